From an optimization exercise on the open Yosys and OpenROAD flow, aimed at small area; shortcuts taken in it are not production practice.
Only simulation tests tie the RTL to the original design; equivalence was not proved.
The runs stand in the order in which they began. Some may have run side by side, so a run need not build on the results above it, and the first need not be the original design.
The series may have gaps, and a smaller design here may also do less where the tests do not look.
No activity file was given, so power comes from the tool's default toggle rates.

File: flow/design.v
module epdseq_rom (
    input  wire [2:0] prog,
    input  wire [7:0] pc,
    input  wire       lut_part,
    input  wire [6:0] lut_idx,
    output reg  [3:0] uop_kind,
    output reg  [7:0] uop_arg,
    output reg  [7:0] lut_byte
);
    localparam [3:0] UOP_CSA = 4'd0;
    localparam [3:0] UOP_TX = 4'd1;
    localparam [3:0] UOP_TXW = 4'd2;
    localparam [3:0] UOP_TXLUT = 4'd3;
    localparam [3:0] UOP_CSD = 4'd4;
    localparam [3:0] UOP_DELAY = 4'd5;
    localparam [3:0] UOP_SETRST = 4'd6;
    localparam [3:0] UOP_WAIT = 4'd7;
    localparam [3:0] UOP_STREAM = 4'd8;
    localparam [3:0] UOP_FINISH = 4'd9;
    always @(*) begin
        uop_kind = UOP_FINISH;
        uop_arg  = 8'd0;
        case (prog)
        3'd1: begin  
            case (pc)
            8'd0: begin uop_kind = UOP_SETRST; uop_arg = 8'h00; end
            8'd1: begin uop_kind = UOP_DELAY; uop_arg = 8'h02; end
            8'd2: begin uop_kind = UOP_SETRST; uop_arg = 8'h01; end
            8'd3: begin uop_kind = UOP_DELAY; uop_arg = 8'h01; end
            8'd4: begin uop_kind = UOP_WAIT; uop_arg = 8'h00; end
            8'd5: begin uop_kind = UOP_CSA; uop_arg = 8'h00; end
            8'd6: begin uop_kind = UOP_TX; uop_arg = 8'h12; end
            8'd7: begin uop_kind = UOP_CSD; uop_arg = 8'h00; end
            8'd8: begin uop_kind = UOP_WAIT; uop_arg = 8'h00; end
            8'd9: begin uop_kind = UOP_FINISH; uop_arg = 8'h02; end
            default: begin uop_kind = UOP_FINISH; uop_arg = 8'd0; end
            endcase
        end
        3'd2: begin  
            case (pc)
            8'd0: begin uop_kind = UOP_CSA; uop_arg = 8'h00; end
            8'd1: begin uop_kind = UOP_TX; uop_arg = 8'h74; end
            8'd2: begin uop_kind = UOP_CSD; uop_arg = 8'h00; end
            8'd3: begin uop_kind = UOP_CSA; uop_arg = 8'h01; end
            8'd4: begin uop_kind = UOP_TX; uop_arg = 8'h54; end
            8'd5: begin uop_kind = UOP_CSD; uop_arg = 8'h00; end
            8'd6: begin uop_kind = UOP_CSA; uop_arg = 8'h00; end
            8'd7: begin uop_kind = UOP_TX; uop_arg = 8'h7E; end
            8'd8: begin uop_kind = UOP_CSD; uop_arg = 8'h00; end
            8'd9: begin uop_kind = UOP_CSA; uop_arg = 8'h01; end
            8'd10: begin uop_kind = UOP_TX; uop_arg = 8'h3B; end
            8'd11: begin uop_kind = UOP_CSD; uop_arg = 8'h00; end
            8'd12: begin uop_kind = UOP_CSA; uop_arg = 8'h00; end
            8'd13: begin uop_kind = UOP_TX; uop_arg = 8'h01; end
            8'd14: begin uop_kind = UOP_CSD; uop_arg = 8'h00; end
            8'd15: begin uop_kind = UOP_CSA; uop_arg = 8'h01; end
            8'd16: begin uop_kind = UOP_TX; uop_arg = 8'h07; end
            8'd17: begin uop_kind = UOP_TX; uop_arg = 8'h00; end
            8'd18: begin uop_kind = UOP_TX; uop_arg = 8'h00; end
            8'd19: begin uop_kind = UOP_CSD; uop_arg = 8'h00; end
            8'd20: begin uop_kind = UOP_CSA; uop_arg = 8'h00; end
            8'd21: begin uop_kind = UOP_TX; uop_arg = 8'h11; end
            8'd22: begin uop_kind = UOP_CSD; uop_arg = 8'h00; end
            8'd23: begin uop_kind = UOP_CSA; uop_arg = 8'h01; end
            8'd24: begin uop_kind = UOP_TX; uop_arg = 8'h03; end
            8'd25: begin uop_kind = UOP_CSD; uop_arg = 8'h00; end
            8'd26: begin uop_kind = UOP_CSA; uop_arg = 8'h00; end
            8'd27: begin uop_kind = UOP_TX; uop_arg = 8'h3C; end
            8'd28: begin uop_kind = UOP_CSD; uop_arg = 8'h00; end
            8'd29: begin uop_kind = UOP_CSA; uop_arg = 8'h01; end
            8'd30: begin uop_kind = UOP_TX; uop_arg = 8'h01; end
            8'd31: begin uop_kind = UOP_CSD; uop_arg = 8'h00; end
            8'd32: begin uop_kind = UOP_CSA; uop_arg = 8'h00; end
            8'd33: begin uop_kind = UOP_TX; uop_arg = 8'h2C; end
            8'd34: begin uop_kind = UOP_CSD; uop_arg = 8'h00; end
            8'd35: begin uop_kind = UOP_CSA; uop_arg = 8'h01; end
            8'd36: begin uop_kind = UOP_TX; uop_arg = 8'h55; end
            8'd37: begin uop_kind = UOP_CSD; uop_arg = 8'h00; end
            8'd38: begin uop_kind = UOP_CSA; uop_arg = 8'h00; end
            8'd39: begin uop_kind = UOP_TX; uop_arg = 8'h03; end
            8'd40: begin uop_kind = UOP_CSD; uop_arg = 8'h00; end
            8'd41: begin uop_kind = UOP_CSA; uop_arg = 8'h01; end
            8'd42: begin uop_kind = UOP_TX; uop_arg = 8'h15; end
            8'd43: begin uop_kind = UOP_CSD; uop_arg = 8'h00; end
            8'd44: begin uop_kind = UOP_CSA; uop_arg = 8'h00; end
            8'd45: begin uop_kind = UOP_TX; uop_arg = 8'h04; end
            8'd46: begin uop_kind = UOP_CSD; uop_arg = 8'h00; end
            8'd47: begin uop_kind = UOP_CSA; uop_arg = 8'h01; end
            8'd48: begin uop_kind = UOP_TX; uop_arg = 8'h41; end
            8'd49: begin uop_kind = UOP_TX; uop_arg = 8'hA8; end
            8'd50: begin uop_kind = UOP_TX; uop_arg = 8'h32; end
            8'd51: begin uop_kind = UOP_CSD; uop_arg = 8'h00; end
            8'd52: begin uop_kind = UOP_CSA; uop_arg = 8'h00; end
            8'd53: begin uop_kind = UOP_TX; uop_arg = 8'h3A; end
            8'd54: begin uop_kind = UOP_CSD; uop_arg = 8'h00; end
            8'd55: begin uop_kind = UOP_CSA; uop_arg = 8'h01; end
            8'd56: begin uop_kind = UOP_TX; uop_arg = 8'h30; end
            8'd57: begin uop_kind = UOP_CSD; uop_arg = 8'h00; end
            8'd58: begin uop_kind = UOP_CSA; uop_arg = 8'h00; end
            8'd59: begin uop_kind = UOP_TX; uop_arg = 8'h3B; end
            8'd60: begin uop_kind = UOP_CSD; uop_arg = 8'h00; end
            8'd61: begin uop_kind = UOP_CSA; uop_arg = 8'h01; end
            8'd62: begin uop_kind = UOP_TX; uop_arg = 8'h0A; end
            8'd63: begin uop_kind = UOP_CSD; uop_arg = 8'h00; end
            8'd64: begin uop_kind = UOP_CSA; uop_arg = 8'h00; end
            8'd65: begin uop_kind = UOP_TX; uop_arg = 8'h32; end
            8'd66: begin uop_kind = UOP_CSD; uop_arg = 8'h00; end
            8'd67: begin uop_kind = UOP_CSA; uop_arg = 8'h01; end
            8'd68: begin uop_kind = UOP_TXLUT; uop_arg = 8'h00; end
            8'd69: begin uop_kind = UOP_CSD; uop_arg = 8'h00; end
            8'd70: begin uop_kind = UOP_CSA; uop_arg = 8'h00; end
            8'd71: begin uop_kind = UOP_TX; uop_arg = 8'h22; end
            8'd72: begin uop_kind = UOP_CSD; uop_arg = 8'h00; end
            8'd73: begin uop_kind = UOP_CSA; uop_arg = 8'h01; end
            8'd74: begin uop_kind = UOP_TX; uop_arg = 8'hC0; end
            8'd75: begin uop_kind = UOP_CSD; uop_arg = 8'h00; end
            8'd76: begin uop_kind = UOP_CSA; uop_arg = 8'h00; end
            8'd77: begin uop_kind = UOP_TX; uop_arg = 8'h20; end
            8'd78: begin uop_kind = UOP_CSD; uop_arg = 8'h00; end
            8'd79: begin uop_kind = UOP_WAIT; uop_arg = 8'h00; end
            8'd80: begin uop_kind = UOP_CSA; uop_arg = 8'h00; end
            8'd81: begin uop_kind = UOP_TX; uop_arg = 8'h44; end
            8'd82: begin uop_kind = UOP_CSD; uop_arg = 8'h00; end
            8'd83: begin uop_kind = UOP_CSA; uop_arg = 8'h01; end
            8'd84: begin uop_kind = UOP_TXW; uop_arg = 8'h00; end
            8'd85: begin uop_kind = UOP_TXW; uop_arg = 8'h01; end
            8'd86: begin uop_kind = UOP_CSD; uop_arg = 8'h00; end
            8'd87: begin uop_kind = UOP_CSA; uop_arg = 8'h00; end
            8'd88: begin uop_kind = UOP_TX; uop_arg = 8'h45; end
            8'd89: begin uop_kind = UOP_CSD; uop_arg = 8'h00; end
            8'd90: begin uop_kind = UOP_CSA; uop_arg = 8'h01; end
            8'd91: begin uop_kind = UOP_TXW; uop_arg = 8'h02; end
            8'd92: begin uop_kind = UOP_TXW; uop_arg = 8'h03; end
            8'd93: begin uop_kind = UOP_TXW; uop_arg = 8'h04; end
            8'd94: begin uop_kind = UOP_TXW; uop_arg = 8'h05; end
            8'd95: begin uop_kind = UOP_CSD; uop_arg = 8'h00; end
            8'd96: begin uop_kind = UOP_CSA; uop_arg = 8'h00; end
            8'd97: begin uop_kind = UOP_TX; uop_arg = 8'h4E; end
            8'd98: begin uop_kind = UOP_CSD; uop_arg = 8'h00; end
            8'd99: begin uop_kind = UOP_CSA; uop_arg = 8'h01; end
            8'd100: begin uop_kind = UOP_TXW; uop_arg = 8'h00; end
            8'd101: begin uop_kind = UOP_CSD; uop_arg = 8'h00; end
            8'd102: begin uop_kind = UOP_CSA; uop_arg = 8'h00; end
            8'd103: begin uop_kind = UOP_TX; uop_arg = 8'h4F; end
            8'd104: begin uop_kind = UOP_CSD; uop_arg = 8'h00; end
            8'd105: begin uop_kind = UOP_CSA; uop_arg = 8'h01; end
            8'd106: begin uop_kind = UOP_TXW; uop_arg = 8'h02; end
            8'd107: begin uop_kind = UOP_TXW; uop_arg = 8'h03; end
            8'd108: begin uop_kind = UOP_CSD; uop_arg = 8'h00; end
            8'd109: begin uop_kind = UOP_CSA; uop_arg = 8'h00; end
            8'd110: begin uop_kind = UOP_TX; uop_arg = 8'h24; end
            8'd111: begin uop_kind = UOP_CSD; uop_arg = 8'h00; end
            8'd112: begin uop_kind = UOP_CSA; uop_arg = 8'h01; end
            8'd113: begin uop_kind = UOP_STREAM; uop_arg = 8'h00; end
            8'd114: begin uop_kind = UOP_CSD; uop_arg = 8'h00; end
            8'd115: begin uop_kind = UOP_CSA; uop_arg = 8'h00; end
            8'd116: begin uop_kind = UOP_TX; uop_arg = 8'h22; end
            8'd117: begin uop_kind = UOP_CSD; uop_arg = 8'h00; end
            8'd118: begin uop_kind = UOP_CSA; uop_arg = 8'h01; end
            8'd119: begin uop_kind = UOP_TX; uop_arg = 8'hF7; end
            8'd120: begin uop_kind = UOP_CSD; uop_arg = 8'h00; end
            8'd121: begin uop_kind = UOP_CSA; uop_arg = 8'h00; end
            8'd122: begin uop_kind = UOP_TX; uop_arg = 8'h20; end
            8'd123: begin uop_kind = UOP_CSD; uop_arg = 8'h00; end
            8'd124: begin uop_kind = UOP_WAIT; uop_arg = 8'h00; end
            8'd125: begin uop_kind = UOP_FINISH; uop_arg = 8'h02; end
            default: begin uop_kind = UOP_FINISH; uop_arg = 8'd0; end
            endcase
        end
        3'd3: begin  
            case (pc)
            8'd0: begin uop_kind = UOP_CSA; uop_arg = 8'h00; end
            8'd1: begin uop_kind = UOP_TX; uop_arg = 8'h74; end
            8'd2: begin uop_kind = UOP_CSD; uop_arg = 8'h00; end
            8'd3: begin uop_kind = UOP_CSA; uop_arg = 8'h01; end
            8'd4: begin uop_kind = UOP_TX; uop_arg = 8'h54; end
            8'd5: begin uop_kind = UOP_CSD; uop_arg = 8'h00; end
            8'd6: begin uop_kind = UOP_CSA; uop_arg = 8'h00; end
            8'd7: begin uop_kind = UOP_TX; uop_arg = 8'h7E; end
            8'd8: begin uop_kind = UOP_CSD; uop_arg = 8'h00; end
            8'd9: begin uop_kind = UOP_CSA; uop_arg = 8'h01; end
            8'd10: begin uop_kind = UOP_TX; uop_arg = 8'h3B; end
            8'd11: begin uop_kind = UOP_CSD; uop_arg = 8'h00; end
            8'd12: begin uop_kind = UOP_CSA; uop_arg = 8'h00; end
            8'd13: begin uop_kind = UOP_TX; uop_arg = 8'h01; end
            8'd14: begin uop_kind = UOP_CSD; uop_arg = 8'h00; end
            8'd15: begin uop_kind = UOP_CSA; uop_arg = 8'h01; end
            8'd16: begin uop_kind = UOP_TX; uop_arg = 8'h07; end
            8'd17: begin uop_kind = UOP_TX; uop_arg = 8'h00; end
            8'd18: begin uop_kind = UOP_TX; uop_arg = 8'h00; end
            8'd19: begin uop_kind = UOP_CSD; uop_arg = 8'h00; end
            8'd20: begin uop_kind = UOP_CSA; uop_arg = 8'h00; end
            8'd21: begin uop_kind = UOP_TX; uop_arg = 8'h11; end
            8'd22: begin uop_kind = UOP_CSD; uop_arg = 8'h00; end
            8'd23: begin uop_kind = UOP_CSA; uop_arg = 8'h01; end
            8'd24: begin uop_kind = UOP_TX; uop_arg = 8'h03; end
            8'd25: begin uop_kind = UOP_CSD; uop_arg = 8'h00; end
            8'd26: begin uop_kind = UOP_CSA; uop_arg = 8'h00; end
            8'd27: begin uop_kind = UOP_TX; uop_arg = 8'h3C; end
            8'd28: begin uop_kind = UOP_CSD; uop_arg = 8'h00; end
            8'd29: begin uop_kind = UOP_CSA; uop_arg = 8'h01; end
            8'd30: begin uop_kind = UOP_TX; uop_arg = 8'h01; end
            8'd31: begin uop_kind = UOP_CSD; uop_arg = 8'h00; end
            8'd32: begin uop_kind = UOP_CSA; uop_arg = 8'h00; end
            8'd33: begin uop_kind = UOP_TX; uop_arg = 8'h2C; end
            8'd34: begin uop_kind = UOP_CSD; uop_arg = 8'h00; end
            8'd35: begin uop_kind = UOP_CSA; uop_arg = 8'h01; end
            8'd36: begin uop_kind = UOP_TX; uop_arg = 8'h55; end
            8'd37: begin uop_kind = UOP_CSD; uop_arg = 8'h00; end
            8'd38: begin uop_kind = UOP_CSA; uop_arg = 8'h00; end
            8'd39: begin uop_kind = UOP_TX; uop_arg = 8'h03; end
            8'd40: begin uop_kind = UOP_CSD; uop_arg = 8'h00; end
            8'd41: begin uop_kind = UOP_CSA; uop_arg = 8'h01; end
            8'd42: begin uop_kind = UOP_TX; uop_arg = 8'h15; end
            8'd43: begin uop_kind = UOP_CSD; uop_arg = 8'h00; end
            8'd44: begin uop_kind = UOP_CSA; uop_arg = 8'h00; end
            8'd45: begin uop_kind = UOP_TX; uop_arg = 8'h04; end
            8'd46: begin uop_kind = UOP_CSD; uop_arg = 8'h00; end
            8'd47: begin uop_kind = UOP_CSA; uop_arg = 8'h01; end
            8'd48: begin uop_kind = UOP_TX; uop_arg = 8'h41; end
            8'd49: begin uop_kind = UOP_TX; uop_arg = 8'hA8; end
            8'd50: begin uop_kind = UOP_TX; uop_arg = 8'h32; end
            8'd51: begin uop_kind = UOP_CSD; uop_arg = 8'h00; end
            8'd52: begin uop_kind = UOP_CSA; uop_arg = 8'h00; end
            8'd53: begin uop_kind = UOP_TX; uop_arg = 8'h3A; end
            8'd54: begin uop_kind = UOP_CSD; uop_arg = 8'h00; end
            8'd55: begin uop_kind = UOP_CSA; uop_arg = 8'h01; end
            8'd56: begin uop_kind = UOP_TX; uop_arg = 8'h30; end
            8'd57: begin uop_kind = UOP_CSD; uop_arg = 8'h00; end
            8'd58: begin uop_kind = UOP_CSA; uop_arg = 8'h00; end
            8'd59: begin uop_kind = UOP_TX; uop_arg = 8'h3B; end
            8'd60: begin uop_kind = UOP_CSD; uop_arg = 8'h00; end
            8'd61: begin uop_kind = UOP_CSA; uop_arg = 8'h01; end
            8'd62: begin uop_kind = UOP_TX; uop_arg = 8'h0A; end
            8'd63: begin uop_kind = UOP_CSD; uop_arg = 8'h00; end
            8'd64: begin uop_kind = UOP_CSA; uop_arg = 8'h00; end
            8'd65: begin uop_kind = UOP_TX; uop_arg = 8'h32; end
            8'd66: begin uop_kind = UOP_CSD; uop_arg = 8'h00; end
            8'd67: begin uop_kind = UOP_CSA; uop_arg = 8'h01; end
            8'd68: begin uop_kind = UOP_TXLUT; uop_arg = 8'h01; end
            8'd69: begin uop_kind = UOP_CSD; uop_arg = 8'h00; end
            8'd70: begin uop_kind = UOP_CSA; uop_arg = 8'h00; end
            8'd71: begin uop_kind = UOP_TX; uop_arg = 8'h2C; end
            8'd72: begin uop_kind = UOP_CSD; uop_arg = 8'h00; end
            8'd73: begin uop_kind = UOP_CSA; uop_arg = 8'h01; end
            8'd74: begin uop_kind = UOP_TX; uop_arg = 8'h26; end
            8'd75: begin uop_kind = UOP_CSD; uop_arg = 8'h00; end
            8'd76: begin uop_kind = UOP_CSA; uop_arg = 8'h00; end
            8'd77: begin uop_kind = UOP_TX; uop_arg = 8'h22; end
            8'd78: begin uop_kind = UOP_CSD; uop_arg = 8'h00; end
            8'd79: begin uop_kind = UOP_CSA; uop_arg = 8'h01; end
            8'd80: begin uop_kind = UOP_TX; uop_arg = 8'hC0; end
            8'd81: begin uop_kind = UOP_CSD; uop_arg = 8'h00; end
            8'd82: begin uop_kind = UOP_CSA; uop_arg = 8'h00; end
            8'd83: begin uop_kind = UOP_TX; uop_arg = 8'h20; end
            8'd84: begin uop_kind = UOP_CSD; uop_arg = 8'h00; end
            8'd85: begin uop_kind = UOP_WAIT; uop_arg = 8'h00; end
            8'd86: begin uop_kind = UOP_CSA; uop_arg = 8'h00; end
            8'd87: begin uop_kind = UOP_TX; uop_arg = 8'h44; end
            8'd88: begin uop_kind = UOP_CSD; uop_arg = 8'h00; end
            8'd89: begin uop_kind = UOP_CSA; uop_arg = 8'h01; end
            8'd90: begin uop_kind = UOP_TXW; uop_arg = 8'h00; end
            8'd91: begin uop_kind = UOP_TXW; uop_arg = 8'h01; end
            8'd92: begin uop_kind = UOP_CSD; uop_arg = 8'h00; end
            8'd93: begin uop_kind = UOP_CSA; uop_arg = 8'h00; end
            8'd94: begin uop_kind = UOP_TX; uop_arg = 8'h45; end
            8'd95: begin uop_kind = UOP_CSD; uop_arg = 8'h00; end
            8'd96: begin uop_kind = UOP_CSA; uop_arg = 8'h01; end
            8'd97: begin uop_kind = UOP_TXW; uop_arg = 8'h02; end
            8'd98: begin uop_kind = UOP_TXW; uop_arg = 8'h03; end
            8'd99: begin uop_kind = UOP_TXW; uop_arg = 8'h04; end
            8'd100: begin uop_kind = UOP_TXW; uop_arg = 8'h05; end
            8'd101: begin uop_kind = UOP_CSD; uop_arg = 8'h00; end
            8'd102: begin uop_kind = UOP_CSA; uop_arg = 8'h00; end
            8'd103: begin uop_kind = UOP_TX; uop_arg = 8'h4E; end
            8'd104: begin uop_kind = UOP_CSD; uop_arg = 8'h00; end
            8'd105: begin uop_kind = UOP_CSA; uop_arg = 8'h01; end
            8'd106: begin uop_kind = UOP_TXW; uop_arg = 8'h00; end
            8'd107: begin uop_kind = UOP_CSD; uop_arg = 8'h00; end
            8'd108: begin uop_kind = UOP_CSA; uop_arg = 8'h00; end
            8'd109: begin uop_kind = UOP_TX; uop_arg = 8'h4F; end
            8'd110: begin uop_kind = UOP_CSD; uop_arg = 8'h00; end
            8'd111: begin uop_kind = UOP_CSA; uop_arg = 8'h01; end
            8'd112: begin uop_kind = UOP_TXW; uop_arg = 8'h02; end
            8'd113: begin uop_kind = UOP_TXW; uop_arg = 8'h03; end
            8'd114: begin uop_kind = UOP_CSD; uop_arg = 8'h00; end
            8'd115: begin uop_kind = UOP_CSA; uop_arg = 8'h00; end
            8'd116: begin uop_kind = UOP_TX; uop_arg = 8'h24; end
            8'd117: begin uop_kind = UOP_CSD; uop_arg = 8'h00; end
            8'd118: begin uop_kind = UOP_CSA; uop_arg = 8'h01; end
            8'd119: begin uop_kind = UOP_STREAM; uop_arg = 8'h00; end
            8'd120: begin uop_kind = UOP_CSD; uop_arg = 8'h00; end
            8'd121: begin uop_kind = UOP_CSA; uop_arg = 8'h00; end
            8'd122: begin uop_kind = UOP_TX; uop_arg = 8'h22; end
            8'd123: begin uop_kind = UOP_CSD; uop_arg = 8'h00; end
            8'd124: begin uop_kind = UOP_CSA; uop_arg = 8'h01; end
            8'd125: begin uop_kind = UOP_TX; uop_arg = 8'hFF; end
            8'd126: begin uop_kind = UOP_CSD; uop_arg = 8'h00; end
            8'd127: begin uop_kind = UOP_CSA; uop_arg = 8'h00; end
            8'd128: begin uop_kind = UOP_TX; uop_arg = 8'h20; end
            8'd129: begin uop_kind = UOP_CSD; uop_arg = 8'h00; end
            8'd130: begin uop_kind = UOP_WAIT; uop_arg = 8'h00; end
            8'd131: begin uop_kind = UOP_FINISH; uop_arg = 8'h02; end
            default: begin uop_kind = UOP_FINISH; uop_arg = 8'd0; end
            endcase
        end
        3'd4: begin  
            case (pc)
            8'd0: begin uop_kind = UOP_CSA; uop_arg = 8'h00; end
            8'd1: begin uop_kind = UOP_TX; uop_arg = 8'h22; end
            8'd2: begin uop_kind = UOP_CSD; uop_arg = 8'h00; end
            8'd3: begin uop_kind = UOP_CSA; uop_arg = 8'h01; end
            8'd4: begin uop_kind = UOP_TX; uop_arg = 8'hC3; end
            8'd5: begin uop_kind = UOP_CSD; uop_arg = 8'h00; end
            8'd6: begin uop_kind = UOP_CSA; uop_arg = 8'h00; end
            8'd7: begin uop_kind = UOP_TX; uop_arg = 8'h20; end
            8'd8: begin uop_kind = UOP_CSD; uop_arg = 8'h00; end
            8'd9: begin uop_kind = UOP_WAIT; uop_arg = 8'h00; end
            8'd10: begin uop_kind = UOP_FINISH; uop_arg = 8'h05; end
            default: begin uop_kind = UOP_FINISH; uop_arg = 8'd0; end
            endcase
        end
        default: ;
        endcase
    end
    always @(*) begin
        lut_byte = 8'h00;
        if (!lut_part) begin
            case (lut_idx)
            7'd0: lut_byte = 8'h63;
            7'd1: lut_byte = 8'hC0;
            7'd2: lut_byte = 8'hA7;
            7'd3: lut_byte = 8'hA6;
            7'd4: lut_byte = 8'h8D;
            7'd5: lut_byte = 8'hD8;
            7'd6: lut_byte = 8'hA7;
            7'd7: lut_byte = 8'h7E;
            7'd8: lut_byte = 8'h1C;
            7'd9: lut_byte = 8'hA3;
            7'd10: lut_byte = 8'hB6;
            7'd11: lut_byte = 8'h37;
            7'd12: lut_byte = 8'h27;
            7'd13: lut_byte = 8'hCB;
            7'd14: lut_byte = 8'h34;
            7'd15: lut_byte = 8'h55;
            7'd16: lut_byte = 8'h48;
            7'd17: lut_byte = 8'h26;
            7'd18: lut_byte = 8'h9F;
            7'd19: lut_byte = 8'hD0;
            7'd20: lut_byte = 8'h07;
            7'd21: lut_byte = 8'hB3;
            7'd22: lut_byte = 8'hE5;
            7'd23: lut_byte = 8'h6C;
            7'd24: lut_byte = 8'h07;
            7'd25: lut_byte = 8'h54;
            7'd26: lut_byte = 8'h6A;
            7'd27: lut_byte = 8'hD7;
            7'd28: lut_byte = 8'hF3;
            7'd29: lut_byte = 8'h49;
            7'd30: lut_byte = 8'hD7;
            7'd31: lut_byte = 8'h84;
            7'd32: lut_byte = 8'h26;
            7'd33: lut_byte = 8'h70;
            7'd34: lut_byte = 8'hA8;
            7'd35: lut_byte = 8'h4A;
            7'd36: lut_byte = 8'h1C;
            7'd37: lut_byte = 8'h3F;
            7'd38: lut_byte = 8'h74;
            7'd39: lut_byte = 8'hBB;
            7'd40: lut_byte = 8'h9D;
            7'd41: lut_byte = 8'h7D;
            7'd42: lut_byte = 8'hFB;
            7'd43: lut_byte = 8'h45;
            7'd44: lut_byte = 8'hA3;
            7'd45: lut_byte = 8'hC3;
            7'd46: lut_byte = 8'hF2;
            7'd47: lut_byte = 8'h0B;
            7'd48: lut_byte = 8'h10;
            7'd49: lut_byte = 8'hB6;
            7'd50: lut_byte = 8'h8D;
            7'd51: lut_byte = 8'h81;
            7'd52: lut_byte = 8'h11;
            7'd53: lut_byte = 8'h01;
            7'd54: lut_byte = 8'hD0;
            7'd55: lut_byte = 8'hCA;
            7'd56: lut_byte = 8'h4F;
            7'd57: lut_byte = 8'h15;
            7'd58: lut_byte = 8'h96;
            7'd59: lut_byte = 8'hD1;
            7'd60: lut_byte = 8'hDC;
            7'd61: lut_byte = 8'hA0;
            7'd62: lut_byte = 8'h5E;
            7'd63: lut_byte = 8'h29;
            7'd64: lut_byte = 8'hD8;
            7'd65: lut_byte = 8'hCE;
            7'd66: lut_byte = 8'hD9;
            7'd67: lut_byte = 8'hA5;
            7'd68: lut_byte = 8'hE7;
            7'd69: lut_byte = 8'h42;
            7'd70: lut_byte = 8'h34;
            7'd71: lut_byte = 8'hB7;
            7'd72: lut_byte = 8'h53;
            7'd73: lut_byte = 8'hD3;
            7'd74: lut_byte = 8'h25;
            7'd75: lut_byte = 8'h89;
            7'd76: lut_byte = 8'h00;
            7'd77: lut_byte = 8'h07;
            7'd78: lut_byte = 8'hB7;
            7'd79: lut_byte = 8'hDD;
            7'd80: lut_byte = 8'h13;
            7'd81: lut_byte = 8'h50;
            7'd82: lut_byte = 8'hD6;
            7'd83: lut_byte = 8'hA5;
            7'd84: lut_byte = 8'h61;
            7'd85: lut_byte = 8'h08;
            7'd86: lut_byte = 8'h9A;
            7'd87: lut_byte = 8'h62;
            7'd88: lut_byte = 8'h99;
            7'd89: lut_byte = 8'h2E;
            7'd90: lut_byte = 8'h54;
            7'd91: lut_byte = 8'h3D;
            7'd92: lut_byte = 8'h32;
            7'd93: lut_byte = 8'hDE;
            7'd94: lut_byte = 8'h59;
            7'd95: lut_byte = 8'hE6;
            7'd96: lut_byte = 8'h13;
            7'd97: lut_byte = 8'h92;
            7'd98: lut_byte = 8'h90;
            7'd99: lut_byte = 8'h30;
            default: lut_byte = 8'h00;
            endcase
        end else begin
            case (lut_idx)
            7'd0: lut_byte = 8'h03;
            7'd1: lut_byte = 8'h1B;
            7'd2: lut_byte = 8'hBE;
            7'd3: lut_byte = 8'h69;
            7'd4: lut_byte = 8'hD7;
            7'd5: lut_byte = 8'h5D;
            7'd6: lut_byte = 8'h8C;
            7'd7: lut_byte = 8'h7A;
            7'd8: lut_byte = 8'h55;
            7'd9: lut_byte = 8'hCD;
            7'd10: lut_byte = 8'h5D;
            7'd11: lut_byte = 8'hC3;
            7'd12: lut_byte = 8'hEA;
            7'd13: lut_byte = 8'hAC;
            7'd14: lut_byte = 8'hD2;
            7'd15: lut_byte = 8'hB4;
            7'd16: lut_byte = 8'h10;
            7'd17: lut_byte = 8'h00;
            7'd18: lut_byte = 8'h1A;
            7'd19: lut_byte = 8'h2C;
            7'd20: lut_byte = 8'h7D;
            7'd21: lut_byte = 8'h57;
            7'd22: lut_byte = 8'hFA;
            7'd23: lut_byte = 8'h92;
            7'd24: lut_byte = 8'h0C;
            7'd25: lut_byte = 8'h3B;
            7'd26: lut_byte = 8'hA0;
            7'd27: lut_byte = 8'hB4;
            7'd28: lut_byte = 8'h6C;
            7'd29: lut_byte = 8'h74;
            7'd30: lut_byte = 8'h27;
            7'd31: lut_byte = 8'h62;
            7'd32: lut_byte = 8'h8B;
            7'd33: lut_byte = 8'h00;
            7'd34: lut_byte = 8'hE9;
            7'd35: lut_byte = 8'hC9;
            7'd36: lut_byte = 8'hC0;
            7'd37: lut_byte = 8'hD3;
            7'd38: lut_byte = 8'h89;
            7'd39: lut_byte = 8'h91;
            7'd40: lut_byte = 8'hBB;
            7'd41: lut_byte = 8'h4F;
            7'd42: lut_byte = 8'hBC;
            7'd43: lut_byte = 8'hB6;
            7'd44: lut_byte = 8'h2D;
            7'd45: lut_byte = 8'h82;
            7'd46: lut_byte = 8'hDA;
            7'd47: lut_byte = 8'h27;
            7'd48: lut_byte = 8'h36;
            7'd49: lut_byte = 8'h21;
            7'd50: lut_byte = 8'h28;
            7'd51: lut_byte = 8'h21;
            7'd52: lut_byte = 8'h93;
            7'd53: lut_byte = 8'h48;
            7'd54: lut_byte = 8'hE2;
            7'd55: lut_byte = 8'h48;
            7'd56: lut_byte = 8'h84;
            7'd57: lut_byte = 8'hEF;
            7'd58: lut_byte = 8'h0B;
            7'd59: lut_byte = 8'h8A;
            7'd60: lut_byte = 8'h7E;
            7'd61: lut_byte = 8'h2C;
            7'd62: lut_byte = 8'hF5;
            7'd63: lut_byte = 8'hB4;
            7'd64: lut_byte = 8'h95;
            7'd65: lut_byte = 8'h2B;
            7'd66: lut_byte = 8'h8F;
            7'd67: lut_byte = 8'hD0;
            7'd68: lut_byte = 8'hA7;
            7'd69: lut_byte = 8'hED;
            7'd70: lut_byte = 8'h72;
            7'd71: lut_byte = 8'h45;
            7'd72: lut_byte = 8'h49;
            7'd73: lut_byte = 8'hC3;
            7'd74: lut_byte = 8'hAA;
            7'd75: lut_byte = 8'hAE;
            7'd76: lut_byte = 8'h73;
            7'd77: lut_byte = 8'h89;
            7'd78: lut_byte = 8'h44;
            7'd79: lut_byte = 8'h76;
            7'd80: lut_byte = 8'hEB;
            7'd81: lut_byte = 8'hA3;
            7'd82: lut_byte = 8'h9C;
            7'd83: lut_byte = 8'h38;
            7'd84: lut_byte = 8'h72;
            7'd85: lut_byte = 8'hB9;
            7'd86: lut_byte = 8'h63;
            7'd87: lut_byte = 8'hD8;
            7'd88: lut_byte = 8'hB0;
            7'd89: lut_byte = 8'h32;
            7'd90: lut_byte = 8'h73;
            7'd91: lut_byte = 8'h60;
            7'd92: lut_byte = 8'hDF;
            7'd93: lut_byte = 8'h71;
            7'd94: lut_byte = 8'h52;
            7'd95: lut_byte = 8'h9D;
            7'd96: lut_byte = 8'h3A;
            7'd97: lut_byte = 8'hD2;
            7'd98: lut_byte = 8'h88;
            7'd99: lut_byte = 8'h76;
            default: lut_byte = 8'h00;
            endcase
        end
    end
endmodule
module epdseq #(
    parameter integer WIDTH           = 122,
    parameter integer HEIGHT          = 8,
    parameter integer CLKS_PER_MS     = 16,
    parameter integer BUSY_LEVEL      = 1,
    parameter integer BUSY_POLL_LIMIT = 200
) (
    input  wire        clk,
    input  wire        rst_n,
    input  wire        bus_we,
    input  wire        bus_re,
    input  wire [23:0] bus_addr,
    input  wire [31:0] bus_wdata,
    output reg  [31:0] bus_rdata,
    output reg         epd_cs_n,
    output reg         epd_dc,
    output reg         epd_sclk,
    output reg         epd_mosi,
    output reg         epd_rst_n,
    input  wire        epd_busy,
    input  wire        epd_tx_err
);
    localparam integer ROW_BYTES = (WIDTH + 7) / 8;
    localparam integer FB_BYTES  = ROW_BYTES * HEIGHT;
    localparam [2:0] ST_UNINIT   = 3'd0;
    localparam [2:0] ST_RESET    = 3'd1;
    localparam [2:0] ST_READY    = 3'd2;
    localparam [2:0] ST_UPD_FULL = 3'd3;
    localparam [2:0] ST_UPD_PART = 3'd4;
    localparam [2:0] ST_SLEEP    = 3'd5;
    localparam [2:0] ST_FAULT    = 3'd6;
    localparam [2:0] ST_ENTER_SL = 3'd7;
    localparam [3:0] E_OK      = 4'd0;
    localparam [3:0] E_ILLEGAL = 4'd1;
    localparam [3:0] E_BUSY    = 4'd2;
    localparam [3:0] E_STATE   = 4'd3;
    localparam [3:0] E_WINDOW  = 4'd4;
    localparam [3:0] E_BUSFLT  = 4'd5;
    localparam [3:0] E_TIMEOUT = 4'd6;
    localparam [3:0] OP_INIT     = 4'h1;
    localparam [3:0] OP_FILL     = 4'h2;
    localparam [3:0] OP_SETPX    = 4'h3;
    localparam [3:0] OP_UPD_FULL = 4'h4;
    localparam [3:0] OP_UPD_PART = 4'h5;
    localparam [3:0] OP_SLEEP    = 4'h6;
    localparam [2:0] PROG_NONE  = 3'd0;
    localparam [2:0] PROG_INIT  = 3'd1;
    localparam [2:0] PROG_FULL  = 3'd2;
    localparam [2:0] PROG_PART  = 3'd3;
    localparam [2:0] PROG_SLEEP = 3'd4;
    localparam [3:0] UOP_CSA    = 4'd0;
    localparam [3:0] UOP_TX     = 4'd1;
    localparam [3:0] UOP_TXW    = 4'd2;
    localparam [3:0] UOP_TXLUT  = 4'd3;
    localparam [3:0] UOP_CSD    = 4'd4;
    localparam [3:0] UOP_DELAY  = 4'd5;
    localparam [3:0] UOP_SETRST = 4'd6;
    localparam [3:0] UOP_WAIT   = 4'd7;
    localparam [3:0] UOP_STREAM = 4'd8;
    localparam [3:0] UOP_FINISH = 4'd9;
    reg [31:0] arg0, arg1;
    reg [2:0]  state;
    reg [3:0]  err;
    reg [2:0]  prog;
    reg [7:0]  pc;
    reg [3:0]  bitcnt;       
    reg        fault_pend;   
    reg [6:0]  lut_idx;
    reg [15:0] dcnt;
    reg [31:0] pcnt;
    reg [15:0] gen_r;
    reg [7:0]  gen_c;
    reg [7:0]  win_xs, win_xe;
    reg [15:0] win_ys, win_ye;
    reg [7:0]  fb [0:FB_BYTES-1];
    wire active = (state == ST_RESET) || (state == ST_UPD_FULL) ||
                  (state == ST_UPD_PART) || (state == ST_ENTER_SL);
    wire [15:0] wc_x = arg0[15:0];
    wire [15:0] wc_y = arg0[31:16];
    wire [15:0] wc_w = arg1[15:0];
    wire [15:0] wc_h = arg1[31:16];
    wire [16:0] wc_xsum = {1'b0, wc_x} + {1'b0, wc_w};
    wire [16:0] wc_ysum = {1'b0, wc_y} + {1'b0, wc_h};
    wire [16:0] wc_xend = ((wc_xsum < WIDTH)  ? wc_xsum : WIDTH)  - 17'd1;
    wire [16:0] wc_yend = ((wc_ysum < HEIGHT) ? wc_ysum : HEIGHT) - 17'd1;
    wire        wc_valid = (wc_x < WIDTH) && (wc_y < HEIGHT) &&
                           (wc_w != 16'd0) && (wc_h != 16'd0);
    wire [7:0]  wc_xs = wc_x[10:3];
    wire [7:0]  wc_xe = wc_xend[10:3];
    wire [15:0] wc_ys = wc_y;
    wire [15:0] wc_ye = wc_yend[15:0];
    wire [21:0] waddr   = bus_addr[23:2];
    wire        cmd_wr  = bus_we && (waddr == 22'd0);
    wire [3:0]  cmd_op  = bus_wdata[3:0];
    wire        cmd_blk = bus_wdata[4];
    wire [7:0]  cmd_fill = bus_wdata[15:8];
    wire op_defined = (cmd_op >= OP_INIT) && (cmd_op <= OP_SLEEP);
    wire op_legal_state =
        (cmd_op == OP_INIT || cmd_op == OP_FILL || cmd_op == OP_SETPX) ? 1'b1 :
        (state == ST_READY);
    reg [3:0] host_err;
    reg       host_accept;
    always @(*) begin
        host_accept = 1'b0;
        host_err    = E_OK;
        if (!op_defined)
            host_err = E_ILLEGAL;
        else if (active)
            host_err = E_BUSY;
        else if (!op_legal_state)
            host_err = E_STATE;
        else if (cmd_op == OP_UPD_PART && !wc_valid)
            host_err = E_WINDOW;
        else
            host_accept = 1'b1;
    end
    wire acc_init  = cmd_wr && host_accept && (cmd_op == OP_INIT);
    wire acc_fill  = cmd_wr && host_accept && (cmd_op == OP_FILL);
    wire acc_setpx = cmd_wr && host_accept && (cmd_op == OP_SETPX);
    wire acc_full  = cmd_wr && host_accept && (cmd_op == OP_UPD_FULL);
    wire acc_part  = cmd_wr && host_accept && (cmd_op == OP_UPD_PART);
    wire acc_sleep = cmd_wr && host_accept && (cmd_op == OP_SLEEP);
    wire        px_in_range = (wc_x < WIDTH) && (wc_y < HEIGHT);
    wire [31:0] px_index    = wc_y * ROW_BYTES + (wc_x >> 3);
    wire [2:0]  px_bit      = 3'd7 - wc_x[2:0];
    integer i;
    always @(posedge clk) begin
        if (acc_init) begin
            for (i = 0; i < FB_BYTES; i = i + 1)
                fb[i] <= 8'hFF;
        end else if (acc_fill) begin
            for (i = 0; i < FB_BYTES; i = i + 1)
                fb[i] <= cmd_fill;
        end else if (acc_setpx && px_in_range) begin
            fb[px_index][px_bit] <= !cmd_blk;
        end
    end
    function [7:0] fb_read;
        input [31:0] idx;
        begin
            if (idx < FB_BYTES)
                fb_read = fb[idx];
            else
                fb_read = 8'hFF;
        end
    endfunction
    wire [3:0] uop_kind;
    wire [7:0] uop_arg;
    wire [7:0] lut_byte;
    epdseq_rom u_rom (
        .prog     (prog),
        .pc       (pc),
        .lut_part (prog == PROG_PART),
        .lut_idx  (lut_idx),
        .uop_kind (uop_kind),
        .uop_arg  (uop_arg),
        .lut_byte (lut_byte)
    );
    wire [31:0] stream_index = gen_r * ROW_BYTES + gen_c;
    reg [7:0] win_byte;
    always @(*) begin
        case (uop_arg[2:0])
            3'd0:    win_byte = win_xs;
            3'd1:    win_byte = win_xe;
            3'd2:    win_byte = win_ys[7:0];
            3'd3:    win_byte = win_ys[15:8];
            3'd4:    win_byte = win_ye[7:0];
            default: win_byte = win_ye[15:8];
        endcase
    end
    reg [7:0] tx_byte;
    always @(*) begin
        case (uop_kind)
            UOP_TX:     tx_byte = uop_arg;
            UOP_TXW:    tx_byte = win_byte;
            UOP_TXLUT:  tx_byte = lut_byte;
            default:    tx_byte = fb_read(stream_index);
        endcase
    end
    wire        tx_last   = (bitcnt == 4'd15);
    wire        busy_seen = (epd_busy == BUSY_LEVEL);
    wire [31:0] pcnt_inc  = (pcnt == 32'hFFFF_FFFF) ? pcnt : pcnt + 32'd1;
    wire [15:0] delay_len = uop_arg * CLKS_PER_MS;
    always @(posedge clk) begin
        if (!rst_n) begin
            arg0      <= 32'd0;
            arg1      <= 32'd0;
            state     <= ST_UNINIT;
            err       <= E_OK;
            prog      <= PROG_NONE;
            pc        <= 8'd0;
            bitcnt    <= 4'd0;
            fault_pend <= 1'b0;
            lut_idx   <= 7'd0;
            dcnt      <= 16'd0;
            pcnt      <= 32'd0;
            gen_r     <= 16'd0;
            gen_c     <= 8'd0;
            win_xs    <= 8'd0;
            win_xe    <= 8'd0;
            win_ys    <= 16'd0;
            win_ye    <= 16'd0;
            epd_cs_n  <= 1'b1;
            epd_dc    <= 1'b0;
            epd_sclk  <= 1'b0;
            epd_mosi  <= 1'b0;
            epd_rst_n <= 1'b1;
        end else begin
            if (bus_we && waddr == 22'd1) arg0 <= bus_wdata;
            if (bus_we && waddr == 22'd2) arg1 <= bus_wdata;
            if (cmd_wr) begin
                err <= host_err;
                if (acc_init) begin
                    state <= ST_RESET;
                    pcnt  <= 32'd0;
                    prog  <= PROG_INIT;
                    pc    <= 8'd0;
                end
                if (acc_full) begin
                    state  <= ST_UPD_FULL;
                    pcnt   <= 32'd0;
                    prog   <= PROG_FULL;
                    pc     <= 8'd0;
                    win_xs <= 8'd0;
                    win_xe <= ROW_BYTES - 1;
                    win_ys <= 16'd0;
                    win_ye <= HEIGHT - 1;
                    gen_r  <= 16'd0;
                    gen_c  <= 8'd0;
                end
                if (acc_part) begin
                    state  <= ST_UPD_PART;
                    pcnt   <= 32'd0;
                    prog   <= PROG_PART;
                    pc     <= 8'd0;
                    win_xs <= wc_xs;
                    win_xe <= wc_xe;
                    win_ys <= wc_ys;
                    win_ye <= wc_ye;
                    gen_r  <= wc_ys;
                    gen_c  <= wc_xs;
                end
                if (acc_sleep) begin
                    state <= ST_ENTER_SL;
                    pcnt  <= 32'd0;
                    prog  <= PROG_SLEEP;
                    pc    <= 8'd0;
                end
            end
            if (active && fault_pend) begin
                fault_pend <= 1'b0;
                epd_sclk   <= 1'b0;
                epd_cs_n   <= 1'b1;
                lut_idx    <= 7'd0;
                pcnt       <= 32'd0;
                state      <= ST_FAULT;
                err        <= E_BUSFLT;
                prog       <= PROG_NONE;
                pc         <= 8'd0;
            end else if (active) begin
                epd_sclk <= 1'b0;
                case (uop_kind)
                    UOP_CSA: begin
                        epd_dc   <= uop_arg[0];
                        epd_cs_n <= 1'b0;
                        pc       <= pc + 8'd1;
                    end
                    UOP_CSD: begin
                        epd_cs_n <= 1'b1;
                        pc       <= pc + 8'd1;
                    end
                    UOP_SETRST: begin
                        epd_rst_n <= uop_arg[0];
                        pc        <= pc + 8'd1;
                    end
                    UOP_DELAY: begin
                        if (dcnt == delay_len - 16'd1) begin
                            dcnt <= 16'd0;
                            pc   <= pc + 8'd1;
                        end else begin
                            dcnt <= dcnt + 16'd1;
                        end
                    end
                    UOP_WAIT: begin
                        if (!busy_seen) begin
                            pcnt <= 32'd0;
                            pc   <= pc + 8'd1;
                        end else begin
                            pcnt <= pcnt_inc;
                            if (pcnt_inc >= BUSY_POLL_LIMIT) begin
                                pcnt  <= 32'd0;
                                state <= ST_FAULT;
                                err   <= E_TIMEOUT;
                                prog  <= PROG_NONE;
                                pc    <= 8'd0;
                            end
                        end
                    end
                    UOP_FINISH: begin
                        state <= uop_arg[2:0];
                        err   <= E_OK;
                        prog  <= PROG_NONE;
                        pc    <= 8'd0;
                    end
                    default: begin
                        if (!bitcnt[0])
                            epd_mosi <= tx_byte[3'd7 - bitcnt[3:1]];
                        else
                            epd_sclk <= 1'b1;
                        bitcnt <= bitcnt + 4'd1;
                        if (tx_last) begin
                            if (epd_tx_err) begin
                                fault_pend <= 1'b1;
                            end else if (uop_kind == UOP_TXLUT) begin
                                if (lut_idx == 7'd99) begin
                                    lut_idx <= 7'd0;
                                    pc      <= pc + 8'd1;
                                end else begin
                                    lut_idx <= lut_idx + 7'd1;
                                end
                            end else if (uop_kind == UOP_STREAM) begin
                                if (gen_c < win_xe) begin
                                    gen_c <= gen_c + 8'd1;
                                end else if (gen_r < win_ye) begin
                                    gen_c <= win_xs;
                                    gen_r <= gen_r + 16'd1;
                                end else begin
                                    pc <= pc + 8'd1;
                                end
                            end else begin
                                pc <= pc + 8'd1;
                            end
                        end
                    end
                endcase
            end
        end
    end
    wire [31:0] status_word = {20'd0, epd_rst_n, epd_dc, epd_cs_n, epd_busy,
                               err, active, state};
    wire [23:0] word_addr   = {bus_addr[23:2], 2'b00};
    wire [31:0] win_index   = {8'd0, word_addr} - 32'h1000;
    reg [31:0] read_word;
    always @(*) begin
        read_word = 32'd0;
        if (word_addr >= 24'h1000) begin
            read_word = {fb_read(win_index + 32'd3), fb_read(win_index + 32'd2),
                         fb_read(win_index + 32'd1), fb_read(win_index)};
        end else begin
            case (word_addr)
                24'h004: read_word = arg0;
                24'h008: read_word = arg1;
                24'h00C: read_word = status_word;
                24'h010: read_word = {HEIGHT[15:0], WIDTH[15:0]};
                24'h014: read_word = FB_BYTES;
                24'h018: read_word = {29'd0, 1'b1, BUSY_LEVEL[0], 1'b1};
                default: read_word = 32'd0;
            endcase
        end
    end
    always @(posedge clk) begin
        if (!rst_n)
            bus_rdata <= 32'd0;
        else if (bus_re)
            bus_rdata <= read_word;
    end
endmodule
File: flow/run.sh
#!/bin/bash
# synth_recipe.tcl (not shown) runs the flow's synth.tcl, then flattens the netlist and writes it again
# the make line also repeats each setting of config.mk as NAME=value (left out here)
make -C /OpenROAD-flow-scripts/flow DESIGN_CONFIG=/design/flow/config.mk WORK_HOME=/design/flow/orfs CLKGATE_MAP_FILE= SYNTH_SCRIPT=/design/flow/synth_recipe.tcl finish
File: flow/config.mk
export PLATFORM = sky130hd
export DESIGN_NAME = epdseq
export DESIGN_NICKNAME = epdseq
export VERILOG_FILES = /design/flow/design.v
export SDC_FILE = /design/flow/constraint.sdc
export NUM_CORES = 4
export LEC_CHECK = 0
export CAP_MARGIN = 20
export CORE_MARGIN = 2
export CORE_UTILIZATION = 45
export SLEW_MARGIN = 20
File: flow/constraint.sdc
create_clock -name core_clock -period 10.0 [get_ports {clk}]
set_input_delay 2.0000 -clock core_clock [delete_from_list [all_inputs] [get_ports {clk}]]
set_output_delay 2.0000 -clock core_clock [all_outputs]
set_load 0.01 [all_outputs]
==> qor.yml, run 1 <==
synth_seq_area_share_pct: 43.5
synth_fp_nets: 8295
finalCritPeriodShare_pct: 80.8
synthesis.area_sq_um: 84800
path_max_fanout: 18
root_buffer: "sky130_fd_sc_hd__clkbuf_16"
synth.largest_area_cell: "sky130_fd_sc_hd__edfxtp_1"
cell_mode_on_critical_path: "sky130_fd_sc_hd__nor3_1"
grt_overflow_total: 0
proportion_of_register_bits_with_asynchronous_set_or_reset_after_synthesis_pct: 0
hpwl_microns: 232000
io_buffers: 96
wl_per_cell_microns: 34.2
clock_sink_count: 1331
total_power_mw: 12.2
syn-mean-instance-area_sq_um: 10.4
fill_cells: 16650
pwr_density_cell_nw_per_um2: 132
delay_of_the_slowest_critical_path_stage_ns: 0.98
max_slew_margin_pct: 6.54
synth_seq_cells: 1331
worst_skew_pair.late_latency_ns: 0.85
routed-via-count: 74034
cts_inserted_buffers: 154
maximum_number_of_pins_on_one_net_before_global_route_repair: 271
cts_hold_buffers: 0
cts_repair_resize_count: 0
rows: 159
drtAntennaViolNets: 0
crit_chain: "clkdlybuf4s50_1, nor3_1, nand4_1, nor3_1, nand4_1, mux2_2, a21oi_1, a311oi_4, buf_4, inv_1, ha_1, inv_1, nand2_1, and2_1, o211ai_1, a221oi_1, nor3_1"
clock_path_buffers: 3
clock.fmax_ghz: 0.124
overall_die_area_sq_um: 192000
post-synth-top-area-fraction_pct: 36.3
netlist-cell-type-count: 115
vias_in_the_first_global_route: 68324
number_of_synthesized_flops_with_an_enable_pin: 1024
final_hold_violations: 0
crit_path_top_delay_cell: "sky130_fd_sc_hd__nor3_1"
status: "finished clean"
grt.total_usage_pct: 35.8
leakage_power_figure_nw: 33.5
critPathKind: "input port to register"
area_growth_pct: 9.00
core_area_sq_um: 188000
grt_setup_unrepaired: "false"
ys_dominant_reg_cell: "sky130_fd_sc_hd__edfxtp_1"
number_of_design_rule_violations_left_by_the_first_detailed_router_iteration: 13197
drt_pass1_iterations: 7
floorplan.die.width_microns: 438
synth_warn: 2
via_per_inst: 7.17
finalCriticalPeriod_ns: 8.08
post-place-cells: 10024
ios: 99
setup.worst_path.start_class: "input port"
initial_core_util_pct: 45.2
cp_data_required_time_ns: 10.67
synth.most_common_cell: "sky130_fd_sc_hd__a21oi_1"
setup_tns_final_ns: 0
crit_path_end_kind: "register"
wire_length_of_the_first_global_routing_pass_microns: 499000
wirelength_microns: 353000
cts_post_setup_buffers_inserted: 0
setup-violations-final: 0
finish.cell_count_without_fillers: 10327
final_max_slew_viol_count: 0
post_synth_most_frequent_cells: "sky130_fd_sc_hd__a21oi_1 (1,033), sky130_fd_sc_hd__edfxtp_1 (1,024), sky130_fd_sc_hd__nand2_1 (962)"
routabilityCongestion: 1.04
cap_viol_max_count: 0
hold_path_class: "register to register"
clock_skew_ns: 0.0611
layout-drive-gt1-share_pct: 16.5
clock_tree_from_tritoncts: "built"
worst_pin_slew_ns: 1.40
floorplan.die.height_microns: 438
num-nets-final: 7850
ir_drop_worst_case_vdd_mv: 0.195
clk_pin_slew_ns: 0.05
antenna_violations_before_repair: 25
cts_htree_levels: 4
cp_data_arrival_time_ns: 8.75
post_synth_main_area_contributors: "sky130_fd_sc_hd__edfxtp_1 (36%), sky130_fd_sc_hd__mux4_2 (18%), sky130_fd_sc_hd__dfxtp_1 (7.2%), sky130_fd_sc_hd__a21oi_1 (6.1%), sky130_fd_sc_hd__o21ai_0 (5.5%)"
post_syn_instances: 8136
detail_route.drc_violations: 0
worst paths after layout:
check              startpoint        to  slack [ns]  depth (start not counted)
hold reg to reg      epd_mosi  epd_mosi        0.48                          2
setup reg to reg      prog[2]  register        2.37                         20
setup / recovery  bus_addr[7]  register        1.92                         17
hold / removal       epd_mosi  epd_mosi        0.48                          2
state kept, by name (all words and copies together) (netlist names), 16 cells and up, named ones only:
signal,count
fb,1024
pcnt,32
dcnt,16
win_ye,16
win_ys,16
gen_r,16
arg1,32
bus_rdata,32
arg0,32
metrics by stage:
stage	hold WS, ns	utilization, %	instance area [sq um]	setup slack (ns)
after floorplan	0.443	-	84800	4.40
after global placement	0.461	46.5	87300	1.68
after detailed placement	0.463	46.6	87300	1.68
after CTS	0.471	49.2	92300	2.53
after global routing	0.490	49.3	92400	1.87
final	0.475	49.3	92500	1.92
layer usage:
| metal | vias to the layer above | wire length, microns | global-route usage (%) | share of wire [%] |
|---|---|---|---|---|
| met5 | - | 248 | 0.199 | 0.070 |
| met4 | 20 | 22600 | 19.4 | 6.4 |
| met1 | 36582 | 127000 | 47.6 | 36 |
| met2 | 6109 | 145000 | 49.7 | 41 |
| li1 | 30288 | - | - | - |
| met3 | 1035 | 57900 | 14.2 | 16 |
layout by cell type (no fill, tap or decap), types with 22 or more instances in the layout:
cell,netlist,routed
sky130_fd_sc_hd__clkinv_1,1,32
sky130_fd_sc_hd__nand2_1,962,957
sky130_fd_sc_hd__edfxtp_1,1024,1024
sky130_fd_sc_hd__nor4_1,41,41
sky130_fd_sc_hd__o221a_2,28,28
sky130_fd_sc_hd__a31oi_1,297,297
sky130_fd_sc_hd__and3_1,84,80
sky130_fd_sc_hd__o21ai_0,929,929
sky130_fd_sc_hd__nor2_2,5,22
sky130_fd_sc_hd__a21oi_1,1033,1032
sky130_fd_sc_hd__a211oi_1,35,35
sky130_fd_sc_hd__inv_1,171,164
sky130_fd_sc_hd__nand3_1,96,89
sky130_fd_sc_hd__clkdlybuf4s50_1,0,88
sky130_fd_sc_hd__o211ai_1,43,43
sky130_fd_sc_hd__clkinv_2,0,32
sky130_fd_sc_hd__nand4_1,34,34
sky130_fd_sc_hd__nor2b_1,40,39
sky130_fd_sc_hd__buf_4,2,203
sky130_fd_sc_hd__a22oi_1,63,63
sky130_fd_sc_hd__o22ai_1,30,30
sky130_fd_sc_hd__mux2i_1,296,296
sky130_fd_sc_hd__nand2b_1,25,25
sky130_fd_sc_hd__clkbuf_1,782,34
sky130_fd_sc_hd__a21boi_0,30,30
sky130_fd_sc_hd__dfxtp_1,307,303
sky130_fd_sc_hd__nor3_1,84,79
sky130_fd_sc_hd__and2_1,31,26
sky130_fd_sc_hd__ha_1,93,92
sky130_fd_sc_hd__xor2_1,32,30
sky130_fd_sc_hd__clkbuf_16,0,156
sky130_fd_sc_hd__nor2_1,362,330
sky130_fd_sc_hd__mux4_2,662,662
sky130_fd_sc_hd__xnor2_1,36,33
power breakdown:
part           internal (mW)  switching, mW  leakage [nW]
Clock                   3.17           2.55          2.43
Sequential              5.91         0.0136          13.2
Combinational          0.204          0.337          17.9
Total                   9.29           2.90          33.5
critical path: cells and delay by family:
kind,cells,cell delay [ns]
simple gates,7,3.62
mux,1,0.55
fa+ha+maj,1,0.42
buf+inv,4,1.13
compound gates,4,0.99
cell families after synthesis:
group / count (synthesis) / share of synthesized area, %
AO/OA/AOI/OAI: 2688 / 18.0
AND/OR/NAND/NOR: 1888 / 10.0
flip-flops: 1331 / 43.5
buffers and inverters: 1085 / 4.93
multiplexers: 975 / 21.3
adder cells (fa/ha/maj): 97 / 1.47
XOR/XNOR: 72 / 0.800
area by class of cell:
cell class,instances,area (sq um),area share (%)
Sequential cell,1331,36900,39.9
Inverter,175,657,0.710
Multi-Input combinational cell,5720,44100,47.7
Tap cell,2495,3120,3.38
Timing Repair Buffer,309,2680,2.90
Antenna cell,14,35.0,0.0379
Clock inverter,87,852,0.922
Clock buffer,196,4110,4.45
==> run 2: changes to the inputs <==
==> flow/design.v (replaced) <==
module epdseq_rom (
    input  wire [7:0] pc,
    input  wire       lut_part,
    input  wire [6:0] lut_idx,
    input  wire [7:0] trig_arg,
    output reg  [3:0] uop_kind,
    output reg  [7:0] uop_arg,
    output reg  [7:0] lut_byte
);
    always @(*) begin
        case (pc)
        8'd0: begin uop_kind = 4'd0; uop_arg = 8'h00; end
        8'd1: begin uop_kind = 4'd8; uop_arg = 8'h74; end
        8'd2: begin uop_kind = 4'd1; uop_arg = 8'h00; end
        8'd3: begin uop_kind = 4'd0; uop_arg = 8'h01; end
        8'd4: begin uop_kind = 4'd8; uop_arg = 8'h54; end
        8'd5: begin uop_kind = 4'd1; uop_arg = 8'h00; end
        8'd6: begin uop_kind = 4'd0; uop_arg = 8'h00; end
        8'd7: begin uop_kind = 4'd8; uop_arg = 8'h7E; end
        8'd8: begin uop_kind = 4'd1; uop_arg = 8'h00; end
        8'd9: begin uop_kind = 4'd0; uop_arg = 8'h01; end
        8'd10: begin uop_kind = 4'd8; uop_arg = 8'h3B; end
        8'd11: begin uop_kind = 4'd1; uop_arg = 8'h00; end
        8'd12: begin uop_kind = 4'd0; uop_arg = 8'h00; end
        8'd13: begin uop_kind = 4'd8; uop_arg = 8'h01; end
        8'd14: begin uop_kind = 4'd1; uop_arg = 8'h00; end
        8'd15: begin uop_kind = 4'd0; uop_arg = 8'h01; end
        8'd16: begin uop_kind = 4'd8; uop_arg = 8'h07; end
        8'd17: begin uop_kind = 4'd8; uop_arg = 8'h00; end
        8'd18: begin uop_kind = 4'd8; uop_arg = 8'h00; end
        8'd19: begin uop_kind = 4'd1; uop_arg = 8'h00; end
        8'd20: begin uop_kind = 4'd0; uop_arg = 8'h00; end
        8'd21: begin uop_kind = 4'd8; uop_arg = 8'h11; end
        8'd22: begin uop_kind = 4'd1; uop_arg = 8'h00; end
        8'd23: begin uop_kind = 4'd0; uop_arg = 8'h01; end
        8'd24: begin uop_kind = 4'd8; uop_arg = 8'h03; end
        8'd25: begin uop_kind = 4'd1; uop_arg = 8'h00; end
        8'd26: begin uop_kind = 4'd0; uop_arg = 8'h00; end
        8'd27: begin uop_kind = 4'd8; uop_arg = 8'h3C; end
        8'd28: begin uop_kind = 4'd1; uop_arg = 8'h00; end
        8'd29: begin uop_kind = 4'd0; uop_arg = 8'h01; end
        8'd30: begin uop_kind = 4'd8; uop_arg = 8'h01; end
        8'd31: begin uop_kind = 4'd1; uop_arg = 8'h00; end
        8'd32: begin uop_kind = 4'd0; uop_arg = 8'h00; end
        8'd33: begin uop_kind = 4'd8; uop_arg = 8'h2C; end
        8'd34: begin uop_kind = 4'd1; uop_arg = 8'h00; end
        8'd35: begin uop_kind = 4'd0; uop_arg = 8'h01; end
        8'd36: begin uop_kind = 4'd8; uop_arg = 8'h55; end
        8'd37: begin uop_kind = 4'd1; uop_arg = 8'h00; end
        8'd38: begin uop_kind = 4'd0; uop_arg = 8'h00; end
        8'd39: begin uop_kind = 4'd8; uop_arg = 8'h03; end
        8'd40: begin uop_kind = 4'd1; uop_arg = 8'h00; end
        8'd41: begin uop_kind = 4'd0; uop_arg = 8'h01; end
        8'd42: begin uop_kind = 4'd8; uop_arg = 8'h15; end
        8'd43: begin uop_kind = 4'd1; uop_arg = 8'h00; end
        8'd44: begin uop_kind = 4'd0; uop_arg = 8'h00; end
        8'd45: begin uop_kind = 4'd8; uop_arg = 8'h04; end
        8'd46: begin uop_kind = 4'd1; uop_arg = 8'h00; end
        8'd47: begin uop_kind = 4'd0; uop_arg = 8'h01; end
        8'd48: begin uop_kind = 4'd8; uop_arg = 8'h41; end
        8'd49: begin uop_kind = 4'd8; uop_arg = 8'hA8; end
        8'd50: begin uop_kind = 4'd8; uop_arg = 8'h32; end
        8'd51: begin uop_kind = 4'd1; uop_arg = 8'h00; end
        8'd52: begin uop_kind = 4'd0; uop_arg = 8'h00; end
        8'd53: begin uop_kind = 4'd8; uop_arg = 8'h3A; end
        8'd54: begin uop_kind = 4'd1; uop_arg = 8'h00; end
        8'd55: begin uop_kind = 4'd0; uop_arg = 8'h01; end
        8'd56: begin uop_kind = 4'd8; uop_arg = 8'h30; end
        8'd57: begin uop_kind = 4'd1; uop_arg = 8'h00; end
        8'd58: begin uop_kind = 4'd0; uop_arg = 8'h00; end
        8'd59: begin uop_kind = 4'd8; uop_arg = 8'h3B; end
        8'd60: begin uop_kind = 4'd1; uop_arg = 8'h00; end
        8'd61: begin uop_kind = 4'd0; uop_arg = 8'h01; end
        8'd62: begin uop_kind = 4'd8; uop_arg = 8'h0A; end
        8'd63: begin uop_kind = 4'd1; uop_arg = 8'h00; end
        8'd64: begin uop_kind = 4'd0; uop_arg = 8'h00; end
        8'd65: begin uop_kind = 4'd8; uop_arg = 8'h32; end
        8'd66: begin uop_kind = 4'd1; uop_arg = 8'h00; end
        8'd67: begin uop_kind = 4'd0; uop_arg = 8'h01; end
        8'd68: begin uop_kind = 4'd10; uop_arg = 8'h00; end
        8'd69: begin uop_kind = 4'd1; uop_arg = 8'h00; end
        8'd70: begin uop_kind = 4'd0; uop_arg = 8'h00; end
        8'd71: begin uop_kind = 4'd8; uop_arg = 8'h2C; end
        8'd72: begin uop_kind = 4'd1; uop_arg = 8'h00; end
        8'd73: begin uop_kind = 4'd0; uop_arg = 8'h01; end
        8'd74: begin uop_kind = 4'd8; uop_arg = 8'h26; end
        8'd75: begin uop_kind = 4'd1; uop_arg = 8'h00; end
        8'd76: begin uop_kind = 4'd0; uop_arg = 8'h00; end
        8'd77: begin uop_kind = 4'd8; uop_arg = 8'h22; end
        8'd78: begin uop_kind = 4'd1; uop_arg = 8'h00; end
        8'd79: begin uop_kind = 4'd0; uop_arg = 8'h01; end
        8'd80: begin uop_kind = 4'd8; uop_arg = 8'hC0; end
        8'd81: begin uop_kind = 4'd1; uop_arg = 8'h00; end
        8'd82: begin uop_kind = 4'd0; uop_arg = 8'h00; end
        8'd83: begin uop_kind = 4'd8; uop_arg = 8'h20; end
        8'd84: begin uop_kind = 4'd1; uop_arg = 8'h00; end
        8'd85: begin uop_kind = 4'd4; uop_arg = 8'h00; end
        8'd86: begin uop_kind = 4'd0; uop_arg = 8'h00; end
        8'd87: begin uop_kind = 4'd8; uop_arg = 8'h44; end
        8'd88: begin uop_kind = 4'd1; uop_arg = 8'h00; end
        8'd89: begin uop_kind = 4'd0; uop_arg = 8'h01; end
        8'd90: begin uop_kind = 4'd9; uop_arg = 8'h00; end
        8'd91: begin uop_kind = 4'd9; uop_arg = 8'h01; end
        8'd92: begin uop_kind = 4'd1; uop_arg = 8'h00; end
        8'd93: begin uop_kind = 4'd0; uop_arg = 8'h00; end
        8'd94: begin uop_kind = 4'd8; uop_arg = 8'h45; end
        8'd95: begin uop_kind = 4'd1; uop_arg = 8'h00; end
        8'd96: begin uop_kind = 4'd0; uop_arg = 8'h01; end
        8'd97: begin uop_kind = 4'd9; uop_arg = 8'h02; end
        8'd98: begin uop_kind = 4'd9; uop_arg = 8'h03; end
        8'd99: begin uop_kind = 4'd9; uop_arg = 8'h04; end
        8'd100: begin uop_kind = 4'd9; uop_arg = 8'h05; end
        8'd101: begin uop_kind = 4'd1; uop_arg = 8'h00; end
        8'd102: begin uop_kind = 4'd0; uop_arg = 8'h00; end
        8'd103: begin uop_kind = 4'd8; uop_arg = 8'h4E; end
        8'd104: begin uop_kind = 4'd1; uop_arg = 8'h00; end
        8'd105: begin uop_kind = 4'd0; uop_arg = 8'h01; end
        8'd106: begin uop_kind = 4'd9; uop_arg = 8'h00; end
        8'd107: begin uop_kind = 4'd1; uop_arg = 8'h00; end
        8'd108: begin uop_kind = 4'd0; uop_arg = 8'h00; end
        8'd109: begin uop_kind = 4'd8; uop_arg = 8'h4F; end
        8'd110: begin uop_kind = 4'd1; uop_arg = 8'h00; end
        8'd111: begin uop_kind = 4'd0; uop_arg = 8'h01; end
        8'd112: begin uop_kind = 4'd9; uop_arg = 8'h02; end
        8'd113: begin uop_kind = 4'd9; uop_arg = 8'h03; end
        8'd114: begin uop_kind = 4'd1; uop_arg = 8'h00; end
        8'd115: begin uop_kind = 4'd0; uop_arg = 8'h00; end
        8'd116: begin uop_kind = 4'd8; uop_arg = 8'h24; end
        8'd117: begin uop_kind = 4'd1; uop_arg = 8'h00; end
        8'd118: begin uop_kind = 4'd0; uop_arg = 8'h01; end
        8'd119: begin uop_kind = 4'd11; uop_arg = 8'h00; end
        8'd120: begin uop_kind = 4'd1; uop_arg = 8'h00; end
        8'd121: begin uop_kind = 4'd0; uop_arg = 8'h00; end
        8'd122: begin uop_kind = 4'd8; uop_arg = 8'h22; end
        8'd123: begin uop_kind = 4'd1; uop_arg = 8'h00; end
        8'd124: begin uop_kind = 4'd0; uop_arg = 8'h01; end
        8'd125: begin uop_kind = 4'd8; uop_arg = trig_arg; end
        8'd126: begin uop_kind = 4'd1; uop_arg = 8'h00; end
        8'd127: begin uop_kind = 4'd0; uop_arg = 8'h00; end
        8'd128: begin uop_kind = 4'd8; uop_arg = 8'h20; end
        8'd129: begin uop_kind = 4'd1; uop_arg = 8'h00; end
        8'd130: begin uop_kind = 4'd4; uop_arg = 8'h00; end
        8'd131: begin uop_kind = 4'd5; uop_arg = 8'h00; end
        8'd132: begin uop_kind = 4'd2; uop_arg = 8'h00; end
        8'd133: begin uop_kind = 4'd3; uop_arg = 8'h01; end
        8'd134: begin uop_kind = 4'd2; uop_arg = 8'h01; end
        8'd135: begin uop_kind = 4'd3; uop_arg = 8'h00; end
        8'd136: begin uop_kind = 4'd4; uop_arg = 8'h00; end
        8'd137: begin uop_kind = 4'd0; uop_arg = 8'h00; end
        8'd138: begin uop_kind = 4'd8; uop_arg = 8'h12; end
        8'd139: begin uop_kind = 4'd1; uop_arg = 8'h00; end
        8'd140: begin uop_kind = 4'd4; uop_arg = 8'h00; end
        8'd141: begin uop_kind = 4'd5; uop_arg = 8'h00; end
        default: begin uop_kind = 4'd0; uop_arg = 8'h00; end
        endcase
    end
    always @(*) begin
        case ({lut_part, lut_idx})
        8'd0: lut_byte = 8'h63;
        8'd1: lut_byte = 8'hC0;
        8'd2: lut_byte = 8'hA7;
        8'd3: lut_byte = 8'hA6;
        8'd4: lut_byte = 8'h8D;
        8'd5: lut_byte = 8'hD8;
        8'd6: lut_byte = 8'hA7;
        8'd7: lut_byte = 8'h7E;
        8'd8: lut_byte = 8'h1C;
        8'd9: lut_byte = 8'hA3;
        8'd10: lut_byte = 8'hB6;
        8'd11: lut_byte = 8'h37;
        8'd12: lut_byte = 8'h27;
        8'd13: lut_byte = 8'hCB;
        8'd14: lut_byte = 8'h34;
        8'd15: lut_byte = 8'h55;
        8'd16: lut_byte = 8'h48;
        8'd17: lut_byte = 8'h26;
        8'd18: lut_byte = 8'h9F;
        8'd19: lut_byte = 8'hD0;
        8'd20: lut_byte = 8'h07;
        8'd21: lut_byte = 8'hB3;
        8'd22: lut_byte = 8'hE5;
        8'd23: lut_byte = 8'h6C;
        8'd24: lut_byte = 8'h07;
        8'd25: lut_byte = 8'h54;
        8'd26: lut_byte = 8'h6A;
        8'd27: lut_byte = 8'hD7;
        8'd28: lut_byte = 8'hF3;
        8'd29: lut_byte = 8'h49;
        8'd30: lut_byte = 8'hD7;
        8'd31: lut_byte = 8'h84;
        8'd32: lut_byte = 8'h26;
        8'd33: lut_byte = 8'h70;
        8'd34: lut_byte = 8'hA8;
        8'd35: lut_byte = 8'h4A;
        8'd36: lut_byte = 8'h1C;
        8'd37: lut_byte = 8'h3F;
        8'd38: lut_byte = 8'h74;
        8'd39: lut_byte = 8'hBB;
        8'd40: lut_byte = 8'h9D;
        8'd41: lut_byte = 8'h7D;
        8'd42: lut_byte = 8'hFB;
        8'd43: lut_byte = 8'h45;
        8'd44: lut_byte = 8'hA3;
        8'd45: lut_byte = 8'hC3;
        8'd46: lut_byte = 8'hF2;
        8'd47: lut_byte = 8'h0B;
        8'd48: lut_byte = 8'h10;
        8'd49: lut_byte = 8'hB6;
        8'd50: lut_byte = 8'h8D;
        8'd51: lut_byte = 8'h81;
        8'd52: lut_byte = 8'h11;
        8'd53: lut_byte = 8'h01;
        8'd54: lut_byte = 8'hD0;
        8'd55: lut_byte = 8'hCA;
        8'd56: lut_byte = 8'h4F;
        8'd57: lut_byte = 8'h15;
        8'd58: lut_byte = 8'h96;
        8'd59: lut_byte = 8'hD1;
        8'd60: lut_byte = 8'hDC;
        8'd61: lut_byte = 8'hA0;
        8'd62: lut_byte = 8'h5E;
        8'd63: lut_byte = 8'h29;
        8'd64: lut_byte = 8'hD8;
        8'd65: lut_byte = 8'hCE;
        8'd66: lut_byte = 8'hD9;
        8'd67: lut_byte = 8'hA5;
        8'd68: lut_byte = 8'hE7;
        8'd69: lut_byte = 8'h42;
        8'd70: lut_byte = 8'h34;
        8'd71: lut_byte = 8'hB7;
        8'd72: lut_byte = 8'h53;
        8'd73: lut_byte = 8'hD3;
        8'd74: lut_byte = 8'h25;
        8'd75: lut_byte = 8'h89;
        8'd76: lut_byte = 8'h00;
        8'd77: lut_byte = 8'h07;
        8'd78: lut_byte = 8'hB7;
        8'd79: lut_byte = 8'hDD;
        8'd80: lut_byte = 8'h13;
        8'd81: lut_byte = 8'h50;
        8'd82: lut_byte = 8'hD6;
        8'd83: lut_byte = 8'hA5;
        8'd84: lut_byte = 8'h61;
        8'd85: lut_byte = 8'h08;
        8'd86: lut_byte = 8'h9A;
        8'd87: lut_byte = 8'h62;
        8'd88: lut_byte = 8'h99;
        8'd89: lut_byte = 8'h2E;
        8'd90: lut_byte = 8'h54;
        8'd91: lut_byte = 8'h3D;
        8'd92: lut_byte = 8'h32;
        8'd93: lut_byte = 8'hDE;
        8'd94: lut_byte = 8'h59;
        8'd95: lut_byte = 8'hE6;
        8'd96: lut_byte = 8'h13;
        8'd97: lut_byte = 8'h92;
        8'd98: lut_byte = 8'h90;
        8'd99: lut_byte = 8'h30;
        8'd128: lut_byte = 8'h03;
        8'd129: lut_byte = 8'h1B;
        8'd130: lut_byte = 8'hBE;
        8'd131: lut_byte = 8'h69;
        8'd132: lut_byte = 8'hD7;
        8'd133: lut_byte = 8'h5D;
        8'd134: lut_byte = 8'h8C;
        8'd135: lut_byte = 8'h7A;
        8'd136: lut_byte = 8'h55;
        8'd137: lut_byte = 8'hCD;
        8'd138: lut_byte = 8'h5D;
        8'd139: lut_byte = 8'hC3;
        8'd140: lut_byte = 8'hEA;
        8'd141: lut_byte = 8'hAC;
        8'd142: lut_byte = 8'hD2;
        8'd143: lut_byte = 8'hB4;
        8'd144: lut_byte = 8'h10;
        8'd145: lut_byte = 8'h00;
        8'd146: lut_byte = 8'h1A;
        8'd147: lut_byte = 8'h2C;
        8'd148: lut_byte = 8'h7D;
        8'd149: lut_byte = 8'h57;
        8'd150: lut_byte = 8'hFA;
        8'd151: lut_byte = 8'h92;
        8'd152: lut_byte = 8'h0C;
        8'd153: lut_byte = 8'h3B;
        8'd154: lut_byte = 8'hA0;
        8'd155: lut_byte = 8'hB4;
        8'd156: lut_byte = 8'h6C;
        8'd157: lut_byte = 8'h74;
        8'd158: lut_byte = 8'h27;
        8'd159: lut_byte = 8'h62;
        8'd160: lut_byte = 8'h8B;
        8'd161: lut_byte = 8'h00;
        8'd162: lut_byte = 8'hE9;
        8'd163: lut_byte = 8'hC9;
        8'd164: lut_byte = 8'hC0;
        8'd165: lut_byte = 8'hD3;
        8'd166: lut_byte = 8'h89;
        8'd167: lut_byte = 8'h91;
        8'd168: lut_byte = 8'hBB;
        8'd169: lut_byte = 8'h4F;
        8'd170: lut_byte = 8'hBC;
        8'd171: lut_byte = 8'hB6;
        8'd172: lut_byte = 8'h2D;
        8'd173: lut_byte = 8'h82;
        8'd174: lut_byte = 8'hDA;
        8'd175: lut_byte = 8'h27;
        8'd176: lut_byte = 8'h36;
        8'd177: lut_byte = 8'h21;
        8'd178: lut_byte = 8'h28;
        8'd179: lut_byte = 8'h21;
        8'd180: lut_byte = 8'h93;
        8'd181: lut_byte = 8'h48;
        8'd182: lut_byte = 8'hE2;
        8'd183: lut_byte = 8'h48;
        8'd184: lut_byte = 8'h84;
        8'd185: lut_byte = 8'hEF;
        8'd186: lut_byte = 8'h0B;
        8'd187: lut_byte = 8'h8A;
        8'd188: lut_byte = 8'h7E;
        8'd189: lut_byte = 8'h2C;
        8'd190: lut_byte = 8'hF5;
        8'd191: lut_byte = 8'hB4;
        8'd192: lut_byte = 8'h95;
        8'd193: lut_byte = 8'h2B;
        8'd194: lut_byte = 8'h8F;
        8'd195: lut_byte = 8'hD0;
        8'd196: lut_byte = 8'hA7;
        8'd197: lut_byte = 8'hED;
        8'd198: lut_byte = 8'h72;
        8'd199: lut_byte = 8'h45;
        8'd200: lut_byte = 8'h49;
        8'd201: lut_byte = 8'hC3;
        8'd202: lut_byte = 8'hAA;
        8'd203: lut_byte = 8'hAE;
        8'd204: lut_byte = 8'h73;
        8'd205: lut_byte = 8'h89;
        8'd206: lut_byte = 8'h44;
        8'd207: lut_byte = 8'h76;
        8'd208: lut_byte = 8'hEB;
        8'd209: lut_byte = 8'hA3;
        8'd210: lut_byte = 8'h9C;
        8'd211: lut_byte = 8'h38;
        8'd212: lut_byte = 8'h72;
        8'd213: lut_byte = 8'hB9;
        8'd214: lut_byte = 8'h63;
        8'd215: lut_byte = 8'hD8;
        8'd216: lut_byte = 8'hB0;
        8'd217: lut_byte = 8'h32;
        8'd218: lut_byte = 8'h73;
        8'd219: lut_byte = 8'h60;
        8'd220: lut_byte = 8'hDF;
        8'd221: lut_byte = 8'h71;
        8'd222: lut_byte = 8'h52;
        8'd223: lut_byte = 8'h9D;
        8'd224: lut_byte = 8'h3A;
        8'd225: lut_byte = 8'hD2;
        8'd226: lut_byte = 8'h88;
        8'd227: lut_byte = 8'h76;
        default: lut_byte = 8'h00;
        endcase
    end
endmodule
module epdseq #(
    parameter integer WIDTH           = 122,
    parameter integer HEIGHT          = 8,
    parameter integer CLKS_PER_MS     = 16,
    parameter integer BUSY_LEVEL      = 1,
    parameter integer BUSY_POLL_LIMIT = 200
) (
    input  wire        clk,
    input  wire        rst_n,
    input  wire        bus_we,
    input  wire        bus_re,
    input  wire [23:0] bus_addr,
    input  wire [31:0] bus_wdata,
    output reg  [31:0] bus_rdata,
    output reg         epd_cs_n,
    output reg         epd_dc,
    output reg         epd_sclk,
    output reg         epd_mosi,
    output reg         epd_rst_n,
    input  wire        epd_busy,
    input  wire        epd_tx_err
);
    localparam [2:0] ST_UNINIT   = 3'd0;
    localparam [2:0] ST_RESET    = 3'd1;
    localparam [2:0] ST_READY    = 3'd2;
    localparam [2:0] ST_UPD_FULL = 3'd3;
    localparam [2:0] ST_UPD_PART = 3'd4;
    localparam [2:0] ST_SLEEP    = 3'd5;
    localparam [2:0] ST_FAULT    = 3'd6;
    localparam [2:0] ST_ENTER_SL = 3'd7;
    localparam [2:0] E_OK      = 3'd0;
    localparam [2:0] E_ILLEGAL = 3'd1;
    localparam [2:0] E_BUSY    = 3'd2;
    localparam [2:0] E_STATE   = 3'd3;
    localparam [2:0] E_WINDOW  = 3'd4;
    localparam [2:0] E_BUSFLT  = 3'd5;
    localparam [2:0] E_TIMEOUT = 3'd6;
    localparam [3:0] K_CSA    = 4'd0;
    localparam [3:0] K_CSD    = 4'd1;
    localparam [3:0] K_SETRST = 4'd2;
    localparam [3:0] K_DELAY  = 4'd3;
    localparam [3:0] K_WAIT   = 4'd4;
    localparam [3:0] K_FINISH = 4'd5;
    localparam [3:0] K_TX     = 4'd8;
    localparam [3:0] K_TXW    = 4'd9;
    localparam [3:0] K_TXLUT  = 4'd10;
    localparam [3:0] K_STREAM = 4'd11;
    localparam [7:0] PC_UPD      = 8'd0;
    localparam [7:0] PC_LUT      = 8'd68;
    localparam [7:0] PC_FULL_RET = 8'd75;
    localparam [7:0] PC_TRIG     = 8'd125;
    localparam [7:0] PC_SLEEP    = 8'd121;
    localparam [7:0] PC_STRM_CSA = 8'd118;
    localparam [7:0] PC_INIT     = 8'd132;
    reg [31:0] arg0, arg1;
    reg [2:0]  state;
    reg [2:0]  err;
    reg [7:0]  pc;
    reg [3:0]  bitcnt;
    reg        fault_pend;
    reg [7:0]  cnt;           
    reg [3:0]  win_xs, win_xe;
    reg [2:0]  win_ys, win_ye;
    wire active = (state == ST_RESET) || (state == ST_UPD_FULL) ||
                  (state == ST_UPD_PART) || (state == ST_ENTER_SL);
    wire [15:0] wc_x = arg0[15:0];
    wire [15:0] wc_y = arg0[31:16];
    wire [15:0] wc_w = arg1[15:0];
    wire [15:0] wc_h = arg1[31:16];
    wire        x_in = (wc_x < WIDTH);
    wire        y_in = (wc_y < HEIGHT);
    wire [7:0]  xsum = {1'b0, wc_x[6:0]} + {1'b0, wc_w[6:0]};
    wire        x_lt = (wc_w[15:7] == 9'd0) && (xsum < WIDTH);
    wire [7:0]  xsm1 = xsum - 8'd1;
    wire [3:0]  wc_xe = x_lt ? xsm1[6:3] : 4'd15;
    wire [3:0]  ysum = {1'b0, wc_y[2:0]} + {1'b0, wc_h[2:0]};
    wire        y_lt = (wc_h[15:3] == 13'd0) && !ysum[3];
    wire [2:0]  ysm1 = ysum[2:0] - 3'd1;
    wire [2:0]  wc_ye = y_lt ? ysm1 : 3'd7;
    wire        wc_valid = x_in && y_in && (wc_w != 16'd0) && (wc_h != 16'd0);
    wire        waddr0  = (bus_addr[23:2] == 22'd0);
    wire        cmd_wr  = bus_we && waddr0;
    wire [3:0]  cmd_op  = bus_wdata[3:0];
    wire        cmd_blk = bus_wdata[4];
    wire [7:0]  cmd_fill = bus_wdata[15:8];
    wire op_defined = (cmd_op >= 4'd1) && (cmd_op <= 4'd6);
    wire op_any_state = (cmd_op == 4'd1) || (cmd_op == 4'd2) || (cmd_op == 4'd3);
    reg [2:0] host_err;
    reg       host_accept;
    always @(*) begin
        host_accept = 1'b0;
        host_err    = E_OK;
        if (!op_defined)
            host_err = E_ILLEGAL;
        else if (active)
            host_err = E_BUSY;
        else if (!op_any_state && state != ST_READY)
            host_err = E_STATE;
        else if (cmd_op == 4'd5 && !wc_valid)
            host_err = E_WINDOW;
        else
            host_accept = 1'b1;
    end
    wire acc       = cmd_wr && host_accept;
    wire acc_init  = acc && (cmd_op == 4'd1);
    wire acc_fill  = acc && (cmd_op == 4'd2);
    wire acc_setpx = acc && (cmd_op == 4'd3);
    wire acc_full  = acc && (cmd_op == 4'd4);
    wire acc_part  = acc && (cmd_op == 4'd5);
    wire acc_sleep = acc && (cmd_op == 4'd6);
    wire [6:0]  rd_idx = active ? cnt[6:0] : {wc_y[2:0], wc_x[6:3]};
    wire       fill_all = acc_init || acc_fill;
    wire [7:0] fill_byte = acc_init ? 8'hFF : cmd_fill;
    wire       px_do = acc_setpx && x_in && y_in;
    wire [2:0] px_bit = ~wc_x[2:0];
    wire [7:0] rd_byte;
    reg  [7:0] px_byte;
    always @(*) begin
        px_byte = rd_byte;
        px_byte[px_bit] = !cmd_blk;
    end
    wire [1023:0] fbf;
    epdseq_fbmem u_fb (
        .clk(clk), .fill_all(fill_all), .fill_byte(fill_byte), .px_do(px_do),
        .px_idx({wc_y[2:0], wc_x[6:3]}), .px_byte(px_byte), .fbf(fbf)
    );
    epdseq_rdbyte u_rdb (.fbf(fbf), .idx(rd_idx), .q(rd_byte));
    wire [7:0] trig_arg = (state == ST_UPD_FULL) ? 8'hF7 :
                          (state == ST_UPD_PART) ? 8'hFF : 8'hC3;
    wire [3:0] uop_kind;
    wire [7:0] uop_arg;
    wire [7:0] lut_byte;
    epdseq_rom u_rom (
        .pc       (pc),
        .lut_part (state == ST_UPD_PART),
        .lut_idx  (cnt[6:0]),
        .trig_arg (trig_arg),
        .uop_kind (uop_kind),
        .uop_arg  (uop_arg),
        .lut_byte (lut_byte)
    );
    reg [7:0] win_byte;
    always @(*) begin
        case (uop_arg[2:0])
            3'd0:    win_byte = {4'd0, win_xs};
            3'd1:    win_byte = {4'd0, win_xe};
            3'd2:    win_byte = {5'd0, win_ys};
            3'd4:    win_byte = {5'd0, win_ye};
            default: win_byte = 8'd0;
        endcase
    end
    wire [7:0] tx_arg = uop_arg;
    reg [7:0] tx_byte;
    always @(*) begin
        case (uop_kind[1:0])
            2'd0:    tx_byte = tx_arg;
            2'd1:    tx_byte = win_byte;
            2'd2:    tx_byte = lut_byte;
            default: tx_byte = rd_byte;
        endcase
    end
    wire tx_last   = (bitcnt == 4'd15);
    wire busy_seen = (epd_busy == BUSY_LEVEL);
    wire [7:0] cnt_inc = cnt + 8'd1;
    always @(posedge clk) begin
        if (!rst_n) begin
            arg0       <= 32'd0;
            arg1       <= 32'd0;
            state      <= ST_UNINIT;
            err        <= E_OK;
            bitcnt     <= 4'd0;
            fault_pend <= 1'b0;
            cnt        <= 8'd0;
            epd_cs_n   <= 1'b1;
            epd_dc     <= 1'b0;
            epd_sclk   <= 1'b0;
            epd_mosi   <= 1'b0;
            epd_rst_n  <= 1'b1;
        end else begin
            if (bus_we && bus_addr[23:2] == 22'd1) arg0 <= bus_wdata;
            if (bus_we && bus_addr[23:2] == 22'd2) arg1 <= bus_wdata;
            if (cmd_wr) begin
                err <= host_err;
                if (acc_init) begin
                    state <= ST_RESET;
                    pc    <= PC_INIT;
                end
                if (acc_full) begin
                    state  <= ST_UPD_FULL;
                    pc     <= PC_UPD;
                    win_xs <= 4'd0;
                    win_xe <= 4'd15;
                    win_ys <= 3'd0;
                    win_ye <= 3'd7;
                end
                if (acc_part) begin
                    state  <= ST_UPD_PART;
                    pc     <= PC_UPD;
                    win_xs <= wc_x[6:3];
                    win_xe <= wc_xe;
                    win_ys <= wc_y[2:0];
                    win_ye <= wc_ye;
                end
                if (acc_sleep) begin
                    state <= ST_ENTER_SL;
                    pc    <= PC_SLEEP;
                end
            end
            if (active && fault_pend) begin
                fault_pend <= 1'b0;
                epd_sclk   <= 1'b0;
                epd_cs_n   <= 1'b1;
                cnt        <= 8'd0;
                state      <= ST_FAULT;
                err        <= E_BUSFLT;
            end else if (active) begin
                epd_sclk <= 1'b0;
                if (uop_kind[3]) begin
                    if (!bitcnt[0])
                        epd_mosi <= tx_byte[~bitcnt[3:1]];
                    else
                        epd_sclk <= 1'b1;
                    bitcnt <= bitcnt + 4'd1;
                    if (tx_last) begin
                        if (epd_tx_err) begin
                            fault_pend <= 1'b1;
                        end else if (uop_kind[1:0] == 2'd2) begin
                            if (cnt[6:0] == 7'd99) begin
                                cnt <= 8'd0;
                                pc  <= (state == ST_UPD_PART) ? pc + 8'd1 : PC_FULL_RET;
                            end else begin
                                cnt <= cnt_inc;
                            end
                        end else if (uop_kind[1:0] == 2'd3) begin
                            if (cnt[3:0] != win_xe) begin
                                cnt[3:0] <= cnt[3:0] + 4'd1;
                            end else if (cnt[6:4] != win_ye) begin
                                cnt[3:0] <= win_xs;
                                cnt[6:4] <= cnt[6:4] + 3'd1;
                            end else begin
                                cnt <= 8'd0;
                                pc  <= pc + 8'd1;
                            end
                        end else begin
                            pc <= pc + 8'd1;
                        end
                    end
                end else begin
                    case (uop_kind[2:0])
                        3'd0: begin  
                            epd_dc   <= uop_arg[0];
                            epd_cs_n <= 1'b0;
                            pc       <= pc + 8'd1;
                            if (pc == PC_STRM_CSA)
                                cnt <= {1'b0, win_ys, win_xs};
                        end
                        3'd1: begin  
                            epd_cs_n <= 1'b1;
                            pc       <= pc + 8'd1;
                        end
                        3'd2: begin  
                            epd_rst_n <= uop_arg[0];
                            pc        <= pc + 8'd1;
                        end
                        3'd3: begin  
                            if (cnt[4:0] == {uop_arg[0], 4'hF}) begin
                                cnt <= 8'd0;
                                pc  <= pc + 8'd1;
                            end else begin
                                cnt <= cnt_inc;
                            end
                        end
                        3'd4: begin  
                            if (!busy_seen) begin
                                cnt <= 8'd0;
                                pc  <= pc + 8'd1;
                            end else if (cnt == BUSY_POLL_LIMIT - 1) begin
                                cnt   <= 8'd0;
                                state <= ST_FAULT;
                                err   <= E_TIMEOUT;
                            end else begin
                                cnt <= cnt_inc;
                            end
                        end
                        default: begin  
                            state <= (state == ST_ENTER_SL) ? ST_SLEEP : ST_READY;
                            err   <= E_OK;
                        end
                    endcase
                end
            end
        end
    end
    wire [31:0] status_word = {20'd0, epd_rst_n, epd_dc, epd_cs_n, epd_busy,
                               1'b0, err, active, state};
    wire        fb_region = (bus_addr[23:12] != 12'd0);
    wire        fb_in     = (bus_addr[23:7] == 17'h00020);
    wire [4:0]  fb_word   = bus_addr[6:2];
    wire [31:0] fb_rword;
    epdseq_rdword u_rdw (.fbf(fbf), .widx(fb_word), .q(fb_rword));
    reg [31:0] read_word;
    always @(*) begin
        read_word = 32'd0;
        if (fb_region) begin
            read_word = fb_in ? fb_rword : 32'hFFFF_FFFF;
        end else if (bus_addr[11:5] == 7'd0) begin
            case (bus_addr[4:2])
                3'd1: read_word = arg0;
                3'd2: read_word = arg1;
                3'd3: read_word = status_word;
                3'd4: read_word = {HEIGHT[15:0], WIDTH[15:0]};
                3'd5: read_word = 32'd128;
                3'd6: read_word = {29'd0, 1'b1, BUSY_LEVEL[0], 1'b1};
                default: read_word = 32'd0;
            endcase
        end
    end
    always @(posedge clk) begin
        if (!rst_n)
            bus_rdata <= 32'd0;
        else if (bus_re)
            bus_rdata <= read_word;
    end
endmodule
module epdseq_fbmem (
    input  wire          clk,
    input  wire          fill_all,
    input  wire [7:0]    fill_byte,
    input  wire          px_do,
    input  wire [6:0]    px_idx,
    input  wire [7:0]    px_byte,
    output wire [1023:0] fbf
);
    wire [7:0] wdata = fill_all ? fill_byte : px_byte;
    reg  [5:0] pad;
    always @(posedge clk)
        if (fill_all)
            pad <= fill_byte[5:0];
    genvar g;
    generate
        for (g = 0; g < 128; g = g + 1) begin : g_fb
            wire we = fill_all || (px_do && px_idx == g);
            if ((g % 16) == 15) begin : g_last
                reg [1:0] q;
                always @(posedge clk)
                    if (we)
                        q <= wdata[7:6];
                assign fbf[g * 8 +: 8] = {q, pad};
            end else begin : g_full
                reg [7:0] q;
                always @(posedge clk)
                    if (we)
                        q <= wdata;
                assign fbf[g * 8 +: 8] = q;
            end
        end
    endgenerate
endmodule
module epdseq_rdbyte (
    input  wire [1023:0] fbf,
    input  wire [6:0]    idx,
    output wire [7:0]    q
);
    wire [7:0] lo = 8'd1 << idx[2:0];
    reg  [7:0] grp [0:15];
    integer i, j;
    always @(*) begin
        for (j = 0; j < 16; j = j + 1) begin
            grp[j] = 8'd0;
            for (i = 0; i < 8; i = i + 1)
                grp[j] = grp[j] | (fbf[(j * 8 + i) * 8 +: 8] & {8{lo[i]}});
        end
    end
    assign q = grp[idx[6:3]];
endmodule
module epdseq_rdword (
    input  wire [1023:0] fbf,
    input  wire [4:0]    widx,
    output wire [31:0]   q
);
    wire [15:0] lo = 16'd1 << widx[3:0];
    reg  [31:0] grp [0:1];
    integer i, j;
    always @(*) begin
        for (j = 0; j < 2; j = j + 1) begin
            grp[j] = 32'd0;
            for (i = 0; i < 16; i = i + 1)
                grp[j] = grp[j] | (fbf[(j * 16 + i) * 32 +: 32] & {32{lo[i]}});
        end
    end
    assign q = grp[widx[4]];
endmodule
==> flow/flow/run.sh (new file) <==
#!/bin/bash
# Own layout flow: the standard synthesis, then the combinational logic is
# re-mapped for area (registers, their names and cell types are kept), then the
# standard ORFS layout from floorplan to finish. Each tool logs to its own file.
set -euo pipefail
W=$(pwd)
F=$W/flow
R=$W/orfs/results/$FLOW_PLATFORM/epdseq/base
LIB=$FLOW_HOME/platforms/$FLOW_PLATFORM/lib/sky130_fd_sc_hd__tt_025C_1v80.lib
YOSYS=$FLOW_HOME/../tools/install/yosys/bin/yosys
[[ -x $YOSYS ]] || YOSYS=$(command -v yosys)

# 1. standard synthesis, unchanged
bash standard.sh synth > $W/flow_1_synth.log 2>&1
cp $R/1_2_yosys.v $W/std_1_2_yosys.v

# 2. area re-mapping of the combinational logic
RESYN_LIB=$LIB RESYN_IN=$W/std_1_2_yosys.v RESYN_OUT=$W/resyn.v \
RESYN_ABC=$F/area.abc RESYN_SEQ=$F/seq.txt RESYN_TOP=$FLOW_TOP \
RESYN_DONT_USE="$(tr '\n' ' ' < $F/dont_use.txt)" \
RESYN_STAT0=$W/resyn_stat0.txt RESYN_STAT=$W/resyn_stat.txt \
  $YOSYS -c $F/resyn.tcl > $W/flow_2_resyn.log 2>&1
cp $W/resyn.v $R/1_2_yosys.v
rm -f $R/1_synth.odb $R/1_synth.sdc

# 3. netlist database from the re-mapped netlist, then the standard layout
bash standard.sh synth > $W/flow_3_synth_odb.log 2>&1
bash standard.sh RECOVER_POWER=100 "BUFFER_PORTS_ARGS=-buffer_cell sky130_fd_sc_hd__buf_1" \
  "CTS_ARGS=-sink_clustering_enable -repair_clock_nets -dont_use_dummy_load -sink_clustering_size 25 -sink_clustering_max_diameter 80" \
  > $W/flow_4_layout.log 2>&1
==> flow/flow/area.abc (new file) <==
strash
dc2
resub -K 8
dch -f
amap -F 20 -A 30 -C 5000
topo
strash
dch -f
amap -F 20 -A 30 -C 5000
topo
strash
dch -f
amap -F 20 -A 30 -C 5000
topo
==> flow/flow/dont_use.txt (new file) <==
sky130_fd_sc_hd__probe_p_8
sky130_fd_sc_hd__probec_p_8
sky130_fd_sc_hd__lpflow_bleeder_1
sky130_fd_sc_hd__lpflow_clkbufkapwr_1
sky130_fd_sc_hd__lpflow_clkbufkapwr_16
sky130_fd_sc_hd__lpflow_clkbufkapwr_2
sky130_fd_sc_hd__lpflow_clkbufkapwr_4
sky130_fd_sc_hd__lpflow_clkbufkapwr_8
sky130_fd_sc_hd__lpflow_clkinvkapwr_1
sky130_fd_sc_hd__lpflow_clkinvkapwr_16
sky130_fd_sc_hd__lpflow_clkinvkapwr_2
sky130_fd_sc_hd__lpflow_clkinvkapwr_4
sky130_fd_sc_hd__lpflow_clkinvkapwr_8
sky130_fd_sc_hd__lpflow_decapkapwr_12
sky130_fd_sc_hd__lpflow_decapkapwr_3
sky130_fd_sc_hd__lpflow_decapkapwr_4
sky130_fd_sc_hd__lpflow_decapkapwr_6
sky130_fd_sc_hd__lpflow_decapkapwr_8
sky130_fd_sc_hd__lpflow_inputiso0n_1
sky130_fd_sc_hd__lpflow_inputiso0p_1
sky130_fd_sc_hd__lpflow_inputiso1n_1
sky130_fd_sc_hd__lpflow_inputiso1p_1
sky130_fd_sc_hd__lpflow_inputisolatch_1
sky130_fd_sc_hd__lpflow_isobufsrc_1
sky130_fd_sc_hd__lpflow_isobufsrc_16
sky130_fd_sc_hd__lpflow_isobufsrc_2
sky130_fd_sc_hd__lpflow_isobufsrc_4
sky130_fd_sc_hd__lpflow_isobufsrc_8
sky130_fd_sc_hd__lpflow_isobufsrckapwr_16
sky130_fd_sc_hd__lpflow_lsbuf_lh_hl_isowell_tap_1
sky130_fd_sc_hd__lpflow_lsbuf_lh_hl_isowell_tap_2
sky130_fd_sc_hd__lpflow_lsbuf_lh_hl_isowell_tap_4
sky130_fd_sc_hd__lpflow_lsbuf_lh_isowell_4
sky130_fd_sc_hd__lpflow_lsbuf_lh_isowell_tap_1
sky130_fd_sc_hd__lpflow_lsbuf_lh_isowell_tap_2
sky130_fd_sc_hd__lpflow_lsbuf_lh_isowell_tap_4
sky130_fd_sc_hd__fill_1
sky130_fd_sc_hd__fill_2
sky130_fd_sc_hd__fill_4
sky130_fd_sc_hd__fill_8
==> flow/flow/resyn.tcl (new file) <==
# Re-map the combinational logic of the standard synthesis netlist for area.
# Registers (and their names and cell types) are kept exactly as they are.
set lib $::env(RESYN_LIB)
set in  $::env(RESYN_IN)
set out $::env(RESYN_OUT)
set scr $::env(RESYN_ABC)
set seq [split [string trim [read [open $::env(RESYN_SEQ)]]] "\n"]
set dont_use {}
foreach c $::env(RESYN_DONT_USE) { lappend dont_use -dont_use $c }

yosys read_liberty -ignore_miss_func $lib
yosys read_verilog -noblackbox $in
yosys hierarchy -top $::env(RESYN_TOP)
foreach c $seq { yosys blackbox $c }
yosys flatten
yosys opt_clean -purge
yosys tee -o $::env(RESYN_STAT0) stat
yosys abc -liberty $lib {*}$dont_use -script $scr
yosys opt_clean -purge
yosys hilomap -singleton -hicell sky130_fd_sc_hd__conb_1 HI -locell sky130_fd_sc_hd__conb_1 LO
yosys insbuf -buf sky130_fd_sc_hd__buf_4 A X
yosys read_liberty -lib -overwrite $lib
yosys hierarchy -top $::env(RESYN_TOP)
yosys check -assert -mapped
yosys tee -o $::env(RESYN_STAT) stat -liberty $lib
yosys write_verilog -noattr -nohex -nodec $out
==> flow/flow/seq.txt (new file) <==
sky130_fd_sc_hd__dfbbn_1
sky130_fd_sc_hd__dfbbn_2
sky130_fd_sc_hd__dfbbp_1
sky130_fd_sc_hd__dfrbp_1
sky130_fd_sc_hd__dfrbp_2
sky130_fd_sc_hd__dfrtn_1
sky130_fd_sc_hd__dfrtp_1
sky130_fd_sc_hd__dfrtp_2
sky130_fd_sc_hd__dfrtp_4
sky130_fd_sc_hd__dfsbp_1
sky130_fd_sc_hd__dfsbp_2
sky130_fd_sc_hd__dfstp_1
sky130_fd_sc_hd__dfstp_2
sky130_fd_sc_hd__dfstp_4
sky130_fd_sc_hd__dfxbp_1
sky130_fd_sc_hd__dfxbp_2
sky130_fd_sc_hd__dfxtp_1
sky130_fd_sc_hd__dfxtp_2
sky130_fd_sc_hd__dfxtp_4
sky130_fd_sc_hd__dlclkp_1
sky130_fd_sc_hd__dlclkp_2
sky130_fd_sc_hd__dlclkp_4
sky130_fd_sc_hd__dlrbn_1
sky130_fd_sc_hd__dlrbn_2
sky130_fd_sc_hd__dlrbp_1
sky130_fd_sc_hd__dlrbp_2
sky130_fd_sc_hd__dlrtn_1
sky130_fd_sc_hd__dlrtn_2
sky130_fd_sc_hd__dlrtn_4
sky130_fd_sc_hd__dlrtp_1
sky130_fd_sc_hd__dlrtp_2
sky130_fd_sc_hd__dlrtp_4
sky130_fd_sc_hd__dlxbn_1
sky130_fd_sc_hd__dlxbn_2
sky130_fd_sc_hd__dlxbp_1
sky130_fd_sc_hd__dlxtn_1
sky130_fd_sc_hd__dlxtn_2
sky130_fd_sc_hd__dlxtn_4
sky130_fd_sc_hd__dlxtp_1
sky130_fd_sc_hd__edfxbp_1
sky130_fd_sc_hd__edfxtp_1
sky130_fd_sc_hd__lpflow_inputisolatch_1
sky130_fd_sc_hd__sdfbbn_1
sky130_fd_sc_hd__sdfbbn_2
sky130_fd_sc_hd__sdfbbp_1
sky130_fd_sc_hd__sdfrbp_1
sky130_fd_sc_hd__sdfrbp_2
sky130_fd_sc_hd__sdfrtn_1
sky130_fd_sc_hd__sdfrtp_1
sky130_fd_sc_hd__sdfrtp_2
sky130_fd_sc_hd__sdfrtp_4
sky130_fd_sc_hd__sdfsbp_1
sky130_fd_sc_hd__sdfsbp_2
sky130_fd_sc_hd__sdfstp_1
sky130_fd_sc_hd__sdfstp_2
sky130_fd_sc_hd__sdfstp_4
sky130_fd_sc_hd__sdfxbp_1
sky130_fd_sc_hd__sdfxbp_2
sky130_fd_sc_hd__sdfxtp_1
sky130_fd_sc_hd__sdfxtp_2
sky130_fd_sc_hd__sdfxtp_4
sky130_fd_sc_hd__sdlclkp_1
sky130_fd_sc_hd__sdlclkp_2
sky130_fd_sc_hd__sdlclkp_4
sky130_fd_sc_hd__sedfxbp_1
sky130_fd_sc_hd__sedfxbp_2
sky130_fd_sc_hd__sedfxtp_1
sky130_fd_sc_hd__sedfxtp_2
sky130_fd_sc_hd__sedfxtp_4
==> flow/standard.sh (new file) <==
#!/bin/bash
# synth_recipe.tcl (not shown) runs the flow's synth.tcl, then flattens the netlist and writes it again
# the make line also repeats each setting of config.mk as NAME=value (left out here)
make -C /OpenROAD-flow-scripts/flow DESIGN_CONFIG=/design/flow/config.mk WORK_HOME=/design/flow/orfs CLKGATE_MAP_FILE= SYNTH_SCRIPT=/design/flow/synth_recipe.tcl "${@:-finish}"
removed: flow/run.sh
==> run 2 against run 1 <==
Net effect:
- the layout now fails its checks (capacitance limit, slew limit)
- register-to-register slack worse by 1.2 ns
- die area down 39%
- clock skew up 0.090 ns
- sequential power down 15%
- power down 33%
- wire length down 12%
- setup slack worse by 1.3 ns
- non-clock buffer count up 99
- core utilization up 1.6 points
- sequential share of layout area up 17 points
==> qor.yml, run 2 <==
critical_path.reg2reg.startpoint: "state[2]"
grt_overflow_total: 0
core_area_sq_um: 113000
post_syn_instances: 4132
worst_skew_pair.late_latency_ns: 0.79
finalCriticalPeriod_ns: 9.38
clk_pin_slew_ns: 0.10
final_hold_violations: 0
clock_sink_count: 1124
largest-register: "u_fb.g_fb.g_full.q"
cp_data_required_time_ns: 10.45
number_of_design_rule_violations_left_by_the_first_detailed_router_iteration: 12579
io_buffers: 96
floorplan.die.height_microns: 341
final_max_slew_viol_count: 535
delay_of_the_slowest_critical_path_stage_ns: 1.64
clock_path_buffers: 3
routed-via-count: 50389
setup.worst_path.start_class: "input port"
grt.total_usage_pct: 51.8
status: "failed layout checks"
ios: 99
hpwl_microns: 218000
fill_cells: 10076
area_growth_pct: 11.9
layout-drive-gt1-share_pct: 6.88
syn-mean-instance-area_sq_um: 12.4
overall_die_area_sq_um: 117000
drt_pass1_iterations: 15
detail_route.drc_violations: 0
crit_path_end_kind: "register"
pwr_density_cell_nw_per_um2: 142
worst_pin_slew_ns: 2.10
check-failures: "capacitance limit, slew limit"
cts_inserted_buffers: 58
drtAntennaViolNets: 0
hold_path_class: "register to register"
crit_path_top_delay_cell: "sky130_fd_sc_hd__o21ai_0"
initial_core_util_pct: 45.5
cts_htree_levels: 2
wl_per_cell_microns: 50.8
cp_data_arrival_time_ns: 9.82
cts_post_setup_buffers_inserted: 0
setup-violations-final: 0
floorplan.die.width_microns: 341
layout.cells.most_common: "sky130_fd_sc_hd__edfxtp_1"
wirelength_microns: 309000
clock_skew_ns: 0.151
crit_buf_inv: 7
hold_path.startpoint: "arg1[13]"
synthesis.area_sq_um: 51200
cts_repair_resize_count: 0
layout_common_cells: "sky130_fd_sc_hd__edfxtp_1 (1,004), sky130_fd_sc_hd__a222oi_1 (379), sky130_fd_sc_hd__nor2_1 (371)"
wire_length_of_the_first_global_routing_pass_microns: 407000
crit_chain: "clkbuf_1, nor2_1, clkinv_1, nor2_1, buf_4, clkinv_1, clkbuf_1, nor2_4, clkinv_1, nor2_1, o21ai_0, nor4_1, nand4_1, or2_0, or3_1, o21ai_0, buf_4"
via_per_inst: 8.28
synth_fp_nets: 4194
whs_ns: 0.464
ir_drop_worst_case_vdd_mv: 0.172
clock.fmax_ghz: 0.107
rows: 123
num-nets-final: 4630
synth_warn: 7
cap_viol_max_count: 47
finalCritPeriodShare_pct: 93.8
cp_launch_point: "bus_addr[2]"
maximum_number_of_pins_on_one_net_before_global_route_repair: 129
routabilityCongestion: 1.12
vias_in_the_first_global_route: 46240
r2r_setup_slack_ns: 1.14
leakage_power_figure_nw: 17.0
cts_hold_buffers: 0
critPathKind: "input port to register"
antenna_violations_before_repair: 29
path_max_fanout: 16
max_slew_margin_pct: -41.6
clock_tree_from_tritoncts: "built"
largest_reg_flops: 960
setup_tns_final_ns: 0
root_buffer: "sky130_fd_sc_hd__clkbuf_16"
grt_setup_unrepaired: "false"
crit_family: "simple AND/OR/NAND/NOR gates"
[run 2: cell types whose count changed in the layout (fill, tap and decap cells not counted), moves of 296 or more]
cell,delta
sky130_fd_sc_hd__a21oi_1,-892
sky130_fd_sc_hd__a222oi_1,+370
sky130_fd_sc_hd__mux2i_1,-296
sky130_fd_sc_hd__mux4_2,-662
sky130_fd_sc_hd__nand2_1,-763
sky130_fd_sc_hd__o21ai_0,-627
[run 2: layout make-up]
type	count	area [sq um]	share of cell area (%)
Antenna cell	19	47.5	0.0830
Sequential cell	1124	32600	56.8
Timing Repair Buffer	408	2580	4.51
Tap cell	1500	1880	3.27
Clock buffer	58	1450	2.53
Multi-Input combinational cell	2676	17700	30.8
Inverter	300	1130	1.96
[run 2: routing by layer]
metal,share of wire (%),wire length [microns],up-vias,GRT usage [%]
li1,-,-,18629,-
met1,31,95900,24328,58.6
met2,40,123000,5687,72.3
met3,17,52500,1709,25.3
met4,12,36600,36,45.1
met5,0.22,668,-,1.55
[run 2: path summary, 6_finish.rpt]
path                                              endpoint  cells past startpoint
worst max-delay path            u_fb.g_fb[124].g_full.q[7]                     17
worst min-delay path                              arg1[13]                      2
worst max register to register   u_fb.g_fb[70].g_full.q[3]                     23
worst min register to register                    arg1[13]                      2
[run 2: worst min-delay path, stage by stage, from the launching register on]
cell and delay (ns):
sky130_fd_sc_hd__dfxtp_1 0.33, sky130_fd_sc_hd__clkinv_1 0.05, sky130_fd_sc_hd__a21oi_1 0.05
[run 2: power by group]
group          internal, mW  switching [mW]  total [mW]
combinational         0.119           0.386       0.505
clock                  1.03            1.55        2.58
sequential             5.05          0.0123        5.06
total                  6.20            1.95        8.14
[run 2: through the flow]
step | total power, mW | instances | cell area, sq um | util (%) | setup slack [ns]
global placement | 5.63 | 6007 | 56300 | 50.0 | 1.45
finish | 8.14 | 6085 | 57300 | 50.9 | 0.623
detailed placement | 5.63 | 6008 | 56300 | 50.0 | 1.44
global route | 8.23 | 6069 | 57300 | 50.8 | 0.902
floorplan | 5.37 | 4132 | 51300 | - | 0.119
CTS | 8.05 | 6066 | 57800 | 51.3 | 2.18
==> run 3: changes to the inputs <==
==> flow/flow/run.sh (replaced) <==
#!/bin/bash
# Own layout flow: the standard synthesis, then the combinational logic is
# re-mapped for area (registers, their names and cell types are kept), then the
# standard ORFS layout from floorplan to finish. Each tool logs to its own file.
set -euo pipefail
W=$(pwd)
F=$W/flow
R=$W/orfs/results/$FLOW_PLATFORM/epdseq/base
LIB=$FLOW_HOME/platforms/$FLOW_PLATFORM/lib/sky130_fd_sc_hd__tt_025C_1v80.lib
YOSYS=$FLOW_HOME/../tools/install/yosys/bin/yosys
[[ -x $YOSYS ]] || YOSYS=$(command -v yosys)

# 1. standard synthesis, unchanged
bash standard.sh synth > $W/flow_1_synth.log 2>&1
cp $R/1_2_yosys.v $W/std_1_2_yosys.v

# 2. area re-mapping of the combinational logic: a few ABC scripts, keep the
#    smallest result
best=""; best_area=""
for abc in $F/area_*.abc; do
  n=$(basename $abc .abc)
  RESYN_LIB=$LIB RESYN_IN=$W/std_1_2_yosys.v RESYN_OUT=$W/resyn_$n.v \
  RESYN_ABC=$abc RESYN_SEQ=$F/seq.txt RESYN_TOP=$FLOW_TOP \
  RESYN_DONT_USE="$(tr '\n' ' ' < $F/dont_use.txt)" \
  RESYN_STAT0=$W/resyn_stat0_$n.txt RESYN_STAT=$W/resyn_stat_$n.txt \
    $YOSYS -c $F/resyn.tcl > $W/flow_2_resyn_$n.log 2>&1 || continue
  a=$(awk '/Chip area/ {print $NF}' $W/resyn_stat_$n.txt)
  if [[ -z "$best" ]] || awk -v a="$a" -v b="$best_area" 'BEGIN{exit !(a < b)}'; then
    best=$n; best_area=$a
  fi
done
echo "chosen $best $best_area" > $W/resyn_choice.txt
cp $W/resyn_$best.v $R/1_2_yosys.v
rm -f $R/1_synth.odb $R/1_synth.sdc

# 3. netlist database from the re-mapped netlist, then the standard layout
bash standard.sh synth > $W/flow_3_synth_odb.log 2>&1
bash standard.sh "BUFFER_PORTS_ARGS=-buffer_cell sky130_fd_sc_hd__buf_1" \
  "CTS_ARGS=-sink_clustering_enable -repair_clock_nets -dont_use_dummy_load -sink_clustering_size 25 -sink_clustering_max_diameter 80" \
  > $W/flow_4_layout.log 2>&1
==> flow/flow/area_a.abc (new file) <==
strash
dc2
resub -K 8
dch -f
amap -F 20 -A 30 -C 5000
topo
strash
dch -f
amap -F 20 -A 30 -C 5000
topo
strash
dch -f
amap -F 20 -A 30 -C 5000
topo
==> flow/flow/area_b.abc (new file) <==
strash
dc2
dch -f
amap -F 20 -A 30 -C 5000
topo
==> flow/flow/area_c.abc (new file) <==
strash
dc2
resub -K 8
resub -K 12 -N 2
dch -f
amap -F 20 -A 30 -C 5000
topo
strash
dch -f
amap -F 20 -A 30 -C 5000
topo
--- a/flow/config.mk
+++ b/flow/config.mk
@@ -7,5 +7,5 @@
 export LEC_CHECK = 0
 export CAP_MARGIN = 20
 export CORE_MARGIN = 2
-export CORE_UTILIZATION = 45
+export CORE_UTILIZATION = 35
 export SLEW_MARGIN = 20
removed: flow/flow/area.abc
==> run 3 against run 2 <==
Net effect:
- now clean on timing, DRC and antenna
- cell area grew 3.7%
- count of clock-buffer cells in the layout grew 16
- first-iteration DRC count shrank 0.98%
- core utilization shrank 10 points
- via count grew 0.89%
- die area grew 28%
- sequential share of layout area shrank 2.0 points
- critical endpoint is now bus_rdata[28]
- largest cell class unchanged
==> qor.yml, run 3 <==
grt_overflow_total: 0
core_area_sq_um: 145000
grt.total_usage_pct: 43.0
worst_pin_slew_ns: 1.31
reg2reg_to: "epd_mosi"
cts_post_setup_buffers_inserted: 0
detail_route.drc_violations: 0
clk_pin_slew_ns: 0.09
clock_sink_count: 1124
critical_path.reg2reg.startpoint: "cnt[1]"
post-place-cells: 6492
cp_data_required_time_ns: 10.64
layout_common_cells: "sky130_fd_sc_hd__edfxtp_1 (1,004), sky130_fd_sc_hd__a222oi_1 (383), sky130_fd_sc_hd__nor2_1 (359)"
crit_chain: "clkbuf_2, buf_4, clkinv_1, buf_4, nor2_1, clkinv_1, nor2_4, buf_12, a222oi_1, a41oi_1, o21ai_1, o21ai_0, o22ai_1, nor2_1"
overall_die_area_sq_um: 149000
pre_cts_ws_ns: 2.28
clock_tree_from_tritoncts: "built"
finalCriticalPeriod_ns: 7.75
largest_reg_flops: 960
fin_ws_ns: 2.25
cap_viol_max_count: 0
floorplan.die.height_microns: 386
setup-violations-final: 0
synth_warn: 7
num-nets-final: 4718
finish.cell_count_without_fillers: 6591
io_buffers: 96
wirelength_microns: 329000
clock_path_buffers: 3
area_growth_pct: 16.3
layout-drive-gt1-share_pct: 11.4
setup.worst_path.start_class: "input port"
cts_repair_resize_count: 0
crit_path_top_delay_cell: "sky130_fd_sc_hd__a41oi_1"
cp_data_arrival_time_ns: 8.39
final_max_slew_viol_count: 0
critPathKind: "input port to register"
via_per_inst: 7.71
cts_htree_levels: 3
grt_setup_unrepaired: "false"
wl_per_cell_microns: 49.9
post_syn_instances: 4128
antenna_violations_before_repair: 31
cts_hold_buffers: 0
cts_inserted_buffers: 74
finalCritPeriodShare_pct: 77.5
drtAntennaViolNets: 0
delay_of_the_slowest_critical_path_stage_ns: 1.09
drt_pass1_iterations: 13
synth_fp_nets: 4190
path_max_fanout: 32
worstRegToRegCells: 26
crit_family: "buffers and inverters"
syn-mean-instance-area_sq_um: 12.4
crit_cells: 14
max_slew_margin_pct: 11.7
r2r_setup_slack_ns: 2.51
clock.fmax_ghz: 0.129
routed-via-count: 50838
clock_skew_ns: 0.125
worstSetupEndpoint: "bus_rdata[28]"
total_power_mw: 8.53
largest-register: "u_fb.g_fb.g_full.q"
setup_tns_final_ns: 0
crit_buf_inv: 6
crit_path_end_kind: "register"
vias_in_the_first_global_route: 46536
final_hold_violations: 0
number_of_design_rule_violations_left_by_the_first_detailed_router_iteration: 12456
hold_path_class: "register to register"
ir_drop_worst_case_vdd_mv: 0.132
synthesis.area_sq_um: 51100
routabilityCongestion: 1.06
root_buffer: "sky130_fd_sc_hd__clkbuf_16"
leakage_power_figure_nw: 18.1
cp_launch_point: "bus_addr[5]"
layout.cells.most_common: "sky130_fd_sc_hd__edfxtp_1"
status: "finished clean"
ios: 99
wire_length_of_the_first_global_routing_pass_microns: 428000
hpwl_microns: 228000
floorplan.die.width_microns: 386
maximum_number_of_pins_on_one_net_before_global_route_repair: 136
initial_core_util_pct: 35.2
worst_skew_pair.late_latency_ns: 0.77
pwr_density_cell_nw_per_um2: 143
rows: 140
==> run 3: power by group <==
group | internal (mW) | switching (mW) | total (mW)
combinational | 0.118 | 0.386 | 0.504
sequential | 5.05 | 0.0113 | 5.06
clock | 1.31 | 1.65 | 2.97
==> run 3: metrics by stage <==
stage	instance area [sq um]	hold WS, ns	util (%)
floorplan	51200	0.428	-
global placement	57500	0.444	39.5
detailed placement	57500	0.454	39.5
CTS	59300	0.466	40.8
global route	59400	0.480	40.9
finish	59400	0.464	40.9
==> run 3: layout make-up <==
cell class / count / area, sq um
fill: 13790 / 85900
sequential: 1124 / 32600
multi-input combinational: 2725 / 17800
timing repair buffer: 484 / 3830
tap: 1917 / 2400
clock buffer: 74 / 1850
inverter: 247 / 927
antenna: 20 / 50.0
==> run 3: worst reg2reg max path, stage by stage, from the launching register on <==
cell	delay [ns]
sky130_fd_sc_hd__dfxtp_1	0.83
sky130_fd_sc_hd__clkinv_1	0.63
sky130_fd_sc_hd__o22ai_4	0.64
sky130_fd_sc_hd__buf_4	0.60
sky130_fd_sc_hd__nor2_4	0.31
sky130_fd_sc_hd__buf_4	0.39
sky130_fd_sc_hd__a222oi_1	0.41
sky130_fd_sc_hd__nand2_1	0.15
sky130_fd_sc_hd__a21oi_1	0.46
sky130_fd_sc_hd__o21ai_0	0.17
sky130_fd_sc_hd__a2111oi_0	0.32
sky130_fd_sc_hd__o2111ai_1	0.17
sky130_fd_sc_hd__a2111oi_0	0.65
sky130_fd_sc_hd__nand2_1	0.26
sky130_fd_sc_hd__a21boi_0	0.19
sky130_fd_sc_hd__buf_4	0.19
sky130_fd_sc_hd__o21a_1	0.18
sky130_fd_sc_hd__nor2_1	0.07
sky130_fd_sc_hd__o21bai_1	0.10
sky130_fd_sc_hd__a21oi_1	0.05
sky130_fd_sc_hd__nor2_1	0.10
sky130_fd_sc_hd__nor2b_1	0.06
sky130_fd_sc_hd__nor2_1	0.08
sky130_fd_sc_hd__nor2_1	0.08
sky130_fd_sc_hd__nor3_1	0.13
sky130_fd_sc_hd__nor2_1	0.06
sky130_fd_sc_hd__o21a_1	0.12
==> run 3: worst min-delay path by stage <==
| stage | startpoint | end | slack (ns) | depth (start not counted) |
|---|---|---|---|---|
| 2_1_floorplan | arg0[28] | arg0[28] | 0.43 | 2 |
| 3_3_place_gp | arg0[28] | arg0[28] | 0.44 | 2 |
| 3_5_place_dp | arg0[14] | arg0[14] | 0.45 | 2 |
| 4_1_cts | arg1[13] | arg1[13] | 0.47 | 2 |
| 5_1_grt | arg1[13] | arg1[13] | 0.48 | 2 |
| 6_report | arg0[28] | arg0[28] | 0.46 | 2 |
==> run 3: routing by layer <==
| metal | vias to the layer above | global-route usage, % | part of all wire, % |
|---|---|---|---|
| li1 | 18807 | - | - |
| met1 | 25163 | 50.5 | 33 |
| met4 | 26 | 33.7 | 10 |
| met3 | 1400 | 18.8 | 16 |
| met2 | 5442 | 61.1 | 41 |
| met5 | - | 0.0650 | 0.050 |

port drivers added, routing unchanged:
The results above use ideal ports. As a check the final layouts listed here were re-extracted and re-timed, cells and wires unchanged. Step 1, drivers: a clkbuf_16 drives clk and a buf_2 each remaining input, both assumed. Step 2 moves the port delays by t, midway between the first and last clock arrival at a register: inputs arrive t later, outputs are due t later. That takes back most of the time a late clock gives input paths. Three values: ideal ports, drivers, drivers and shift; two values: the first two.
| run | shift t [ns] | slack for setup (ns) | latest minus earliest clock arrival (ns) | worst slew at a driven data input, ns | pins driven straight from the clock port |
|---|---|---|---|---|---|
| run 1 | 0.920 | 1.917 / 1.985 / 1.065 | 0.082 / 0.082 | 0.14 | 1 |
| run 2 | 0.781 | 0.623 / 0.679 / -0.102 | 0.180 / 0.179 | 0.08 | 1 |
| run 3 | 0.795 | 2.250 / 2.252 / 1.456 | 0.125 / 0.125 | 0.11 | 1 |
For run 1, which loses most, drivers alone change the setup slack by +0.068 ns; drivers and shift together by -0.852 ns.
